Background: an optimization exercise with open tools, aiming at small area. Do not read the settings as production practice. Function was checked by simulation only, so behaviour that the tests miss may differ from the original. Runs are listed by start time; runs that overlapped did not see each other's results, and the first one shown may already differ from the original design. Some runs may be left out. An edit can pass the tests and still lose a function that they never use. No activity file was given, so power comes from the tool's default toggle rates.

$ cat config.mk
export PLATFORM = sky130hd
export DESIGN_NAME = pxd_link
export DESIGN_NICKNAME = pxd_link
export VERILOG_FILES = /design/flow/design.v
export SDC_FILE = /design/flow/constraint.sdc
export NUM_CORES = 4
export LEC_CHECK = 0
export CAP_MARGIN = 20
export CORE_MARGIN = 2
export CORE_UTILIZATION = 40
export SLEW_MARGIN = 20
$ cat constraint.sdc
create_clock -name core_clock -period 10.0 [get_ports {clk}]
set_input_delay 2.0000 -clock core_clock [delete_from_list [all_inputs] [get_ports {clk}]]
set_output_delay 2.0000 -clock core_clock [all_outputs]
set_load 0.01 [all_outputs]
$ cat design.v
module pxd_link #(
    parameter integer CAP_LG        = 5,     
    parameter integer W             = 16,    
    parameter integer BIT           = 16,    
    parameter integer HALF          = 8,     
    parameter integer TIMEOUT_TICKS = 160,   
    parameter integer FE_WIDTH      = 16,    
    parameter integer MAX_LINE      = 128,
    parameter integer MAX_DBG       = 63
) (
    input  wire        clk,
    input  wire        rst,          
    input  wire        rx_in,
    output wire        tx_out,
    output wire        tx_oe,
    output wire        ready_out,
    output wire        ready_oe,
    output wire        ie_out,
    input  wire        cmd_valid,
    input  wire [7:0]  cmd_op,
    input  wire [7:0]  cmd_imm,
    input  wire [7:0]  cmd_len,
    output wire        cmd_ready,
    output wire [7:0]  pl_idx,
    input  wire [7:0]  pl_data,
    output reg         rsp_valid,
    output reg  [31:0] rsp_data,
    output wire [1:0]  fault_code
);
    localparam integer CAP = 1 << CAP_LG;
    localparam [7:0] OP_BEGIN      = 8'h01;
    localparam [7:0] OP_AVAILABLE  = 8'h02;
    localparam [7:0] OP_READ       = 8'h03;
    localparam [7:0] OP_WRITE      = 8'h04;
    localparam [7:0] OP_UPDATE     = 8'h05;
    localparam [7:0] OP_GET_FE     = 8'h06;
    localparam [7:0] OP_GET_STATUS = 8'h07;
    localparam [7:0] OP_SEND_KEY   = 8'h10;
    localparam [7:0] OP_SEND_LINE  = 8'h11;
    localparam [7:0] OP_SEND_DEBUG = 8'h12;
    localparam [7:0] OP_SEND_READY = 8'h13;
    localparam [7:0] OP_READ_U8    = 8'h14;
    localparam [7:0] OP_READ_U16   = 8'h15;
    localparam [1:0] F_NONE = 2'd0, F_NOT_CONFIGURED = 2'd1,
                     F_ILLEGAL_OP = 2'd2, F_BAD_OPERAND = 2'd3;
    localparam [3:0] PH_UNCONF  = 4'd0, PH_IDLE  = 4'd1, PH_LISTEN  = 4'd2,
                     PH_RX_HALF = 4'd3, PH_RX_BIT = 4'd4, PH_RX_STOP = 4'd5,
                     PH_FLUSH   = 4'd6, PH_OPSEQ = 4'd7, PH_TX      = 4'd8;
    localparam [1:0] ST_NEW = 2'd0, ST_SENDING = 2'd1, ST_DEFER = 2'd2, ST_HAVE_HI = 2'd3;
    localparam [7:0] M_LINE_START = 8'hF8, M_LINE_END = 8'hF9;
    localparam [7:0] M_DBG_START  = 8'hFA, M_DBG_END  = 8'hFB;
    localparam [7:0] M_READY      = 8'hFC;
    localparam [7:0] M_KEY_START  = 8'hFD, M_KEY_END  = 8'hFE;
    localparam [7:0] M_PAD        = 8'hFF;
    reg [3:0]          phase;
    reg                tx_o, rdy_o;
    reg [W-1:0]        counter;
    reg                cnt_run;
    reg                ie, saved_ie;
    reg                receiving;
    reg [FE_WIDTH-1:0] fe;
    reg [7:0]          rx_buf [0:CAP-1];
    reg [7:0]          tx_buf [0:CAP-1];
    reg [CAP_LG-1:0]   rx_head, rx_tail, tx_head, tx_tail;
    reg [W-1:0]        now;
    reg [W-1:0]        window_start;
    reg                prev_rx;
    reg [7:0]          rx_acc;
    reg [2:0]          rx_k;
    reg [7:0]          tx_byte;
    reg [3:0]          tx_slot;
    reg                tx_ret_flush;    
    reg [1:0]          fault;
    reg                busy;
    reg [7:0]          p_op, p_imm, p_len;
    reg [1:0]          p_st;
    reg [7:0]          p_hi;
    reg [7:0]          fg_i;       
    reg [7:0]          fg_pidx;    
    reg [5:0]          fg_k;       
    reg [1:0]          fg_sub;     
    reg [7:0]          fg_chk;     
    reg                fg_fin;     
    wire configured = (phase != PH_UNCONF);
    assign tx_out     = tx_o;
    assign tx_oe      = configured;
    assign ready_out  = rdy_o;
    assign ready_oe   = configured;
    assign ie_out     = ie;
    assign cmd_ready  = !busy && (fault == F_NONE);
    assign fault_code = fault;
    assign pl_idx     = fg_pidx;
    wire accept_try = cmd_valid && cmd_ready;
    reg op_known, imm_must_be_zero, payload_ok, needs_config;
    always @* begin
        case (cmd_op)
            OP_BEGIN, OP_AVAILABLE, OP_READ, OP_WRITE, OP_UPDATE, OP_GET_FE,
            OP_GET_STATUS, OP_SEND_KEY, OP_SEND_LINE, OP_SEND_DEBUG,
            OP_SEND_READY, OP_READ_U8, OP_READ_U16: op_known = 1'b1;
            default: op_known = 1'b0;
        endcase
        imm_must_be_zero = !(cmd_op == OP_WRITE || cmd_op == OP_SEND_KEY || cmd_op == OP_SEND_LINE);
        if (cmd_op == OP_SEND_LINE)
            payload_ok = (cmd_len == cmd_imm) && (cmd_imm <= MAX_LINE);
        else if (cmd_op == OP_SEND_DEBUG)
            payload_ok = 1'b1;
        else
            payload_ok = (cmd_len == 8'd0);
        needs_config = !(cmd_op == OP_BEGIN || cmd_op == OP_GET_STATUS);
    end
    reg [1:0] req_fault;
    always @* begin
        if (!op_known)                          req_fault = F_ILLEGAL_OP;
        else if (imm_must_be_zero && cmd_imm != 8'd0) req_fault = F_ILLEGAL_OP;
        else if (!payload_ok)                   req_fault = F_BAD_OPERAND;
        else if (needs_config && !configured)   req_fault = F_NOT_CONFIGURED;
        else                                    req_fault = F_NONE;
    end
    wire       act   = busy || (accept_try && req_fault == F_NONE);
    wire [7:0] a_op  = busy ? p_op  : cmd_op;
    wire [7:0] a_imm = busy ? p_imm : cmd_imm;
    wire [7:0] a_len = busy ? p_len : cmd_len;
    wire [1:0] a_st  = busy ? p_st  : ST_NEW;
    reg [7:0] fg_byte;
    reg       fg_last;
    reg       fg_data;      
    reg       fg_none;      
    wire [8:0] line_len2 = {1'b0, a_imm} + 9'd2;
    wire [8:0] line_len3 = {1'b0, a_imm} + 9'd3;
    always @* begin
        fg_byte = 8'h00;
        fg_last = 1'b0;
        fg_data = 1'b0;
        fg_none = 1'b0;
        case (a_op)
            OP_WRITE: begin
                fg_byte = a_imm;
                fg_last = 1'b1;
            end
            OP_SEND_KEY: begin
                case (fg_i[1:0])
                    2'd0: fg_byte = M_KEY_START;
                    2'd1: fg_byte = a_imm;
                    2'd2: fg_byte = M_KEY_START ^ a_imm;
                    default: fg_byte = M_KEY_END;
                endcase
                fg_last = (fg_i == 8'd3);
            end
            OP_SEND_READY: begin
                fg_byte = (fg_i == 8'd2) ? M_READY : M_PAD;
                fg_last = (fg_i == 8'd2);
            end
            OP_SEND_LINE: begin
                if (fg_i == 8'd0)
                    fg_byte = M_LINE_START;
                else if (fg_i == 8'd1)
                    fg_byte = a_imm;
                else if ({1'b0, fg_i} < line_len2) begin
                    fg_byte = pl_data;
                    fg_data = 1'b1;
                end else if ({1'b0, fg_i} == line_len2)
                    fg_byte = M_LINE_START ^ a_imm ^ fg_chk;
                else
                    fg_byte = M_LINE_END;
                fg_last = ({1'b0, fg_i} == line_len3);
            end
            OP_SEND_DEBUG: begin
                fg_none = (a_len == 8'd0);
                case (fg_sub)
                    2'd0: fg_byte = M_DBG_START;
                    2'd1: begin
                        fg_byte = pl_data;
                        fg_data = 1'b1;
                    end
                    default: fg_byte = M_DBG_END;
                endcase
                fg_last = (fg_sub == 2'd2) && (fg_pidx == a_len);
            end
            default: ;
        endcase
    end
    wire fg_empty = fg_fin || fg_none;
    reg [3:0]          phase_n;
    reg                tx_o_n, rdy_o_n, cnt_run_n, ie_n, saved_ie_n, receiving_n;
    reg [FE_WIDTH-1:0] fe_n;
    reg [CAP_LG-1:0]   rx_head_n, rx_tail_n, tx_head_n, tx_tail_n;
    reg [W-1:0]        window_start_n;
    reg                prev_rx_n;
    reg [7:0]          rx_acc_n;
    reg [2:0]          rx_k_n;
    reg [7:0]          tx_byte_n;
    reg [3:0]          tx_slot_n;
    reg                tx_ret_flush_n;
    reg [1:0]          fault_n;
    reg                cnt_reset;
    reg                rx_we;
    reg [7:0]          rx_wdata;
    reg                tx_we;
    reg [7:0]          tx_wdata;
    reg                fg_adv;
    reg                busy_n;
    reg [7:0]          p_op_n, p_imm_n, p_len_n, p_hi_n;
    reg [1:0]          p_st_n;
    reg                done;
    reg [31:0]         result;
    reg [3:0]          s_phase;
    reg                s_receiving, s_rdy_o, s_tx_o;
    reg [CAP_LG-1:0]   s_rx_head, s_tx_tail;
    reg [FE_WIDTH-1:0] s_fe;
    wire               sample = rx_in;
    wire [W-1:0]       elapsed = now - window_start;
    wire               tx_empty_now = (tx_head == tx_tail);
    wire               rx_full_now  = ((rx_head + 1'b1) == rx_tail);
    reg [3:0]          tx_slot_inc;
    reg                pop_ok;
    reg [7:0]          pop_val;
    reg                do_push_tx;
    always @* begin
        phase_n        = phase;
        tx_o_n         = tx_o;
        rdy_o_n        = rdy_o;
        cnt_run_n      = cnt_run;
        ie_n           = ie;
        saved_ie_n     = saved_ie;
        receiving_n    = receiving;
        fe_n           = fe;
        rx_head_n      = rx_head;
        rx_tail_n      = rx_tail;
        tx_head_n      = tx_head;
        tx_tail_n      = tx_tail;
        window_start_n = window_start;
        prev_rx_n      = prev_rx;
        rx_acc_n       = rx_acc;
        rx_k_n         = rx_k;
        tx_byte_n      = tx_byte;
        tx_slot_n      = tx_slot;
        tx_ret_flush_n = tx_ret_flush;
        fault_n        = fault;
        cnt_reset      = 1'b0;
        rx_we          = 1'b0;
        rx_wdata       = rx_acc;
        tx_we          = 1'b0;
        tx_wdata       = fg_byte;
        fg_adv         = 1'b0;
        tx_slot_inc    = tx_slot + 4'd1;
        busy_n   = busy;
        p_op_n   = p_op;
        p_imm_n  = p_imm;
        p_len_n  = p_len;
        p_st_n   = p_st;
        p_hi_n   = p_hi;
        done     = 1'b0;
        result   = 32'd0;
        pop_ok   = 1'b0;
        pop_val  = 8'h00;
        do_push_tx = 1'b0;
        s_phase     = phase;
        s_receiving = receiving;
        s_rdy_o     = rdy_o;
        s_tx_o      = tx_o;
        s_rx_head   = rx_head;
        s_tx_tail   = tx_tail;
        s_fe        = fe;
        if (fault == F_NONE) begin
            case (phase)
                PH_LISTEN: begin
                    if (elapsed >= TIMEOUT_TICKS) begin
                        rdy_o_n     = 1'b1;
                        receiving_n = 1'b0;
                        phase_n     = PH_FLUSH;
                    end else if (prev_rx && !sample) begin
                        saved_ie_n = ie;
                        ie_n       = 1'b0;
                        cnt_reset  = 1'b1;
                        prev_rx_n  = 1'b0;
                        phase_n    = PH_RX_HALF;
                    end else begin
                        prev_rx_n = sample;
                    end
                end
                PH_RX_HALF: begin
                    if (counter >= HALF) begin
                        if (sample) begin
                            ie_n      = saved_ie;
                            prev_rx_n = 1'b1;
                            phase_n   = PH_LISTEN;
                        end else begin
                            rx_acc_n  = 8'h00;
                            rx_k_n    = 3'd0;
                            cnt_reset = 1'b1;
                            phase_n   = PH_RX_BIT;
                        end
                    end
                end
                PH_RX_BIT: begin
                    if (counter >= BIT) begin
                        rx_acc_n[rx_k] = sample;
                        cnt_reset      = 1'b1;
                        if (rx_k == 3'd7) phase_n = PH_RX_STOP;
                        else              rx_k_n  = rx_k + 3'd1;
                    end
                end
                PH_RX_STOP: begin
                    if (counter >= BIT) begin
                        if (!sample) fe_n = fe + 1'b1;
                        if (!rx_full_now) begin
                            rx_we     = 1'b1;
                            rx_wdata  = rx_acc;
                            rx_head_n = rx_head + 1'b1;
                        end
                        window_start_n = now;
                        ie_n           = saved_ie;
                        prev_rx_n      = sample;
                        phase_n        = PH_LISTEN;
                    end
                end
                PH_FLUSH: begin
                    if (tx_empty_now) begin
                        phase_n = PH_IDLE;
                    end else begin
                        tx_tail_n      = tx_tail + 1'b1;
                        saved_ie_n     = ie;
                        ie_n           = 1'b0;
                        tx_o_n         = 1'b0;
                        tx_byte_n      = tx_buf[tx_tail];
                        tx_slot_n      = 4'd0;
                        tx_ret_flush_n = 1'b1;
                        cnt_reset      = 1'b1;
                        phase_n        = PH_TX;
                    end
                end
                PH_OPSEQ: begin
                    if (fg_empty) begin
                        phase_n = PH_IDLE;
                    end else begin
                        fg_adv         = 1'b1;
                        saved_ie_n     = ie;
                        ie_n           = 1'b0;
                        tx_o_n         = 1'b0;
                        tx_byte_n      = fg_byte;
                        tx_slot_n      = 4'd0;
                        tx_ret_flush_n = 1'b0;
                        cnt_reset      = 1'b1;
                        phase_n        = PH_TX;
                    end
                end
                PH_TX: begin
                    if (counter >= BIT) begin
                        if (tx_slot < 4'd9) begin
                            tx_slot_n = tx_slot_inc;
                            tx_o_n    = (tx_slot_inc <= 4'd8) ? tx_byte[tx_slot_inc - 4'd1] : 1'b1;
                            cnt_reset = 1'b1;
                        end else begin
                            ie_n    = saved_ie;
                            phase_n = tx_ret_flush ? PH_FLUSH : PH_OPSEQ;
                        end
                    end
                end
                default: ;  
            endcase
            s_phase     = phase_n;
            s_receiving = receiving_n;
            s_rdy_o     = rdy_o_n;
            s_tx_o      = tx_o_n;
            s_rx_head   = rx_head_n;
            s_tx_tail   = tx_tail_n;
            s_fe        = fe_n;
            if (accept_try && req_fault != F_NONE) begin
                fault_n = req_fault;
            end else if (act) begin
                if (!busy) begin
                    busy_n  = 1'b1;
                    p_op_n  = cmd_op;
                    p_imm_n = cmd_imm;
                    p_len_n = cmd_len;
                    p_st_n  = ST_NEW;
                end
                if (s_rx_head != rx_tail) begin
                    pop_ok  = 1'b1;
                    pop_val = (rx_we && rx_head == rx_tail) ? rx_wdata : rx_buf[rx_tail];
                end
                case (a_op)
                    OP_BEGIN: begin
                        if (phase == PH_UNCONF || phase == PH_IDLE) begin
                            tx_o_n    = 1'b1;
                            rdy_o_n   = 1'b1;
                            cnt_run_n = 1'b1;
                            phase_n   = PH_IDLE;
                            done      = 1'b1;
                        end
                    end
                    OP_AVAILABLE: begin
                        result = {{(32-CAP_LG){1'b0}}, s_rx_head - rx_tail};
                        done   = 1'b1;
                    end
                    OP_READ: begin
                        if (pop_ok) begin
                            rx_tail_n = rx_tail + 1'b1;
                            result    = {24'd0, pop_val};
                        end else begin
                            result    = 32'hFFFF_FFFF;
                        end
                        done = 1'b1;
                    end
                    OP_GET_FE: begin
                        result = {{(32-FE_WIDTH){1'b0}}, s_fe};
                        done   = 1'b1;
                    end
                    OP_GET_STATUS: begin
                        result = {25'd0,
                                  ((tx_head + 1'b1) == s_tx_tail),
                                  ((s_rx_head + 1'b1) == rx_tail),
                                  (configured && s_tx_o),
                                  (configured && s_rdy_o),
                                  (s_phase != PH_UNCONF),
                                  (s_phase != PH_UNCONF && s_phase != PH_IDLE),
                                  s_receiving};
                        done = 1'b1;
                    end
                    OP_UPDATE: begin
                        if (phase == PH_IDLE) begin
                            rdy_o_n        = 1'b0;
                            receiving_n    = 1'b1;
                            window_start_n = now;
                            prev_rx_n      = 1'b1;
                            phase_n        = PH_LISTEN;
                            done           = 1'b1;
                        end
                    end
                    OP_READ_U8, OP_READ_U16: begin
                        if (phase == PH_IDLE) begin
                            if (pop_ok) begin
                                rx_tail_n = rx_tail + 1'b1;
                                if (a_op == OP_READ_U8) begin
                                    result = {24'd0, pop_val};
                                    done   = 1'b1;
                                end else if (a_st == ST_HAVE_HI) begin
                                    result = {16'd0, p_hi, pop_val};
                                    done   = 1'b1;
                                end else begin
                                    p_st_n = ST_HAVE_HI;
                                    p_hi_n = pop_val;
                                end
                            end else begin
                                rdy_o_n        = 1'b0;
                                receiving_n    = 1'b1;
                                window_start_n = now;
                                prev_rx_n      = 1'b1;
                                phase_n        = PH_LISTEN;
                            end
                        end
                    end
                    default: begin  
                        if (a_st == ST_NEW) begin
                            if (receiving) begin
                                if (fg_none) begin
                                    done = 1'b1;
                                end else begin
                                    do_push_tx = 1'b1;
                                    if (fg_last) done = 1'b1;
                                    else         p_st_n = ST_DEFER;
                                end
                            end else if (phase == PH_IDLE) begin
                                phase_n = PH_OPSEQ;
                                p_st_n  = ST_SENDING;
                            end
                        end else if (a_st == ST_DEFER) begin
                            do_push_tx = 1'b1;
                            if (fg_last) done = 1'b1;
                        end else begin
                            if (phase == PH_OPSEQ && fg_empty) done = 1'b1;
                        end
                    end
                endcase
                if (do_push_tx) begin
                    fg_adv = 1'b1;
                    if ((tx_head + 1'b1) != s_tx_tail) begin
                        tx_we     = 1'b1;
                        tx_wdata  = fg_byte;
                        tx_head_n = tx_head + 1'b1;
                    end
                end
                if (done) busy_n = 1'b0;
            end
        end
    end
    reg [7:0] fg_i_n, fg_pidx_n, fg_chk_n;
    reg [5:0] fg_k_n;
    reg [1:0] fg_sub_n;
    reg       fg_fin_n;
    always @* begin
        fg_i_n    = fg_i;
        fg_pidx_n = fg_pidx;
        fg_k_n    = fg_k;
        fg_sub_n  = fg_sub;
        fg_chk_n  = fg_chk;
        fg_fin_n  = fg_fin;
        if (fg_adv) begin
            fg_i_n = fg_i + 8'd1;
            if (fg_data) begin
                fg_pidx_n = fg_pidx + 8'd1;
                fg_chk_n  = fg_chk ^ pl_data;
            end
            if (a_op == OP_SEND_DEBUG) begin
                case (fg_sub)
                    2'd0: fg_sub_n = 2'd1;
                    2'd1: begin
                        fg_k_n = fg_k + 6'd1;
                        if (fg_k == MAX_DBG - 1 || fg_pidx + 8'd1 == a_len)
                            fg_sub_n = 2'd2;
                    end
                    default: begin
                        fg_k_n   = 6'd0;
                        fg_sub_n = 2'd0;
                    end
                endcase
            end
            if (fg_last) fg_fin_n = 1'b1;
        end
        if (done) begin
            fg_i_n    = 8'd0;
            fg_pidx_n = 8'd0;
            fg_k_n    = 6'd0;
            fg_sub_n  = 2'd0;
            fg_chk_n  = 8'd0;
            fg_fin_n  = 1'b0;
        end
    end
    always @(posedge clk) begin
        if (rst) begin
            phase        <= PH_UNCONF;
            tx_o         <= 1'b1;
            rdy_o        <= 1'b1;
            counter      <= {W{1'b0}};
            cnt_run      <= 1'b0;
            ie           <= 1'b1;
            receiving    <= 1'b0;
            fe           <= {FE_WIDTH{1'b0}};
            rx_head      <= {CAP_LG{1'b0}};
            rx_tail      <= {CAP_LG{1'b0}};
            tx_head      <= {CAP_LG{1'b0}};
            tx_tail      <= {CAP_LG{1'b0}};
            now          <= {W{1'b0}};
            window_start <= {W{1'b0}};
            prev_rx      <= 1'b1;
            fault        <= F_NONE;
            busy         <= 1'b0;
            p_st         <= ST_NEW;
            fg_i         <= 8'd0;
            fg_pidx      <= 8'd0;
            fg_k         <= 6'd0;
            fg_sub       <= 2'd0;
            fg_chk       <= 8'd0;
            fg_fin       <= 1'b0;
            rsp_valid    <= 1'b0;
            rsp_data     <= 32'd0;
        end else begin
            phase        <= phase_n;
            tx_o         <= tx_o_n;
            rdy_o        <= rdy_o_n;
            if (cnt_run && fault == F_NONE)
                counter  <= (cnt_reset ? {W{1'b0}} : counter) + 1'b1;
            cnt_run      <= cnt_run_n;
            ie           <= ie_n;
            receiving    <= receiving_n;
            fe           <= fe_n;
            rx_head      <= rx_head_n;
            rx_tail      <= rx_tail_n;
            tx_head      <= tx_head_n;
            tx_tail      <= tx_tail_n;
            now          <= now + 1'b1;
            window_start <= window_start_n;
            prev_rx      <= prev_rx_n;
            fault        <= fault_n;
            busy         <= busy_n;
            p_st         <= p_st_n;
            fg_i         <= fg_i_n;
            fg_pidx      <= fg_pidx_n;
            fg_k         <= fg_k_n;
            fg_sub       <= fg_sub_n;
            fg_chk       <= fg_chk_n;
            fg_fin       <= fg_fin_n;
            rsp_valid    <= done;
            if (done)
                rsp_data <= result;
        end
        saved_ie     <= saved_ie_n;
        rx_acc       <= rx_acc_n;
        rx_k         <= rx_k_n;
        tx_byte      <= tx_byte_n;
        tx_slot      <= tx_slot_n;
        tx_ret_flush <= tx_ret_flush_n;
        p_op         <= p_op_n;
        p_imm        <= p_imm_n;
        p_len        <= p_len_n;
        p_hi         <= p_hi_n;
        if (rx_we) rx_buf[rx_head] <= rx_wdata;
        if (tx_we) tx_buf[tx_head] <= tx_wdata;
    end
endmodule
$ cat run.sh
#!/bin/bash
# synth_recipe.tcl (not shown) runs the flow's synth.tcl, then flattens the netlist and writes it again
# the make line also repeats each setting of config.mk as NAME=value (left out here)
make -C /OpenROAD-flow-scripts/flow DESIGN_CONFIG=/design/flow/config.mk WORK_HOME=/design/flow/orfs CLKGATE_MAP_FILE= SYNTH_SCRIPT=/design/flow/synth_recipe.tcl finish
==> results of run 1 <==
==> state kept, by name, indices dropped and copies added, names as in the netlist, 16 cells and up, named ones only <==
register / count
rx_buf: 256
tx_buf: 256
rsp_data: 17
counter: 16
fe: 16
now: 16
window_start: 16
==> where the power goes <==
group          total, mW  internal [mW]  switching, mW  leakage, nW
logic              0.286         0.0926          0.194         4.69
registers           3.29           3.27         0.0199         6.55
clock network       2.98           1.77           1.21         1.28
==> stage by stage <==
step           hold WS, ps  util [%]  setup slack [ps]  area [um2]
6_report               467      45.6              3330       38800
5_1_grt                493      45.6              2810       38800
4_1_cts                476      45.6              3390       38800
3_5_place_dp           463      42.5              2750       36100
3_3_place_gp           455      42.5              2800       36100
2_1_floorplan          437         -              4080       34300
==> synth_stat cells, types with 27 or more instances <==
library cell	n	area, um2
mux4_2	160	3600
inv_1	92	345
and3_1	41	257
nor2_1	243	912
xnor2_1	58	508
nor4_1	27	169
clkbuf_1	93	349
dfxtp_1	160	3200
o21ai_0	99	495
mux2i_1	38	380
nand3_1	77	385
or3_1	31	194
ha_1	59	738
edfxtp_1	569	17100
xor2_1	72	631
a21oi_1	113	566
nor3_1	54	270
nand2_1	158	593
==> worst paths after layout <==
path	from	endpoint	cells after the start
setup / recovery	cmd_op[1]	counter[14]	20
hold / removal	now[0]	now[0]	1
setup reg to reg	counter[11]	rsp_data[5]	14
hold reg to reg	now[0]	now[0]	1
==> layout make-up <==
type / count / area share (%)
flip-flops and latches: 729 / 52.3
multi-input cells: 1633 / 33.5
clock buffers: 85 / 4.96
well taps: 1144 / 3.69
repair buffers: 116 / 2.79
clock inverters: 53 / 1.85
inverters: 96 / 0.929
==> cells by family (layout without fill, tap and decap cells) <==
family / Yosys count / after routing / synth area share (%)
buf+inv: 250 / 350 / 3.03
simple gates: 785 / 785 / 11.4
xor+xnor: 132 / 132 / 3.45
flops: 729 / 729 / 59.2
fa+ha+maj: 61 / 61 / 2.27
mux: 210 / 210 / 12.0
compound gates: 445 / 445 / 8.67
==> routing by layer <==
layer | vias to the layer above | GRT usage [%] | part of all wire, %
li1 | 10087 | - | -
met1 | 10986 | 25.1 | 45
met2 | 647 | 29.3 | 48
met3 | 119 | 2.25 | 5.1
met4 | 0 | 4.79 | 2.1
met5 | - | 0 | 0
==> worst reg2reg max path: stages (launching register included) <==
cell and delay, ps:
dfxtp_1 350, nor4_1 850, nand3_1 530, nand2b_1 570
a21oi_1 190, a21oi_1 320, inv_1 120, ha_1 310
nand4_1 160, a211oi_1 110, nor4_1 650, o32ai_1 390
nor4_1 780, o21ai_0 240, o211ai_1 150
==> results by group, run 1 <==
STA
  – Slew HR: 23.4%
  – Fmax: 0.150 GHz
  – Final Skew: 24.9 ps
  – RSZ-0062 raised after global routing: false
  – Pin slew with the least headroom to its limit: 1140 ps
  – Final setup viols: 0
  – Final hold viol count: 0
  – Fin crit share: 66.7%
  – Period minus WS final: 6670 ps
  – Max Slew Vio Count: 0
  – Setup_tns: 0 ps

Worst setup path
  – Buf/Inv on CP: 2
  – Crit path max-delay family: simple AND/OR/NAND/NOR gates
  – Setup slack, reg-to-reg: 4200 ps
  – Worst-path maximum fanout: 18
  – Critical path launch point type: input port
  – Crit path arrival time: 7140 ps
  – CP endpoint kind: flip-flop
  – Slowest-stage cell, CP: clkdlybuf4s50_1
  – Worst setup path class: in2reg
  – WP data required: 10470 ps
  – Cell Chain, Critical Path: clkdlybuf4s50_1 > or3b_2 > a222oi_1 > buf_4 > o211ai_1 > nor3b_1 > nor3_1 > a221o_1 > a21o_1 > and2_1 > ha_1 > and3_1 > and3_1 > nand3_1 > nor3_1 > and3_1 > nand3_1 > and3_1 > o21ai_0 > o21ai_0
  – Most common cell on crit path: and3_1
  – Max incr delay on CP: 630 ps

Detailed routing
  – Initial drt markers: 1772
  – Drt total wl: 80600 um
  – Vias per cell: 5.66
  – Residual DRC: 0
  – Detailed-route via count: 21.8k
  – DR WL/cell: 20.9 um
  – First drt pass iteration count: 5
  – Antenna-violating nets left: 0

Yosys
  – Cells after synthesis: 2612
  – Yosys warnings: 1
  – Yosys cell types: 98
  – Ys async rst share: 0%
  – Syn_area_per_cell: 13.1 um2
  – #FFs+latches synth: 729
  – Synth Cell Area: 34300 um2
  – Synth Net Count: 2709
  – Post-synth top flop: edfxtp_1
  – Seq/Total Area, Yosys: 59.2%
  – Post-synth EDFFs: 569

Global routing
  – Vias in the first global route: 21.6k
  – Initial antenna violation count: 0
  – Gr ovfl total: 0
  – GRT Overall Usage: 17.9%
  – First-pass GRT wire length: 125000 um
  – Largest net degree at the start of global routing: 85

Place
  – Placed cell count: 3718
  – # port buffers: 84
  – Routability cong.: 0.871
  – Hpwl dp: 53600 um

CTS
  – Worst skew pair latency: 630 ps
  – Post-CTS setup buffers: 0
  – CTS Buf Count: 74
  – Clk pin slew, worst setup/hold paths: 60 ps
  – Clock root buffer: clkbuf_16
  – H-tree depth: 3
  – TritonCTS clock tree: built
  – Clock Path Buffers: 3
  – Post_cts resized: 0
  – CTS Sinks: 729
  – Number of hold buffers added after cts: 0

Pwr
  – Leak: 12.5 nW
  – Power per Cell Area: 169 nW/um2
  – PnR Total Power: 6.56 mW
  – IR Drop Worst-Case VDD: 0.155 mV

Floorplanning
  – Cell row count: 107
  – I/O pins: 85
  – Core Area: 85000 um2
  – Die Width: 297 um
  – Die ar.: 88000 um2
  – Initial core utilization: 40.3%
  – Die height: 297 um

Hold path
  – Worst Hold Class: reg2reg

Final layout
  – Share of post-route cells with drive strength above 1: 13.8%
  – # fillers: 7538
  – Antenna cell count: 0
  – Most frequent cells in the layout: edfxtp_1 (569), nor2_1 (242), mux4_2 (160)
  – Area Overhead vs Synth: 13.2%
  – Most common cell after layout, fill and taps aside: edfxtp_1
  – Nets@finish: 2747
  – Reg area: 20300 um2
  – Post-Layout Cell Count: 3856
  – Area of the multi-input gates: 13000 um2

Flow run
  – Maximum Capacitance Violations: 0

Outcome
  – Status: no timing/DRC/antenna violations
==> run 2, diff against run 1 <==
==> design.v (replaced) <==
module pxd_link (
    input  wire        clk,
    input  wire        rst,
    input  wire        rx_in,
    output wire        tx_out,
    output wire        tx_oe,
    output wire        ready_out,
    output wire        ready_oe,
    output wire        ie_out,
    input  wire        cmd_valid,
    input  wire [7:0]  cmd_op,
    input  wire [7:0]  cmd_imm,
    input  wire [7:0]  cmd_len,
    output wire        cmd_ready,
    output wire [7:0]  pl_idx,
    input  wire [7:0]  pl_data,
    output reg         rsp_valid,
    output wire [31:0] rsp_data,
    output wire [1:0]  fault_code
);
    localparam [2:0] PH_UNCONF = 3'd0, PH_IDLE = 3'd1, PH_LISTEN = 3'd2, PH_RX = 3'd3,
                     PH_FLUSH  = 3'd4, PH_OPSEQ = 3'd5, PH_TXF = 3'd6, PH_TXO = 3'd7;
    localparam [3:0] C_BEGIN = 4'b0001, C_AVAIL = 4'b0010, C_READ = 4'b0011,
                     C_WRITE = 4'b0100, C_UPDATE = 4'b0101, C_GETFE = 4'b0110,
                     C_STATUS = 4'b0111, C_KEY = 4'b1000, C_LINE = 4'b1001,
                     C_DEBUG = 4'b1010, C_READY = 4'b1011, C_RU8 = 4'b1100,
                     C_RU16 = 4'b1101;
    localparam [1:0] ST_NEW = 2'd0, ST_SENDING = 2'd1, ST_DEFER = 2'd2, ST_HAVE_HI = 2'd3;
    reg [2:0]  ph;
    reg [1:0]  fault;
    reg        tx_o;
    reg [3:0]  cbit, ctick;
    reg [7:0]  sr;
    reg [7:0]  win;
    reg        prev_rx;
    reg [15:0] fe;
    reg [4:0]  rxh, rxt, txh, txt;
    reg [7:0]  rxb [0:31];
    reg [7:0]  txb [0:31];
    reg        busy;
    reg [3:0]  p_op;
    reg [7:0]  p_opd;
    reg [1:0]  p_st;
    reg [7:0]  hi, lo;
    reg        r_lo, r_hi, r_ones, r_fe, r_st, r_av;
    reg [2:0]  fs;
    reg [7:0]  pidx;
    reg [7:0]  chk;
    wire conf   = (ph != PH_UNCONF);
    wire rcv    = (ph == PH_LISTEN) || (ph == PH_RX);
    wire in_tx  = (ph == PH_TXF) || (ph == PH_TXO);
    wire inbyte = (ph == PH_RX) || in_tx;
    wire rx_full = ((rxh + 5'd1) == rxt);
    wire [4:0] txh_inc = txh + 5'd1;
    wire tx_full  = (txh_inc == txt);
    wire tx_empty = (txh == txt);
    reg [7:0] rx_rd, tx_rd;
    integer i;
    always @* begin
        rx_rd = 8'd0;
        tx_rd = 8'd0;
        for (i = 0; i < 32; i = i + 1) begin
            rx_rd = rx_rd | ({8{rxt == i}} & rxb[i]);
            tx_rd = tx_rd | ({8{txt == i}} & txb[i]);
        end
    end
    assign tx_out     = tx_o;
    assign tx_oe      = conf;
    assign ready_out  = !rcv;
    assign ready_oe   = conf;
    assign ie_out     = !inbyte;
    assign cmd_ready  = !busy && (fault == 2'd0);
    assign fault_code = fault;
    assign pl_idx     = pidx;
    wire [6:0] status = {tx_full, rx_full, conf && tx_o, conf && !rcv, conf,
                         (ph != PH_UNCONF) && (ph != PH_IDLE), rcv};
    wire [4:0] avail  = rxh - rxt;
    assign rsp_data[31:16] = {16{r_ones}};
    assign rsp_data[15:8]  = {8{r_ones}} | ({8{r_hi}} & hi) | ({8{r_fe}} & fe[15:8]);
    assign rsp_data[7:0]   = {8{r_ones}} | ({8{r_lo}} & lo) | ({8{r_fe}} & fe[7:0]) |
                             ({8{r_st}} & {1'b0, status}) | ({8{r_av}} & {3'b000, avail});
    wire accept_try = cmd_valid && cmd_ready;
    reg op_known, imm_must_be_zero, payload_ok, needs_config;
    always @* begin
        case (cmd_op)
            8'h01, 8'h02, 8'h03, 8'h04, 8'h05, 8'h06, 8'h07,
            8'h10, 8'h11, 8'h12, 8'h13, 8'h14, 8'h15: op_known = 1'b1;
            default: op_known = 1'b0;
        endcase
        imm_must_be_zero = !(cmd_op == 8'h04 || cmd_op == 8'h10 || cmd_op == 8'h11);
        if (cmd_op == 8'h11)
            payload_ok = (cmd_len == cmd_imm) && (cmd_imm <= 8'd128);
        else if (cmd_op == 8'h12)
            payload_ok = 1'b1;
        else
            payload_ok = (cmd_len == 8'd0);
        needs_config = !(cmd_op == 8'h01 || cmd_op == 8'h07);
    end
    reg [1:0] req_fault;
    always @* begin
        if (!op_known)                                req_fault = 2'd2;
        else if (imm_must_be_zero && cmd_imm != 8'd0) req_fault = 2'd2;
        else if (!payload_ok)                         req_fault = 2'd3;
        else if (needs_config && !conf)               req_fault = 2'd1;
        else                                          req_fault = 2'd0;
    end
    wire       acc   = accept_try && (req_fault == 2'd0);
    wire       act   = busy || acc;
    wire [3:0] a_op  = busy ? p_op  : {cmd_op[4], cmd_op[2:0]};
    wire [7:0] a_opd = busy ? p_opd : (cmd_imm | cmd_len);
    wire [1:0] a_st  = busy ? p_st  : ST_NEW;
    reg [7:0] fg_byte;
    reg       fg_last, fg_data;
    reg [2:0] fs_adv;
    wire      fg_none  = (a_op == C_DEBUG) && (a_opd == 8'd0);
    wire      fg_empty = (fs == 3'd7) || fg_none;
    wire [7:0] pidx_inc = pidx + 8'd1;
    wire      pl_end   = (pidx_inc == a_opd);
    wire      chunk_end = (pidx == 8'd62) || (pidx == 8'd125) || (pidx == 8'd188) || (pidx == 8'd251);
    always @* begin
        fg_byte = 8'hFF;
        fg_last = 1'b0;
        fg_data = 1'b0;
        fs_adv  = fs + 3'd1;
        case (a_op)
            C_WRITE: begin
                fg_byte = a_opd;
                fg_last = 1'b1;
            end
            C_KEY: begin
                case (fs[1:0])
                    2'd0: fg_byte = 8'hFD;
                    2'd1: fg_byte = a_opd;
                    2'd2: fg_byte = chk;
                    default: fg_byte = 8'hFE;
                endcase
                fg_last = (fs[1:0] == 2'd3);
            end
            C_READY: begin
                fg_byte = (fs[1:0] == 2'd2) ? 8'hFC : 8'hFF;
                fg_last = (fs[1:0] == 2'd2);
            end
            C_LINE: begin
                case (fs)
                    3'd0: fg_byte = 8'hF8;
                    3'd1: begin
                        fg_byte = a_opd;
                        if (a_opd == 8'd0) fs_adv = 3'd3;
                    end
                    3'd2: begin
                        fg_byte = pl_data;
                        fg_data = 1'b1;
                        fs_adv  = pl_end ? 3'd3 : 3'd2;
                    end
                    3'd3: fg_byte = chk;
                    default: fg_byte = 8'hF9;
                endcase
                fg_last = (fs == 3'd4);
            end
            C_DEBUG: begin
                case (fs[1:0])
                    2'd0: fg_byte = 8'hFA;
                    2'd1: begin
                        fg_byte = pl_data;
                        fg_data = 1'b1;
                        fs_adv  = pl_end ? 3'd3 : chunk_end ? 3'd2 : 3'd1;
                    end
                    default: begin
                        fg_byte = 8'hFB;
                        fs_adv  = 3'd0;
                    end
                endcase
                fg_last = (fs[1:0] == 2'd3);
            end
            default: ;
        endcase
        if (fg_last) fs_adv = 3'd7;
    end
    wire cnt_tick = (ctick == 4'd15);
    reg [2:0] ph_n;
    reg       tx_o_n;
    reg       ld0, ld8;           
    reg       sr_ld_tx, sr_ld_fg;
    reg       rx_stop, rx_inc, false_start, flush_pop;
    reg       win_ld;
    reg       fg_adv, done, pop, hi_ld;
    reg       tx_we;
    reg [1:0] st_n;
    reg       sess;
    wire      rx_we = (ph == PH_RX) && cnt_tick && (cbit == 4'd8);
    wire      pop_ok = (rxh != rxt) || rx_inc;
    always @* begin
        ph_n        = ph;
        tx_o_n      = tx_o;
        ld0         = 1'b0;
        ld8         = 1'b0;
        sr_ld_tx    = 1'b0;
        sr_ld_fg    = 1'b0;
        rx_stop     = 1'b0;
        rx_inc      = 1'b0;
        false_start = 1'b0;
        flush_pop   = 1'b0;
        win_ld      = 1'b0;
        fg_adv      = 1'b0;
        done        = 1'b0;
        pop         = 1'b0;
        hi_ld       = 1'b0;
        tx_we       = 1'b0;
        st_n        = a_st;
        sess        = 1'b0;
        if (fault == 2'd0) begin
            case (ph)
                PH_LISTEN: begin
                    if (win == 8'd0) begin
                        ph_n = PH_FLUSH;
                    end else if (prev_rx && !rx_in) begin
                        ld8  = 1'b1;
                        ph_n = PH_RX;
                    end
                end
                PH_RX: begin
                    if (cnt_tick) begin
                        if (cbit == 4'd0) begin
                            if (rx_in) begin
                                false_start = 1'b1;
                                ph_n        = PH_LISTEN;
                            end
                        end else if (cbit == 4'd9) begin
                            rx_stop = 1'b1;
                            rx_inc  = !rx_full;
                            win_ld  = 1'b1;
                            ph_n    = PH_LISTEN;
                        end
                    end
                end
                PH_FLUSH: begin
                    if (tx_empty) begin
                        ph_n = PH_IDLE;
                    end else begin
                        flush_pop = 1'b1;
                        sr_ld_tx  = 1'b1;
                        tx_o_n    = 1'b0;
                        ld0       = 1'b1;
                        ph_n      = PH_TXF;
                    end
                end
                PH_OPSEQ: begin
                    if (fg_empty) begin
                        ph_n = PH_IDLE;
                    end else begin
                        fg_adv   = 1'b1;
                        sr_ld_fg = 1'b1;
                        tx_o_n   = 1'b0;
                        ld0      = 1'b1;
                        ph_n     = PH_TXO;
                    end
                end
                PH_TXF, PH_TXO: begin
                    if (cnt_tick) begin
                        if (cbit != 4'd9)
                            tx_o_n = sr[0] || (cbit == 4'd8);
                        else
                            ph_n = (ph == PH_TXF) ? PH_FLUSH : PH_OPSEQ;
                    end
                end
                default: ;
            endcase
            if (act) begin
                case (a_op)
                    C_BEGIN: begin
                        if (ph == PH_UNCONF || ph == PH_IDLE) begin
                            ph_n = PH_IDLE;
                            done = 1'b1;
                        end
                    end
                    C_AVAIL, C_GETFE, C_STATUS: done = 1'b1;
                    C_READ: begin
                        pop  = pop_ok;
                        done = 1'b1;
                    end
                    C_UPDATE: begin
                        if (ph == PH_IDLE) begin
                            sess = 1'b1;
                            done = 1'b1;
                        end
                    end
                    C_RU8, C_RU16: begin
                        if (ph == PH_IDLE) begin
                            if (pop_ok) begin
                                pop = 1'b1;
                                if (a_op == C_RU8 || a_st == ST_HAVE_HI) begin
                                    done = 1'b1;
                                end else begin
                                    st_n  = ST_HAVE_HI;
                                    hi_ld = 1'b1;
                                end
                            end else begin
                                sess = 1'b1;
                            end
                        end
                    end
                    default: begin  
                        if (a_st == ST_NEW) begin
                            if (rcv) begin
                                if (fg_none) begin
                                    done = 1'b1;
                                end else begin
                                    fg_adv = 1'b1;
                                    tx_we  = 1'b1;
                                    if (fg_last) done = 1'b1;
                                    else         st_n = ST_DEFER;
                                end
                            end else if (ph == PH_IDLE) begin
                                ph_n = PH_OPSEQ;
                                st_n = ST_SENDING;
                            end
                        end else if (a_st == ST_DEFER) begin
                            fg_adv = 1'b1;
                            tx_we  = 1'b1;
                            if (fg_last) done = 1'b1;
                        end else begin
                            if (ph == PH_OPSEQ && fg_empty) done = 1'b1;
                        end
                    end
                endcase
                if (sess) begin
                    win_ld = 1'b1;
                    ph_n   = PH_LISTEN;
                end
            end
        end
    end
    wire [4:0] txt_n = txt + {4'd0, flush_pop};
    wire       tx_push = tx_we && (txh_inc != txt_n);
    always @(posedge clk) begin
        if (rst) begin
            ph    <= PH_UNCONF;
            fault <= 2'd0;
            tx_o  <= 1'b1;
            fe    <= 16'd0;
            rxh   <= 5'd0;
            rxt   <= 5'd0;
            txh   <= 5'd0;
            txt   <= 5'd0;
            busy  <= 1'b0;
            fs    <= 3'd0;
            pidx  <= 8'd0;
            rsp_valid <= 1'b0;
        end else begin
            ph    <= ph_n;
            if (accept_try && req_fault != 2'd0) fault <= req_fault;
            tx_o  <= tx_o_n;
            if (rx_stop && !rx_in) fe <= fe + 16'd1;
            if (rx_inc) rxh <= rxh + 5'd1;
            if (pop)    rxt <= rxt + 5'd1;
            if (tx_push) txh <= txh_inc;
            txt   <= txt_n;
            busy  <= act && !done;
            if (done) begin
                fs   <= 3'd0;
                pidx <= 8'd0;
            end else if (fg_adv) begin
                fs   <= fs_adv;
                if (fg_data) pidx <= pidx_inc;
            end
            rsp_valid <= done;
        end
        if (ld0)      {cbit, ctick} <= 8'd0;
        else if (ld8) {cbit, ctick} <= 8'd8;
        else          {cbit, ctick} <= {cbit, ctick} + 8'd1;
        if (sr_ld_tx)      sr <= tx_rd;
        else if (sr_ld_fg) sr <= fg_byte;
        else if (inbyte && cnt_tick) sr <= {rx_in, sr[7:1]};
        if (win_ld)            win <= 8'd159;
        else if (win != 8'd0)  win <= win - 8'd1;
        prev_rx <= (sess || false_start) ? 1'b1 : rx_in;
        if (fg_adv) chk <= ((fs == 3'd0) ? 8'd0 : chk) ^ fg_byte;
        if (!busy) begin
            p_op  <= {cmd_op[4], cmd_op[2:0]};
            p_opd <= cmd_imm | cmd_len;
        end
        p_st <= st_n;
        lo <= rx_rd;
        if (hi_ld) hi <= rx_rd;
        r_lo   <= (a_op == C_READ) || (a_op == C_RU8) || (a_op == C_RU16);
        r_hi   <= (a_op == C_RU16);
        r_ones <= (a_op == C_READ) && !pop_ok;
        r_fe   <= (a_op == C_GETFE);
        r_st   <= (a_op == C_STATUS);
        r_av   <= (a_op == C_AVAIL);
        if (rx_we)   rxb[rxh] <= {rx_in, sr[7:1]};
        if (tx_push) txb[txh] <= fg_byte;
    end
endmodule
==> results by group, run 2 <==
Detailed routing
  – Met2 Wirelength: 37700 um (was 38500 um)
  – Residual DRC: 0 (unchanged)
  – First drt pass iteration count: 6 (was 5)
  – Initial drt markers: 2438 (was 1772)
  – Metal3 WL: 7280 um (was 4140 um)
  – Vias per cell: 6.10 (was 5.66)
  – Met1 wire length: 34200 um (was 36300 um)
  – Antenna-violating nets left: 0 (unchanged)
  – DR WL/cell: 26.9 um (was 20.9 um)
  – Detailed-route via count: 18.6k (was 21.8k)
  – Highest Signal Layer: met4 (unchanged)
  – Drt total wl: 82000 um (was 80600 um)

Floorplanning
  – Core Area: 66900 um2 (was 85000 um2)
  – Cell row count: 95 (was 107)
  – Initial core utilization: 40.2% (was 40.3%)
  – Die ar.: 69400 um2 (was 88000 um2)
  – Die height: 263 um (was 297 um)
  – I/O pins: 85 (unchanged)
  – Die Width: 263 um (was 297 um)

CTS
  – H-tree depth: 3 (unchanged)
  – Post_cts resized: 0 (unchanged)
  – Number of hold buffers added after cts: 0 (unchanged)
  – Post-CTS setup buffers: 0 (unchanged)
  – Clk pin slew, worst setup/hold paths: 60 ps (about the same)
  – CTS Buf Count: 68 (was 74)
  – CTS Sinks: 636 (was 729)
  – Worst skew pair latency: 630 ps (about the same)
  – Clock Path Buffers: 3 (unchanged)
  – TritonCTS clock tree: built (unchanged)
  – Clock root buffer: clkbuf_16 (unchanged)

Yosys
  – Yosys cell types: 87 (was 98)
  – Post-synthesis xor/xnor area fraction: 2.37% (was 3.45%)
  – Biggest area consumer among synthesized cells: edfxtp_1 (unchanged)
  – Complex-gate fraction of the synthesized area: 13.6% (was 8.67%)
  – Synth Net Count: 2102 (was 2709)
  – Most frequent cell after synthesis: edfxtp_1 (unchanged)
  – Top post-synthesis cells by count: edfxtp_1 (536), nor2_1 (196), a22oi_1 (175), nand2_1 (103), dfxtp_1 (100) (was edfxtp_1 (569), nor2_1 (243), dfxtp_1 (160), mux4_2 (160), nand2_1 (158))
  – Main combinational cell family by area after synthesis: compound AO/OA/AOI/OAI gates (was multiplexers)
  – Adder-cell share of the synthesized area: 1.98% (was 2.27%)
  – Post-synth EDFFs: 536 (was 569)
  – Ys async rst share: 0% (unchanged)
  – Post-synthesis mux area share: 0.953% (was 12.0%)
  – #FFs+latches synth: 636 (was 729)
  – Post-synthesis simple-gate area fraction: 11.4% (about the same)
  – Syn_area_per_cell: 13.3 um2 (was 13.1 um2)
  – Area share of the largest cell type after synthesis: 59.8% (was 49.8%)
  – Post-synth top flop: edfxtp_1 (unchanged)
  – Yosys warnings: 1 (unchanged)
  – Cells after synthesis: 2024 (was 2612)
  – Synth Cell Area: 26900 um2 (was 34300 um2)
  – Seq/Total Area, Yosys: 67.2% (was 59.2%)
  – Largest cells by area after synthesis: edfxtp_1 (60%), dfxtp_1 (7.4%), a22oi_1 (4.9%) (was edfxtp_1 (50%), mux4_2 (11%), dfxtp_1 (9.3%))

Outcome
  – Status: no timing/DRC/antenna violations (unchanged)

Global routing
  – Gr ovfl total: 0 (unchanged)
  – Initial antenna violation count: 0 (unchanged)
  – First-pass GRT wire length: 121000 um (was 125000 um)
  – Vias in the first global route: 18.0k (was 21.6k)
  – Largest net degree at the start of global routing: 49 (was 85)
  – GRT Overall Usage: 23.4% (was 17.9%)

Flow run
  – Maximum Capacitance Violations: 0 (unchanged)

Final layout
  – Area Overhead vs Synth: 15.0% (was 13.2%)
  – Nets@finish: 2203 (was 2747)
  – Antenna cell count: 0 (unchanged)
  – Most common cell after layout, fill and taps aside: edfxtp_1 (unchanged)
  – Share of post-route cells with drive strength above 1: 8.86% (was 13.8%)
  – Regs by FF count: rxb x256, txb x256, fe x16 (was rx_buf x256, tx_buf x256, rsp_data x17)
  – Final core utilization: 46.3% (was 45.6%)
  – # fillers: 5938 (was 7538)
  – Post-layout instance area: 31000 um2 (was 38800 um2)
  – Post-Layout Cell Count: 3051 (was 3856)
  – Most frequent cells in the layout: edfxtp_1 (536), nor2_1 (192), a22oi_1 (175) (was edfxtp_1 (569), nor2_1 (242), mux4_2 (160))

STA
  – Slew HR: 21.3% (was 23.4%)
  – Max Slew Vio Count: 0 (unchanged)
  – Final setup viols: 0 (unchanged)
  – Setup_tns: 0 ps (unchanged)
  – Period minus WS final: 5220 ps (was 6670 ps)
  – Fin Hold WS: 440 ps (was 467 ps)
  – Final Skew: 39.1 ps (was 24.9 ps)
  – Final hold viol count: 0 (unchanged)
  – Fin crit share: 52.2% (was 66.7%)
  – Fmax: 0.192 GHz (was 0.150 GHz)
  – Setup WS post-layout: 4780 ps (was 3330 ps)
  – RSZ-0062 raised after global routing: false (unchanged)
  – Pin slew with the least headroom to its limit: 1180 ps (was 1140 ps)

Worst setup path
  – Critical Path End: txb[15][0] (was counter[14])
  – Reg-to-Reg End: txb[2][4] (was rsp_data[5])
  – Setup slack, reg-to-reg: 5360 ps (was 4200 ps)
  – Most common cell on crit path: nor3_2 (was and3_1)
  – Critical path launch point type: input port (unchanged)
  – Crit path arrival time: 5460 ps (was 7140 ps)
  – Worst-path maximum fanout: 34 (was 18)
  – Critical Path Start: cmd_op[1] (unchanged)
  – CP endpoint kind: flip-flop (unchanged)
  – WP data required: 10240 ps (was 10470 ps)
  – Worst setup path class: in2reg (unchanged)
  – Max incr delay on CP: 780 ps (was 630 ps)
  – Cells on worst reg2reg path: 12 (was 14)
  – Cell Chain, Critical Path: clkdlybuf4s50_1 > nor3b_1 > o22ai_1 > o311ai_1 > nor3_2 > buf_4 > nand2_1 > nor3_2 (was clkdlybuf4s50_1 > or3b_2 > a222oi_1 > buf_4 > o211ai_1 > nor3b_1 > nor3_1 > a221o_1 > a21o_1 > and2_1 > ha_1 > and3_1 > and3_1 > nand3_1 > nor3_1 > and3_1 > nand3_1 > and3_1 > o21ai_0 > o21ai_0)
  – RR Startpoint: fault[0] (was counter[11])
  – Slowest-stage cell, CP: o22ai_1 (was clkdlybuf4s50_1)

Pwr
  – IR Drop Worst-Case VDD: 0.166 mV (was 0.155 mV)
  – PnR Total Power: 5.56 mW (was 6.56 mW)
  – Power per Cell Area: 180 nW/um2 (was 169 nW/um2)
  – Leak: 9.99 nW (was 12.5 nW)

Place
  – Hpwl dp: 54900 um (was 53600 um)
  – Routability cong.: 0.950 (was 0.871)
  – # port buffers: 84 (unchanged)
  – Placed cell count: 2927 (was 3718)
  – Placed Area: 28700 um2 (was 36100 um2)
  – Pre-CTS setup slack: 3890 ps (was 2750 ps)

Hold path
  – Worst Hold Class: reg2reg (unchanged)
run 2: kinds of logic after synthesis:
| logic type | Yosys count |
|---|---|
| fa+ha+maj | 42 |
| flops | 636 |
| mux | 23 |
| buf+inv | 155 |
| xor+xnor | 73 |
| compound gates | 489 |
| simple gates | 606 |
run 2: final cells by class:
cell class              count  area [um2]  area share (%)
clock inverters            41         392            1.26
clock buffers              82        1810            5.83
inverters                  60         225           0.727
multi-input cells        1233        8200            26.5
flip-flops and latches    636       18100            58.4
well taps                 873        1090            3.53
repair buffers            126        1150            3.73
run 2: how the worst min path moves through the flow:
stage	start	endpoint	slack [ps]	cells past startpoint
4_1_cts	ctick[0]	ctick[0]	440	1
3_5_place_dp	ctick[0]	ctick[0]	430	1
3_3_place_gp	ctick[0]	ctick[0]	420	1
5_1_grt	ctick[0]	ctick[0]	460	1
6_report	ctick[0]	ctick[0]	440	1
2_1_floorplan	ctick[0]	ctick[0]	410	1
run 2: critical path, delay by kind of cell:
family	cells	cell delay (ps)
buffers and inverters	2	1000
AND/OR/NAND/NOR	4	1260
AO/OA/AOI/OAI	2	1190
run 2: power breakdown:
part	switching (mW)	total (mW)	internal (mW)
registers	0.0222	2.90	2.88
logic	0.106	0.174	0.0679
clock network	1.07	2.48	1.41
run 2: metal layers:
layer / track usage (%) / up-vias
met4: 8.28 / 0
met5: 0 / -
met2: 36.6 / 1087
met3: 4.11 / 169
li1: - / 8163
met1: 32.7 / 9198
==> run 3, diff against run 2 <==
--- a/design.v
+++ b/design.v
@@ -18,8 +18,8 @@
     output wire [31:0] rsp_data,
     output wire [1:0]  fault_code
 );
-    localparam [2:0] PH_UNCONF = 3'd0, PH_IDLE = 3'd1, PH_LISTEN = 3'd2, PH_RX = 3'd3,
-                     PH_FLUSH  = 3'd4, PH_OPSEQ = 3'd5, PH_TXF = 3'd6, PH_TXO = 3'd7;
+    localparam [2:0] PH_UNCONF = 3'd0, PH_IDLE = 3'd1, PH_FLUSH = 3'd2, PH_OPSEQ = 3'd3,
+                     PH_LISTEN = 3'd4, PH_RXH  = 3'd5, PH_TX    = 3'd6, PH_RXB   = 3'd7;
     localparam [3:0] C_BEGIN = 4'b0001, C_AVAIL = 4'b0010, C_READ = 4'b0011,
                      C_WRITE = 4'b0100, C_UPDATE = 4'b0101, C_GETFE = 4'b0110,
                      C_STATUS = 4'b0111, C_KEY = 4'b1000, C_LINE = 4'b1001,
@@ -29,37 +29,41 @@
     reg [2:0]  ph;
     reg [1:0]  fault;
     reg        tx_o;
-    reg [3:0]  cbit, ctick;
-    reg [7:0]  sr;
-    reg [7:0]  win;
+    reg [7:0]  cnt;           
+    reg [7:0]  sr;            
     reg        prev_rx;
     reg [15:0] fe;
     reg [4:0]  rxh, rxt, txh, txt;
-    reg [7:0]  rxb [0:31];
-    reg [7:0]  txb [0:31];
+    reg [4:0]  rxc;
+    reg        txf;
+    reg [7:0]  rxb [0:30];
+    reg [7:0]  txb [0:30];
     reg        busy;
-    reg [3:0]  p_op;
-    reg [7:0]  p_opd;
+    reg [3:0]  p_op;          
+    reg [7:0]  p_opd;         
     reg [1:0]  p_st;
-    reg [7:0]  hi, lo;
-    reg        r_lo, r_hi, r_ones, r_fe, r_st, r_av;
+    reg        r_ones;        
     reg [2:0]  fs;
     reg [7:0]  pidx;
-    reg [7:0]  chk;
+    reg [7:0]  chk;           
+    wire [3:0] cbit  = cnt[7:4];
+    wire [3:0] ctick = cnt[3:0];
     wire conf   = (ph != PH_UNCONF);
-    wire rcv    = (ph == PH_LISTEN) || (ph == PH_RX);
-    wire in_tx  = (ph == PH_TXF) || (ph == PH_TXO);
-    wire inbyte = (ph == PH_RX) || in_tx;
-    wire rx_full = ((rxh + 5'd1) == rxt);
-    wire [4:0] txh_inc = txh + 5'd1;
-    wire tx_full  = (txh_inc == txt);
-    wire tx_empty = (txh == txt);
+    wire rcv    = (ph == PH_LISTEN) || (ph == PH_RXH) || (ph == PH_RXB);
+    wire inbyte = (ph == PH_RXH) || (ph == PH_RXB) || (ph == PH_TX);
+    function [4:0] lfsr_next(input [4:0] p);
+        lfsr_next = {p[3:0], ~(p[4] ^ p[2])};
+    endfunction
+    wire rx_full  = (rxc == 5'd31);
+    wire rx_empty = (rxc == 5'd0);
+    wire [4:0] txh_inc = lfsr_next(txh);
+    wire tx_empty = (txh == txt) && !txf;
     reg [7:0] rx_rd, tx_rd;
     integer i;
     always @* begin
         rx_rd = 8'd0;
         tx_rd = 8'd0;
-        for (i = 0; i < 32; i = i + 1) begin
+        for (i = 0; i < 31; i = i + 1) begin
             rx_rd = rx_rd | ({8{rxt == i}} & rxb[i]);
             tx_rd = tx_rd | ({8{txt == i}} & txb[i]);
         end
@@ -72,13 +76,17 @@
     assign cmd_ready  = !busy && (fault == 2'd0);
     assign fault_code = fault;
     assign pl_idx     = pidx;
-    wire [6:0] status = {tx_full, rx_full, conf && tx_o, conf && !rcv, conf,
+    wire [6:0] status = {txf, rx_full, conf && tx_o, conf && !rcv, conf,
                          (ph != PH_UNCONF) && (ph != PH_IDLE), rcv};
-    wire [4:0] avail  = rxh - rxt;
+    wire r_lo = (p_op == C_READ) || (p_op == C_RU8) || (p_op == C_RU16);
+    wire r_hi = (p_op == C_RU16);
+    wire r_fe = (p_op == C_GETFE);
+    wire r_st = (p_op == C_STATUS);
+    wire r_av = (p_op == C_AVAIL);
     assign rsp_data[31:16] = {16{r_ones}};
-    assign rsp_data[15:8]  = {8{r_ones}} | ({8{r_hi}} & hi) | ({8{r_fe}} & fe[15:8]);
-    assign rsp_data[7:0]   = {8{r_ones}} | ({8{r_lo}} & lo) | ({8{r_fe}} & fe[7:0]) |
-                             ({8{r_st}} & {1'b0, status}) | ({8{r_av}} & {3'b000, avail});
+    assign rsp_data[15:8]  = {8{r_ones}} | ({8{r_hi}} & p_opd) | ({8{r_fe}} & fe[15:8]);
+    assign rsp_data[7:0]   = {8{r_ones}} | ({8{r_lo}} & chk) | ({8{r_fe}} & fe[7:0]) |
+                             ({8{r_st}} & {1'b0, status}) | ({8{r_av}} & {3'b000, rxc});
     wire accept_try = cmd_valid && cmd_ready;
     reg op_known, imm_must_be_zero, payload_ok, needs_config;
     always @* begin
@@ -177,30 +185,32 @@
         if (fg_last) fs_adv = 3'd7;
     end
     wire cnt_tick = (ctick == 4'd15);
+    wire timeout  = cnt[7] && (cnt[6] || cnt[5]);      
+    wire half_up  = (cnt[2:0] == sr[2:0]);             
     reg [2:0] ph_n;
     reg       tx_o_n;
-    reg       ld0, ld8;           
-    reg       sr_ld_tx, sr_ld_fg;
+    reg       ld0, ld1, ld16;     
+    reg       sr_ld_tx, sr_ld_fg, sr_ld_cnt, sr_sh;
     reg       rx_stop, rx_inc, false_start, flush_pop;
-    reg       win_ld;
     reg       fg_adv, done, pop, hi_ld;
     reg       tx_we;
     reg [1:0] st_n;
     reg       sess;
-    wire      rx_we = (ph == PH_RX) && cnt_tick && (cbit == 4'd8);
-    wire      pop_ok = (rxh != rxt) || rx_inc;
+    wire      pop_ok = !rx_empty || rx_inc;
     always @* begin
         ph_n        = ph;
         tx_o_n      = tx_o;
         ld0         = 1'b0;
-        ld8         = 1'b0;
+        ld1         = 1'b0;
+        ld16        = 1'b0;
         sr_ld_tx    = 1'b0;
         sr_ld_fg    = 1'b0;
+        sr_ld_cnt   = 1'b0;
+        sr_sh       = 1'b0;
         rx_stop     = 1'b0;
         rx_inc      = 1'b0;
         false_start = 1'b0;
         flush_pop   = 1'b0;
-        win_ld      = 1'b0;
         fg_adv      = 1'b0;
         done        = 1'b0;
         pop         = 1'b0;
@@ -211,25 +221,33 @@
         if (fault == 2'd0) begin
             case (ph)
                 PH_LISTEN: begin
-                    if (win == 8'd0) begin
+                    if (timeout) begin
                         ph_n = PH_FLUSH;
                     end else if (prev_rx && !rx_in) begin
-                        ld8  = 1'b1;
-                        ph_n = PH_RX;
+                        sr_ld_cnt = 1'b1;
+                        ph_n      = PH_RXH;
                     end
                 end
-                PH_RX: begin
+                PH_RXH: begin
+                    if (half_up) begin
+                        if (rx_in) begin
+                            false_start = 1'b1;
+                            ph_n        = PH_LISTEN;
+                        end else begin
+                            ld16 = 1'b1;
+                            ph_n = PH_RXB;
+                        end
+                    end
+                end
+                PH_RXB: begin
                     if (cnt_tick) begin
-                        if (cbit == 4'd0) begin
-                            if (rx_in) begin
-                                false_start = 1'b1;
-                                ph_n        = PH_LISTEN;
-                            end
-                        end else if (cbit == 4'd9) begin
+                        if (cbit == 4'd9) begin
                             rx_stop = 1'b1;
                             rx_inc  = !rx_full;
-                            win_ld  = 1'b1;
+                            ld1     = 1'b1;
                             ph_n    = PH_LISTEN;
+                        end else begin
+                            sr_sh = 1'b1;
                         end
                     end
                 end
@@ -241,7 +259,7 @@
                         sr_ld_tx  = 1'b1;
                         tx_o_n    = 1'b0;
                         ld0       = 1'b1;
-                        ph_n      = PH_TXF;
+                        ph_n      = PH_TX;
                     end
                 end
                 PH_OPSEQ: begin
@@ -252,15 +270,17 @@
                         sr_ld_fg = 1'b1;
                         tx_o_n   = 1'b0;
                         ld0      = 1'b1;
-                        ph_n     = PH_TXO;
+                        ph_n     = PH_TX;
                     end
                 end
-                PH_TXF, PH_TXO: begin
+                PH_TX: begin
                     if (cnt_tick) begin
-                        if (cbit != 4'd9)
+                        if (cbit != 4'd9) begin
                             tx_o_n = sr[0] || (cbit == 4'd8);
-                        else
-                            ph_n = (ph == PH_TXF) ? PH_FLUSH : PH_OPSEQ;
+                            sr_sh  = 1'b1;
+                        end else begin
+                            ph_n = (busy && p_st == ST_SENDING) ? PH_OPSEQ : PH_FLUSH;
+                        end
                     end
                 end
                 default: ;
@@ -324,14 +344,14 @@
                     end
                 endcase
                 if (sess) begin
-                    win_ld = 1'b1;
-                    ph_n   = PH_LISTEN;
+                    ld1  = 1'b1;
+                    ph_n = PH_LISTEN;
                 end
             end
         end
     end
-    wire [4:0] txt_n = txt + {4'd0, flush_pop};
-    wire       tx_push = tx_we && (txh_inc != txt_n);
+    wire       tx_push = tx_we && (!txf || flush_pop);
+    wire [7:0] pop_val = rx_empty ? sr : rx_rd;
     always @(posedge clk) begin
         if (rst) begin
             ph    <= PH_UNCONF;
@@ -342,6 +362,8 @@
             rxt   <= 5'd0;
             txh   <= 5'd0;
             txt   <= 5'd0;
+            rxc   <= 5'd0;
+            txf   <= 1'b0;
             busy  <= 1'b0;
             fs    <= 3'd0;
             pidx  <= 8'd0;
@@ -351,10 +373,13 @@
             if (accept_try && req_fault != 2'd0) fault <= req_fault;
             tx_o  <= tx_o_n;
             if (rx_stop && !rx_in) fe <= fe + 16'd1;
-            if (rx_inc) rxh <= rxh + 5'd1;
-            if (pop)    rxt <= rxt + 5'd1;
+            if (rx_inc) rxh <= lfsr_next(rxh);
+            if (pop)    rxt <= lfsr_next(rxt);
+            rxc   <= rxc + {4'd0, rx_inc} - {4'd0, pop};
             if (tx_push) txh <= txh_inc;
-            txt   <= txt_n;
+            if (flush_pop) txt <= lfsr_next(txt);
+            if (flush_pop && !tx_push) txf <= 1'b0;
+            else if (tx_push && !flush_pop && txh_inc == txt) txf <= 1'b1;
             busy  <= act && !done;
             if (done) begin
                 fs   <= 3'd0;
@@ -365,30 +390,25 @@
             end
             rsp_valid <= done;
         end
-        if (ld0)      {cbit, ctick} <= 8'd0;
-        else if (ld8) {cbit, ctick} <= 8'd8;
-        else          {cbit, ctick} <= {cbit, ctick} + 8'd1;
-        if (sr_ld_tx)      sr <= tx_rd;
-        else if (sr_ld_fg) sr <= fg_byte;
-        else if (inbyte && cnt_tick) sr <= {rx_in, sr[7:1]};
-        if (win_ld)            win <= 8'd159;
-        else if (win != 8'd0)  win <= win - 8'd1;
+        if (ld0)       cnt <= 8'd0;
+        else if (ld1)  cnt <= 8'd1;
+        else if (ld16) cnt <= 8'd16;
+        else           cnt <= cnt + 8'd1;
+        if (sr_ld_tx)       sr <= tx_rd;
+        else if (sr_ld_fg)  sr <= fg_byte;
+        else if (sr_ld_cnt) sr[2:0] <= cnt[2:0];
+        else if (sr_sh)     sr <= {rx_in, sr[7:1]};
         prev_rx <= (sess || false_start) ? 1'b1 : rx_in;
-        if (fg_adv) chk <= ((fs == 3'd0) ? 8'd0 : chk) ^ fg_byte;
-        if (!busy) begin
-            p_op  <= {cmd_op[4], cmd_op[2:0]};
-            p_opd <= cmd_imm | cmd_len;
-        end
+        if (pop)         chk <= pop_val;
+        else if (fg_adv) chk <= ((fs == 3'd0) ? 8'd0 : chk) ^ fg_byte;
+        if (!busy) p_op <= {cmd_op[4], cmd_op[2:0]};
+        if (hi_ld)      p_opd <= pop_val;
+        else if (!busy) p_opd <= cmd_imm | cmd_len;
         p_st <= st_n;
-        lo <= rx_rd;
-        if (hi_ld) hi <= rx_rd;
-        r_lo   <= (a_op == C_READ) || (a_op == C_RU8) || (a_op == C_RU16);
-        r_hi   <= (a_op == C_RU16);
         r_ones <= (a_op == C_READ) && !pop_ok;
-        r_fe   <= (a_op == C_GETFE);
-        r_st   <= (a_op == C_STATUS);
-        r_av   <= (a_op == C_AVAIL);
-        if (rx_we)   rxb[rxh] <= {rx_in, sr[7:1]};
-        if (tx_push) txb[txh] <= fg_byte;
+        for (i = 0; i < 31; i = i + 1) begin
+            if (rx_inc && rxh == i)  rxb[i] <= sr;
+            if (tx_push && txh == i) txb[i] <= fg_byte;
+        end
     end
 endmodule
==> results by group, run 3 <==
Yosys
  – Synth Cell Area: 25900 um2 (was 26900 um2)
  – Syn_area_per_cell: 12.9 um2 (was 13.3 um2)
  – Biggest area consumer among synthesized cells: edfxtp_1 (unchanged)
  – #FFs+latches synth: 597 (was 636)
  – Yosys warnings: 3 (was 1)
  – Yosys cell types: 92 (was 87)
  – Ys async rst share: 0% (unchanged)
  – Top post-synthesis cells by count: edfxtp_1 (512), a22oi_1 (230), nor2_1 (223), nand2_1 (157), dfxtp_1 (85) (was edfxtp_1 (536), nor2_1 (196), a22oi_1 (175), nand2_1 (103), dfxtp_1 (100))
  – Area share of the largest cell type after synthesis: 59.4% (was 59.8%)
  – Most frequent cell after synthesis: edfxtp_1 (unchanged)
  – Post-synth top flop: edfxtp_1 (unchanged)
  – Synth Net Count: 2069 (was 2102)
  – Largest cells by area after synthesis: edfxtp_1 (59%), a22oi_1 (6.7%), dfxtp_1 (6.6%) (was edfxtp_1 (60%), dfxtp_1 (7.4%), a22oi_1 (4.9%))
  – Post-synth EDFFs: 512 (was 536)
  – Seq/Total Area, Yosys: 66.0% (was 67.2%)
  – Cells after synthesis: 2004 (was 2024)

Worst setup path
  – Critical path launch point type: input port (unchanged)
  – Worst setup path class: in2reg (unchanged)
  – Worst-path maximum fanout: 15 (was 34)
  – CP endpoint kind: flip-flop (unchanged)
  – WP data required: 10480 ps (was 10240 ps)
  – Crit path arrival time: 6220 ps (was 5460 ps)

Floorplanning
  – Die ar.: 66700 um2 (was 69400 um2)
  – Core Area: 64200 um2 (was 66900 um2)
  – Die Width: 258 um (was 263 um)
  – Cell row count: 93 (was 95)
  – I/O pins: 85 (unchanged)
  – Initial core utilization: 40.3% (was 40.2%)
  – Die height: 258 um (was 263 um)

CTS
  – Number of hold buffers added after cts: 0 (unchanged)
  – Post-CTS setup buffers: 0 (unchanged)
  – Worst skew pair latency: 650 ps (was 630 ps)
  – Clk pin slew, worst setup/hold paths: 60 ps (about the same)
  – H-tree depth: 2 (was 3)
  – Clock Path Buffers: 3 (unchanged)
  – TritonCTS clock tree: built (unchanged)
  – Clock root buffer: clkbuf_16 (unchanged)
  – CTS Sinks: 597 (was 636)
  – Post_cts resized: 0 (unchanged)
  – CTS Buf Count: 61 (was 68)

Final layout
  – Nets@finish: 2177 (was 2203)
  – Most frequent cells in the layout: edfxtp_1 (512), a22oi_1 (230), nor2_1 (220) (was edfxtp_1 (536), nor2_1 (192), a22oi_1 (175))
  – # fillers: 5737 (was 5938)
  – Most common cell after layout, fill and taps aside: edfxtp_1 (unchanged)
  – Area Overhead vs Synth: 14.9% (was 15.0%)
  – Regs by FF count: rxb x248, txb x248, fe x16 (was rxb x256, txb x256, fe x16)
  – Share of post-route cells with drive strength above 1: 10.1% (was 8.86%)
  – Post-layout instance area: 29700 um2 (was 31000 um2)
  – Final core utilization: 46.3% (about the same)
  – Post-Layout Cell Count: 3020 (was 3051)

STA
  – Max Slew Vio Count: 0 (unchanged)
  – Fmax: 0.174 GHz (was 0.192 GHz)
  – Setup WS post-layout: 4250 ps (was 4780 ps)
  – Period minus WS final: 5750 ps (was 5220 ps)
  – Final setup viols: 0 (unchanged)
  – Final hold viol count: 0 (unchanged)
  – Pin slew with the least headroom to its limit: 1140 ps (was 1180 ps)
  – Final Skew: 46.4 ps (was 39.1 ps)
  – Slew HR: 23.9% (was 21.3%)
  – RSZ-0062 raised after global routing: false (unchanged)
  – Setup_tns: 0 ps (unchanged)
  – Fin crit share: 57.5% (was 52.2%)

Outcome
  – Status: no timing/DRC/antenna violations (unchanged)

Global routing
  – Gr ovfl total: 0 (unchanged)
  – Initial antenna violation count: 0 (unchanged)
  – First-pass GRT wire length: 116000 um (was 121000 um)
  – Vias in the first global route: 17.3k (was 18.0k)
  – GRT Overall Usage: 23.4% (about the same)
  – Largest net degree at the start of global routing: 49 (unchanged)

Pwr
  – Power per Cell Area: 178 nW/um2 (was 180 nW/um2)
  – Comb power frac: 4.2% (was 3.1%)
  – Sw frac: 21.9% (was 21.5%)
  – IR Drop Worst-Case VDD: 0.148 mV (was 0.166 mV)
  – Leak: 9.63 nW (was 9.99 nW)
  – P_int: 4.12 mW (was 4.36 mW)
  – Switch Pwr: 1.16 mW (was 1.20 mW)
  – Flop pwr share: 52.1% (was 52.2%)
  – Clk network pwr share: 43.6% (was 44.6%)

Place
  – Pre-CTS setup slack: 3450 ps (was 3890 ps)
  – Routability cong.: 0.931 (was 0.950)
  – Placed cell count: 2902 (was 2927)
  – Placed Area: 27700 um2 (was 28700 um2)
  – Hpwl dp: 54700 um (was 54900 um)
  – # port buffers: 84 (unchanged)

Detailed routing
  – First drt pass iteration count: 6 (unchanged)
  – Initial drt markers: 2080 (was 2438)
  – DR WL/cell: 26.7 um (was 26.9 um)
  – Drt total wl: 80500 um (was 82000 um)
  – Detailed-route via count: 18.1k (was 18.6k)
  – Antenna-violating nets left: 0 (unchanged)
  – Residual DRC: 0 (unchanged)
  – Vias per cell: 6.01 (was 6.10)

Hold path
  – Worst Hold Class: reg2reg (unchanged)

Flow run
  – Maximum Capacitance Violations: 0 (unchanged)
==> run 3: final timing paths <==
check	from	to	slack (ps)	cells after the start
worst max-delay path	cmd_op[1]	rxc[4]	4250	17
worst min-delay path	fault[1]	fault[1]	500	2
worst max register to register	ph[1]	rxc[4]	5340	15
worst min register to register	fault[1]	fault[1]	500	2
==> run 3: area by class of cell <==
class / count / area (um2) / share of cell area, %
flip-flops and latches: 597 / 17100 / 57.4
multi-input cells: 1267 / 8170 / 27.5
clock buffers: 71 / 1570 / 5.29
repair buffers: 133 / 1210 / 4.06
well taps: 855 / 1070 / 3.60
clock inverters: 44 / 443 / 1.49
inverters: 52 / 195 / 0.656
diodes: 1 / 2.50 / 0.00841
==> run 3: cells by family (layout without fill, tap and decap cells) <==
family,count (synthesis),count (layout),share of synthesized area (%)
adders and majority gates,29,29,1.43
muxes,42,42,1.94
DFF,597,597,66.0
other,0,1,0
xor gates and xnor gates,51,51,1.73
AOI/OAI and AO/OA,482,482,13.6
and+or+nand+nor,663,663,12.8
buffers and inverters,140,300,2.50
==> run 3: power groups by stage <==
stage               clock network, mW  logic (mW)  registers [mW]
finish                           2.30       0.224            2.75
floorplan                           0       0.137            2.79
global placement                    0       0.218            2.80
global route                     2.42       0.242            2.75
CTS                              2.33       0.224            2.75
detailed placement                  0       0.223            2.80
==> run 3: worst max-delay path, cell delays in order <==
cell and delay, ps:
clkdlybuf4s50_1 640, mux2i_4 340, inv_2 130, or4_1 520, nor2_1 170, o21ai_0 120, a21oi_2 760, ha_1 380
inv_1 60, ha_1 160, inv_1 60, fa_1 440, inv_1 80, a21oi_1 70, nor2_1 100, or3_1 120
a21oi_1 60
==> run 3: per-stage QoR <==
step / power, mW / hold slack [ps]
3_3_place_gp: 3.02 / 489
5_1_grt: 5.41 / 528
2_1_floorplan: 2.93 / 467
3_5_place_dp: 3.03 / 498
6_report: 5.28 / 502
4_1_cts: 5.30 / 506
==> run 3: routing by layer <==
| metal | wire length, um | part of all wire (%) | vias up | global-route usage, % |
|---|---|---|---|---|
| met3 | 6340 | 7.9 | 151 | 3.48 |
| met1 | 33000 | 41 | 9128 | 31.7 |
| li1 | - | - | 8028 | - |
| met5 | 0 | 0 | - | 0 |
| met4 | 2430 | 3.0 | 0 | 7.61 |
| met2 | 38800 | 48 | 840 | 38.9 |

==> afterwards: timing with drivers on the ports <==
In the flow no input, the clock included, has a driving cell. The finished layouts below were timed again as built, in two steps.
Step 1 assumes that a clkbuf_16 drives the clock port and a buf_2 every other input.
Step 2 also shifts input and output timing later by t, the mid clock arrival at the registers, as if the neighbouring blocks saw the same clock.
a / b / c = no drivers / after step 1 / after step 2; a / b = the first two.
| run | shift t [ns] | setup WS [ns] | worst setup path after step 2 | latest minus earliest clock arrival (ns) |
|---|---|---|---|---|
| run 1 | 0.684 | 3.328 / 3.369 / 2.685 | input to register | 0.026 / 0.026 |
| run 2 | 0.671 | 4.784 / 4.728 / 4.142 | input to register | 0.040 / 0.039 |
| run 3 | 0.690 | 4.254 / 4.293 / 3.603 | input to register | 0.052 / 0.052 |
After both steps setup and hold are still met in every run listed. The setup slack of run 3, which loses most, moves by +0.039 ns with the drivers and by -0.651 ns with both steps.
